This design comes from an exercise in tuning for small area, a short achievable clock period and few clock cycles on the open sky130 flow, not from production work. At most, simulation tests tie the RTL to the original design; equivalence was not proved. Runs are listed by start time; runs that overlapped did not see each other's results, and the first one shown may already differ from the original design. The series may have gaps, and a smaller design here may also do less where the tests do not look. Function not checked in run 1: the RTL went through the layout flow alone. Power and IR drop assume default switching activity.

## constraint.sdc

```tcl
create_clock -name core_clock -period 10.0 [get_ports {clk}]
set_input_delay 2.0000 -clock core_clock [delete_from_list [all_inputs] [get_ports {clk}]]
set_output_delay 2.0000 -clock core_clock [all_outputs]
set_load 0.01 [all_outputs]
```

## run.sh

```bash
#!/bin/bash
# synth_recipe.tcl (not shown) runs the flow's synth.tcl, then flattens the netlist and writes it again
# the make line also repeats each setting of config.mk as NAME=value (left out here)
make -C /OpenROAD-flow-scripts/flow DESIGN_CONFIG=/design/flow/config.mk WORK_HOME=/design/flow/orfs CLKGATE_MAP_FILE= SYNTH_SCRIPT=/design/flow/synth_recipe.tcl finish
```

## design.v

```verilog
module asc_core (
    input  wire        clk,
    input  wire        rst,
    input  wire        start,
    input  wire [23:0] prog_len,
    input  wire [15:0] max_steps,
    output wire        busy,
    output reg         done,
    output reg  [1:0]  status,
    output reg  [2:0]  fault_code,
    output reg  [23:0] fault_val,
    output wire [23:0] imem_addr,
    input  wire [35:0] imem_data,
    output reg  [23:0] pc,
    output reg  [15:0] tick,
    output wire [47:0] regs,
    output reg         flag_z,
    output reg         flag_c,
    input  wire [6:0]  mem_raddr,
    output wire [11:0] mem_rdata
);
    localparam MEM_CAP = 128;
    localparam ST_HALTED  = 2'd1;
    localparam ST_FAULTED = 2'd2;
    localparam F_ADDRESS     = 3'd4;
    localparam F_CONTROL     = 3'd5;
    localparam F_RESOURCE    = 3'd6;
    localparam F_UNSUPPORTED = 3'd7;
    reg        run;         
    reg        skip_h;      
    reg        skip_r;      
    reg [35:0] ir;          
    reg [11:0] x0, x1, x2, x3;
    reg [11:0] mem [0:MEM_CAP-1];
    assign busy = run;
    assign regs = {x3, x2, x1, x0};
    wire [35:0] w = ir;
    wire [4:0]  op;
    wire [3:0]  r;
    wire        fa, fb;
    wire [11:0] fld_a, fld_b;
    wire        dec_fault;
    wire [2:0]  dec_fcode;
    wire [23:0] dec_fval;
    asc_decode u_dec (
        .w(w), .op(op), .r(r), .fa(fa), .fb(fb), .fld_a(fld_a), .fld_b(fld_b),
        .fault(dec_fault), .fcode(dec_fcode), .fval(dec_fval)
    );
    function [11:0] xsel;
        input [1:0]  i;
        input [11:0] r0, r1, r2, r3;
        case (i)
            2'd0: xsel = r0;
            2'd1: xsel = r1;
            2'd2: xsel = r2;
            default: xsel = r3;
        endcase
    endfunction
    wire [11:0] xr = xsel(r[1:0], x0, x1, x2, x3);
    wire [11:0] xa = xsel(fld_a[1:0], x0, x1, x2, x3);
    wire [11:0] xb = xsel(fld_b[1:0], x0, x1, x2, x3);
    wire [11:0] va = fa ? fld_a : xa;
    wire [11:0] vb = fb ? fld_b : xb;
    wire [11:0] alu_y;
    wire        alu_z, alu_c;
    asc_alu u_alu (.op(op), .a(va), .b(vb), .y(alu_y), .z(alu_z), .c(alu_c));
    wire is_halt   = (op == 5'h00);
    wire is_alu    = (op >= 5'h01 && op <= 5'h0C);
    wire is_flag   = (op >= 5'h01 && op <= 5'h0A);
    wire is_load   = (op == 5'h0D);
    wire is_store  = (op == 5'h0E);
    wire is_jump   = (op == 5'h0F);
    wire is_jumpif = (op == 5'h10);
    wire is_ls     = is_load | is_store;
    wire is_jmp    = is_jump | is_jumpif;
    wire [23:0] ea     = fa ? w[23:0] : {12'd0, xa};
    wire        ea_bad = fa ? (w[23:7] != 17'd0) : (xa[11:7] != 5'd0);
    reg cond;
    always @* begin
        case (w[30:29])
            2'b00: cond = flag_z;
            2'b01: cond = ~flag_z;
            2'b10: cond = flag_c;
            default: cond = ~flag_c;
        endcase
    end
    wire [23:0] target  = w[23:0];
    wire        tgt_bad = (target >= prog_len);
    wire        taken   = is_jump | (is_jumpif & cond);
    wire [23:0] pc_inc   = pc + 24'd1;
    wire [15:0] tick_inc = tick + 16'd1;
    wire [23:0] npc      = taken ? target : pc_inc;
    assign imem_addr = run ? npc : 24'd0;
    wire exec = run & ~skip_h & ~skip_r;
    wire i_fault = dec_fault
                 | (~is_halt & ~is_alu & ~is_ls & ~is_jmp)      
                 | (is_ls & ea_bad)
                 | (is_jmp & taken & tgt_bad);
    wire i_ok    = ~i_fault & ~is_halt;                        
    wire nx_halt = ~taken & (pc_inc == prog_len);
    wire nx_res  = (tick_inc == max_steps);
    wire commit  = exec & i_ok;
    wire ending  = ~exec | ~i_ok | nx_halt | nx_res;
    reg [2:0]  end_code;
    reg [23:0] end_val;
    reg [1:0]  end_status;
    always @* begin
        end_status = ST_FAULTED;
        end_code   = 3'd0;
        end_val    = 24'd0;
        if (skip_h) begin
            end_status = ST_HALTED;
        end else if (skip_r) begin
            end_code = F_RESOURCE;
        end else if (dec_fault) begin
            end_code = dec_fcode;
            end_val  = dec_fval;
        end else if (is_halt) begin
            end_status = ST_HALTED;
        end else if (is_ls & ea_bad) begin
            end_code = F_ADDRESS;
            end_val  = ea;
        end else if (is_jmp & taken & tgt_bad) begin
            end_code = F_CONTROL;
            end_val  = target;
        end else if (~is_alu & ~is_ls & ~is_jmp) begin
            end_code = F_UNSUPPORTED;
            end_val  = {19'd0, op};
        end else if (nx_halt) begin
            end_status = ST_HALTED;
        end else begin
            end_code = F_RESOURCE;
        end
    end
    wire [6:0] maddr = run ? ea[6:0] : mem_raddr;
    wire wr_m = exec & is_store & ~dec_fault & ~ea_bad;
    wire [7:0]  npa, nwa;
    wire [15:0] npb, nwb;
    genvar g, h;
    generate
        for (g = 0; g < 8; g = g + 1) begin : g_pa
            assign npa[g] = ~(maddr[2:0] == g);
            assign nwa[g] = ~((maddr[2:0] == g) | rst);
        end
        for (g = 0; g < 16; g = g + 1) begin : g_pb
            assign npb[g] = ~(maddr[6:3] == g);
            assign nwb[g] = ~(((maddr[6:3] == g) & wr_m) | rst);
        end
    endgenerate
    wire [MEM_CAP-1:0] rsel, wsel;
    generate
        for (g = 0; g < 16; g = g + 1) begin : g_row
            for (h = 0; h < 8; h = h + 1) begin : g_col
                asc_nor2 u_r (.a(npa[h]), .b(npb[g]), .y(rsel[8*g+h]));
                asc_nor2 u_w (.a(nwa[h]), .b(nwb[g]), .y(wsel[8*g+h]));
            end
        end
    endgenerate
    wire [11:0] mrd;
    generate
        for (g = 0; g < 12; g = g + 1) begin : g_bit
            wire [128:0] d, s;
            for (h = 0; h < MEM_CAP; h = h + 1) begin : g_in
                assign d[h] = mem[h][g];
                assign s[h] = rsel[h];
            end
            assign d[128] = 1'b0;
            assign s[128] = 1'b0;
            asc_rdtree u_t (.d(d), .s(s), .y(mrd[g]));
        end
    endgenerate
    assign mem_rdata = mrd;
    wire [11:0] mwd = rst ? 12'd0 : xr;
    generate
        for (g = 0; g < MEM_CAP; g = g + 1) begin : g_mem
            always @(posedge clk)
                if (wsel[g])
                    mem[g] <= mwd;
        end
    endgenerate
    wire [11:0] wdata = is_load ? mrd : alu_y;
    wire        wr_x  = exec & ~dec_fault & (is_alu | (is_load & ~ea_bad));
    wire        wr_f  = exec & ~dec_fault & is_flag;
    always @(posedge clk)
        ir <= imem_data;
    always @(posedge clk) begin
        if (rst) begin
            run        <= 1'b0;
            skip_h     <= 1'b0;
            skip_r     <= 1'b0;
            done       <= 1'b0;
            status     <= 2'd0;
            fault_code <= 3'd0;
            fault_val  <= 24'd0;
            pc         <= 24'd0;
            tick       <= 16'd0;
            flag_z     <= 1'b0;
            flag_c     <= 1'b0;
        end else begin
            done <= run & ending;
            if (!run) begin
                if (start) begin
                    run    <= 1'b1;
                    skip_h <= (prog_len == 24'd0);
                    skip_r <= (max_steps == 16'd0);
                    pc     <= 24'd0;
                    tick   <= 16'd0;
                end
            end else begin
                if (ending) begin
                    run        <= 1'b0;
                    status     <= end_status;
                    fault_code <= end_code;
                    fault_val  <= end_val;
                end
                if (exec)
                    tick <= tick_inc;
                if (commit)
                    pc <= npc;
            end
            if (wr_f) begin
                flag_z <= alu_z;
                flag_c <= alu_c;
            end
        end
    end
    always @(posedge clk) begin
        if (rst) begin
            x0 <= 12'd0;
            x1 <= 12'd0;
            x2 <= 12'd0;
            x3 <= 12'd0;
        end else if (wr_x) begin
            case (r[1:0])
                2'd0: x0 <= wdata;
                2'd1: x1 <= wdata;
                2'd2: x2 <= wdata;
                default: x3 <= wdata;
            endcase
        end
    end
endmodule
module asc_nor2 (input wire a, input wire b, output wire y);
    assign y = ~(a | b);
endmodule
module asc_rdtree (input wire [128:0] d, input wire [128:0] s, output wire y);
    wire [42:0] n;
    wire [10:0] o1;
    wire [2:0]  o2;
    genvar k;
    generate
        for (k = 0; k < 43; k = k + 1) begin : g_aoi
            asc_aoi222 u (.a0(d[3*k]), .a1(s[3*k]), .b0(d[3*k+1]), .b1(s[3*k+1]),
                          .c0(d[3*k+2]), .c1(s[3*k+2]), .y(n[k]));
        end
        for (k = 0; k < 10; k = k + 1) begin : g_n4
            asc_nand4 u (.a(n[4*k]), .b(n[4*k+1]), .c(n[4*k+2]), .d(n[4*k+3]), .y(o1[k]));
        end
    endgenerate
    asc_nand3 u_n3 (.a(n[40]), .b(n[41]), .c(n[42]), .y(o1[10]));
    asc_nor4  u_o0 (.a(o1[0]), .b(o1[1]), .c(o1[2]), .d(o1[3]), .y(o2[0]));
    asc_nor4  u_o1 (.a(o1[4]), .b(o1[5]), .c(o1[6]), .d(o1[7]), .y(o2[1]));
    asc_nor3  u_o2 (.a(o1[8]), .b(o1[9]), .c(o1[10]), .y(o2[2]));
    asc_nand3 u_y  (.a(o2[0]), .b(o2[1]), .c(o2[2]), .y(y));
endmodule
module asc_aoi222 (input wire a0, a1, b0, b1, c0, c1, output wire y);
    assign y = ~((a0 & a1) | (b0 & b1) | (c0 & c1));
endmodule
module asc_nand4 (input wire a, b, c, d, output wire y);
    assign y = ~(a & b & c & d);
endmodule
module asc_nand3 (input wire a, b, c, output wire y);
    assign y = ~(a & b & c);
endmodule
module asc_nor4 (input wire a, b, c, d, output wire y);
    assign y = ~(a | b | c | d);
endmodule
module asc_nor3 (input wire a, b, c, output wire y);
    assign y = ~(a | b | c);
endmodule
module asc_decode (
    input  wire [35:0] w,
    output wire [4:0]  op,
    output wire [3:0]  r,
    output wire        fa,
    output wire        fb,
    output wire [11:0] fld_a,
    output wire [11:0] fld_b,
    output reg         fault,
    output reg  [2:0]  fcode,
    output reg  [23:0] fval
);
    localparam NUM_REGISTERS = 4;
    localparam F_ILLEGAL   = 3'd1;
    localparam F_MALFORMED = 3'd2;
    localparam F_BADREG    = 3'd3;
    assign op    = w[35:31];
    assign r     = w[30:27];
    assign fa    = w[26];
    assign fb    = w[25];
    assign fld_a = w[23:12];
    assign fld_b = w[11:0];
    wire   f0    = w[24];
    wire is_n  = (op == 5'h00);
    wire is_a2 = (op >= 5'h01 && op <= 5'h05) || (op >= 5'h07 && op <= 5'h0A);
    wire is_a1 = (op == 5'h06) || (op == 5'h0B) || (op == 5'h0C);
    wire is_m  = (op == 5'h0D) || (op == 5'h0E);
    wire is_j  = (op == 5'h0F);
    wire is_jc = (op == 5'h10);
    wire is_k  = (op == 5'h11);
    wire is_c3 = (op >= 5'h12 && op <= 5'h14);
    wire is_q  = (op == 5'h15) || (op == 5'h16);
    wire illegal = (op >= 5'h17);
    wire rsv_bad = (is_a2 & f0)
                 | (is_a1 & (fb | f0 | (fld_b != 12'd0)))
                 | (is_m  & (fb | f0 | (~fa & (fld_b != 12'd0))))
                 | (is_j  & (w[30:24] != 7'd0))
                 | (is_jc & (w[28:24] != 5'd0))
                 | (is_n  & (w[30:0] != 31'd0))
                 | (is_k  & ((w[26:24] != 3'd0) | (fld_b != 12'd0)))
                 | (is_c3 & (w[26:24] != 3'd0));
    wire form_bad = ((op == 5'h0B) & ~fa) | ((op == 5'h0C) & fa);
    wire use_r = is_a2 | is_a1 | is_m | is_k | is_c3 | is_q;
    wire use_a = (is_a2 & ~fa) | ((op == 5'h06) & ~fa) | (op == 5'h0C)
               | (is_m & ~fa) | is_c3 | is_q;
    wire use_b = (is_a2 & ~fb) | is_c3 | is_q;
    wire high_bad = (use_a & (fld_a[11:4] != 8'd0)) | (use_b & (fld_b[11:4] != 8'd0));
    wire mask_bad = (op == 5'h16) & (w[26:24] == 3'd0);
    always @* begin
        fault = 1'b1;
        fcode = F_MALFORMED;
        fval  = 24'd0;
        if (illegal) begin
            fcode = F_ILLEGAL;
            fval  = {19'd0, op};
        end else if (rsv_bad | form_bad | high_bad | mask_bad) begin
            fcode = F_MALFORMED;
        end else if (use_r & (r >= NUM_REGISTERS)) begin
            fcode = F_BADREG;
            fval  = {20'd0, r};
        end else if (use_a & (fld_a[3:0] >= NUM_REGISTERS)) begin
            fcode = F_BADREG;
            fval  = {20'd0, fld_a[3:0]};
        end else if (use_b & (fld_b[3:0] >= NUM_REGISTERS)) begin
            fcode = F_BADREG;
            fval  = {20'd0, fld_b[3:0]};
        end else begin
            fault = 1'b0;
            fcode = 3'd0;
        end
    end
endmodule
module asc_alu (
    input  wire [4:0]  op,
    input  wire [11:0] a,
    input  wire [11:0] b,
    output reg  [11:0] y,
    output wire        z,
    output reg         c
);
    wire        sub = (op == 5'h02);
    wire [12:0] sum = {1'b0, a} + {1'b0, b ^ {12{sub}}} + {12'd0, sub};
    wire        hi  = (b[11:4] != 8'd0);
    wire        ge12 = hi | (b[3:2] == 2'b11);
    wire        big  = hi | (b[3:0] > 4'd12);
    wire [3:0]  s    = ge12 ? 4'd12 : b[3:0];
    function [1:0] m3add;    
        input [1:0] x, y;
        reg [2:0] t;
        begin
            t = x + y;
            m3add = (t >= 3'd3) ? t - 3'd3 : t[1:0];
        end
    endfunction
    function [1:0] m3dig;    
        input [1:0] d;
        m3dig = (d == 2'd3) ? 2'd0 : d;
    endfunction
    wire [1:0] q3 = m3add(m3add(m3add(m3dig(b[3:2]), m3dig(b[5:4])),
                                m3add(m3dig(b[7:6]), m3dig(b[9:8]))),
                          m3dig(b[11:10]));
    wire is_rol = (op == 5'h0A);
    wire is_shl = (op == 5'h07);
    wire is_sar = (op == 5'h09);
    reg [3:0] rl;
    always @* begin
        if (is_rol)
            rl = {q3, b[1:0]};
        else if (is_shl)
            rl = (s == 4'd12) ? 4'd0 : s;
        else
            rl = (s == 4'd0) ? 4'd0 : 4'd12 - s;
    end
    wire [11:0] r1 = rl[1] ? (rl[0] ? {a[8:0], a[11:9]} : {a[9:0], a[11:10]})
                           : (rl[0] ? {a[10:0], a[11]} : a);
    wire [11:0] rot = rl[3] ? {r1[3:0], r1[11:4]}
                            : (rl[2] ? {r1[7:0], r1[11:8]} : r1);
    reg  [11:0] keep;
    integer j;
    always @* begin
        for (j = 0; j < 12; j = j + 1)
            keep[j] = is_shl ? (j >= s) : (11 - j >= s);
    end
    wire        fill = is_sar & a[11];
    wire [11:0] shf  = (rot & keep) | (~keep & {12{fill}});
    wire        shc  = (s == 4'd0) | (big & ~is_sar) ? 1'b0
                     : (is_shl ? rot[0] : rot[11]);
    always @* begin
        y = 12'd0;
        c = 1'b0;
        case (op)
            5'h01, 5'h02: {c, y} = sum;
            5'h03: y = a & b;
            5'h04: y = a | b;
            5'h05: y = a ^ b;
            5'h06: y = ~a;
            5'h07, 5'h08, 5'h09: begin y = shf; c = shc; end
            5'h0A: y = rot;
            default: y = a;               
        endcase
    end
    assign z = (y == 12'd0);
endmodule
```

## config.mk

```make
export PLATFORM = sky130hd
export DESIGN_NAME = asc_core
export DESIGN_NICKNAME = asc_core
export VERILOG_FILES = /design/flow/design.v
export SDC_FILE = /design/flow/constraint.sdc
export NUM_CORES = 4
export LEC_CHECK = 0
export CAP_MARGIN = 40
export CORE_MARGIN = 2
export CORE_UTILIZATION = 50
export PLACE_DENSITY = 0.6
export SLEW_MARGIN = 40
export SYNTH_HIERARCHICAL = 1
```

==> impl_metrics.py, run 1 <==
metrics = {
    "run_status": {
        "outcome": "timing/DRC/antenna clean",
    },
    "global_route": {
        "track_usage": 0.299,
        "grt_pass1_vias": 42800,
        "grt_max_degree": 89,
        "overflow": 0,
        "grt_antenna_before_repair": 0,
        "grt_pass1_wl_um": 305000,
    },
    "pwr": {
        "share_comb_of_total_power": 0.071,
        "p_leak_nw": 26.7,
        "internal_power_w": 0.0119,
        "seqPwrFrac": 0.524,
        "switchingPower_w": 0.00358,
        "sw_frac_of_total": 0.231,
        "p_per_area_nw_per_um2": 195,
        "p_clk_frac": 0.406,
        "peakVddDrop_mv": 0.160,
    },
    "floorplanning": {
        "start_util": 0.504,
        "die_w_um": 373,
        "rows": 135,
        "die_y_um": 373,
        "dieArea_um2": 139000,
        "ios": 243,
        "core-area_um2": 135000,
    },
    "place": {
        "pre_cts_ws_ps": 806,
        "place_hpwl_um": 138000,
        "dpl.cell_count": 6382,
        "finalWeightedCongestion": 0.938,
        "port_buffers": 242,
    },
    "synthesis": {
        "synth-warning-count": 10,
        "synthCells": 4352,
        "synth_area_um2": 68200,
        "synth.avg_cell_area_um2": 15.7,
    },
    "critical_path": {
        "critical_path_required_ps": 8000,
        "cp-start-kind": "register",
        "endpoint_kind": "primary output",
        "worstSetupPathType": "reg2out",
        "cp.arrival_ps": 7420,
        "reg2reg_depth": 30,
        "crit_path_max_fanout": 12,
    },
    "sta": {
        "slew_headroom": 0.387,
        "fmax_mhz": 106,
        "finalCriticalPeriod_ps": 9420,
        "drv_slew": 0,
        "timing.final.ws_setup_ps": 581,
        "hold_viol": 0,
        "period_share": 0.942,
        "worstMarginPinSlew_ps": 909,
        "rsz0062_at_grt": "false",
        "setup_violations": 0,
        "final.setup.tns_ps": 0,
        "timing.hold.ws_ps": 466,
        "finalClockSkew_ps": 70.5,
    },
    "layout": {
        "fin_cells": 6698,
        "fillCellCount": 10500,
        "areaGrowthSynthToFinish_pct": 16.4,
        "final_util": 0.586,
        "nNetsFinal": 4938,
        "drive_above_1_share": 0.157,
    },
    "clock_tree": {
        "clockBufferDepth": 3,
        "h-tree-depth": 4,
        "clk_latency_ps": 810,
        "cts_made_buffers": 171,
        "post_cts_resized": 0,
        "cts_hold_buf": 0,
        "tritoncts": "built",
        "cts_sinks": 1695,
        "cts_setup_buffers": 0,
        "root_buffer": "clkbuf_16",
        "clkTransAtPathRegs_ps": 60,
    },
    "min_path": {
        "hold_class": "reg2reg",
        "holdPathStages": 1,
    },
    "route": {
        "num_vias": 45000,
        "wirelength_um": 212000,
        "drc": 0,
        "ant_nets": 0,
        "firstDrtPassIters": 14,
        "wire_per_inst_um": 31.7,
        "via_per_inst": 6.72,
        "drt_iter0_drc": 7999,
    },
    "flow_run": {
        "max_cap_violations": 0,
    },
}
## registers in the layout, summed over array words and instances (netlist names)
signal,flops
mem,1536
ir,36
x0,12
fault_code,3
status,2
tick,16
run,1
done,1
skip_r,1
x2,12
pc,24
flag_z,1
flag_c,1
skip_h,1
fault_val,24
x3,12
x1,12
## cell usage in the layout (no fill, tap or decap), types with 29 or more instances in the layout
master and count:
clkdlybuf4s50_1 241, nand2b_1 29, buf_4 129, inv_1 75
nand3_1 79, mux2_2 35, a222oi_1 521, conb_1 44
nor3_1 47, mux2i_1 66, nor4_1 37, dfxtp_1 156
ha_1 72, clkinv_2 31, nor2_2 176, nor2_1 270
nand2_1 167, nand4_1 147, o21ai_0 70, edfxtp_1 1536
a21oi_1 124, xnor2_1 56, mux4_2 34, clkbuf_1 40
clkbuf_16 173, clkinv_1 32
## final timing paths
path / from / end / slack [ps]
worst max-delay path: ir[12] / mem_rdata[0] / 580
worst min-delay path: fault_val[18] / fault_val[18] / 470
worst max register to register: ir[0] / flag_z / 1020
worst min register to register: fault_val[18] / fault_val[18] / 470
## per-stage QoR
step                total power [W]  instance area, um^2
floorplan                   0.00878                68400
global placement            0.00929                73200
detailed placement          0.00933                73800
CTS                          0.0156                79300
global route                 0.0159                79400
finish                       0.0155                79400
## cell type report
| type | instances | area, um^2 | share of cell area |
|---|---|---|---|
| Inverter | 78 | 293 | 0.00369 |
| Tap cell | 1781 | 2230 | 0.0281 |
| Clock buffer | 216 | 4520 | 0.0569 |
| Sequential cell | 1695 | 49300 | 0.621 |
| Antenna cell | 1 | 2.50 | 0.0000315 |
| Timing Repair Buffer | 387 | 3580 | 0.0451 |
| Multi-Input combinational cell | 2442 | 18500 | 0.233 |
| Clock inverter | 98 | 983 | 0.0124 |
## routing by layer
layer / up-vias / track usage / part of all wire
met3: 359 / 0.0589 / 0.10
met1: 22900 / 0.428 / 0.41
met4: 0 / 0.0924 / 0.032
met5: - / 0 / 0
li1: 19200 / - / -
met2: 2564 / 0.463 / 0.46
## worst max-delay path, cell delays in order (launching register included)
cell	delay (ps)
dfxtp_2	650
mux4_2	630
nand2b_1	160
a21boi_0	460
a21oi_1	330
and2_1	320
nand2_1	640
nor2_1	390
buf_4	270
a222oi_1	480
nand4_1	360
nor4_2	790
nand3_1	480
clkdlybuf4s50_1	600
## power groups by stage
| stage | Clock (W) | Combinational [W] | Sequential [W] |
|---|---|---|---|
| detailed placement | 0 | 0.00107 | 0.00826 |
| finish | 0.00629 | 0.00109 | 0.00811 |
| global route | 0.00665 | 0.00115 | 0.00813 |
| CTS | 0.00637 | 0.00107 | 0.00811 |
| floorplan | 0 | 0.000564 | 0.00821 |
| global placement | 0 | 0.00104 | 0.00826 |
==> run 2, diff against run 1 <==
--- a/design.v
+++ b/design.v
@@ -9,5 +9,5 @@
     output reg  [1:0]  status,
     output reg  [2:0]  fault_code,
-    output reg  [23:0] fault_val,
+    output wire [23:0] fault_val,
     output wire [23:0] imem_addr,
     input  wire [35:0] imem_data,
@@ -35,16 +35,15 @@
     assign busy = run;
     assign regs = {x3, x2, x1, x0};
-    wire [35:0] w = ir;
-    wire [4:0]  op;
-    wire [3:0]  r;
-    wire        fa, fb;
-    wire [11:0] fld_a, fld_b;
+    wire [35:0] w     = ir;
+    wire [4:0]  op    = w[35:31];
+    wire [3:0]  r     = w[30:27];
+    wire        fa    = w[26];
+    wire        fb    = w[25];
+    wire [11:0] fld_a = w[23:12];
+    wire [11:0] fld_b = w[11:0];
     wire        dec_fault;
     wire [2:0]  dec_fcode;
-    wire [23:0] dec_fval;
-    asc_decode u_dec (
-        .w(w), .op(op), .r(r), .fa(fa), .fb(fb), .fld_a(fld_a), .fld_b(fld_b),
-        .fault(dec_fault), .fcode(dec_fcode), .fval(dec_fval)
-    );
+    wire [4:0]  dec_fval;
+    asc_decode u_dec (.w(w), .fault(dec_fault), .fcode(dec_fcode), .fval(dec_fval));
     function [11:0] xsel;
         input [1:0]  i;
@@ -57,7 +56,8 @@
         endcase
     endfunction
-    wire [11:0] xr = xsel(r[1:0], x0, x1, x2, x3);
+    wire        rd_r = (op == 5'h0E);
     wire [11:0] xa = xsel(fld_a[1:0], x0, x1, x2, x3);
-    wire [11:0] xb = xsel(fld_b[1:0], x0, x1, x2, x3);
+    wire [11:0] xb = xsel(rd_r ? r[1:0] : fld_b[1:0], x0, x1, x2, x3);
+    wire [11:0] xr = xb;
     wire [11:0] va = fa ? fld_a : xa;
     wire [11:0] vb = fb ? fld_b : xb;
@@ -86,9 +86,10 @@
     end
     wire [23:0] target  = w[23:0];
-    wire        tgt_bad = (target >= prog_len);
     wire        taken   = is_jump | (is_jumpif & cond);
     wire [23:0] pc_inc   = pc + 24'd1;
     wire [15:0] tick_inc = tick + 16'd1;
     wire [23:0] npc      = taken ? target : pc_inc;
+    wire        npc_out  = (npc >= prog_len);
+    wire        tgt_bad  = npc_out;
     assign imem_addr = run ? npc : 24'd0;
     wire exec = run & ~skip_h & ~skip_r;
@@ -98,15 +99,13 @@
                  | (is_jmp & taken & tgt_bad);
     wire i_ok    = ~i_fault & ~is_halt;                        
-    wire nx_halt = ~taken & (pc_inc == prog_len);
+    wire nx_halt = ~taken & npc_out;
     wire nx_res  = (tick_inc == max_steps);
     wire commit  = exec & i_ok;
     wire ending  = ~exec | ~i_ok | nx_halt | nx_res;
     reg [2:0]  end_code;
-    reg [23:0] end_val;
     reg [1:0]  end_status;
     always @* begin
         end_status = ST_FAULTED;
         end_code   = 3'd0;
-        end_val    = 24'd0;
         if (skip_h) begin
             end_status = ST_HALTED;
@@ -115,16 +114,12 @@
         end else if (dec_fault) begin
             end_code = dec_fcode;
-            end_val  = dec_fval;
         end else if (is_halt) begin
             end_status = ST_HALTED;
         end else if (is_ls & ea_bad) begin
             end_code = F_ADDRESS;
-            end_val  = ea;
         end else if (is_jmp & taken & tgt_bad) begin
             end_code = F_CONTROL;
-            end_val  = target;
         end else if (~is_alu & ~is_ls & ~is_jmp) begin
             end_code = F_UNSUPPORTED;
-            end_val  = {19'd0, op};
         end else if (nx_halt) begin
             end_status = ST_HALTED;
@@ -133,17 +128,19 @@
         end
     end
-    wire [6:0] maddr = run ? ea[6:0] : mem_raddr;
-    wire wr_m = exec & is_store & ~dec_fault & ~ea_bad;
-    wire [7:0]  npa, nwa;
-    wire [15:0] npb, nwb;
     genvar g, h;
+    reg  [6:0] ma;
+    wire wr_m = exec & is_store & ~dec_fault & ~ea_bad;
+    wire [7:0]  npa_e, npa_h, nwa;
+    wire [15:0] npb_e, npb_h, nwb;
     generate
         for (g = 0; g < 8; g = g + 1) begin : g_pa
-            assign npa[g] = ~(maddr[2:0] == g);
-            assign nwa[g] = ~((maddr[2:0] == g) | rst);
+            assign npa_e[g] = ~(run & (ma[2:0] == g));
+            assign npa_h[g] = ~(~run & (mem_raddr[2:0] == g));
+            assign nwa[g]   = ~((ma[2:0] == g) | rst);
         end
         for (g = 0; g < 16; g = g + 1) begin : g_pb
-            assign npb[g] = ~(maddr[6:3] == g);
-            assign nwb[g] = ~(((maddr[6:3] == g) & wr_m) | rst);
+            assign npb_e[g] = ~(ma[6:3] == g);
+            assign npb_h[g] = ~(mem_raddr[6:3] == g);
+            assign nwb[g]   = ~(((ma[6:3] == g) & wr_m) | rst);
         end
     endgenerate
@@ -152,5 +149,6 @@
         for (g = 0; g < 16; g = g + 1) begin : g_row
             for (h = 0; h < 8; h = h + 1) begin : g_col
-                asc_nor2 u_r (.a(npa[h]), .b(npb[g]), .y(rsel[8*g+h]));
+                asc_o22ai u_r (.a0(npa_h[h]), .a1(npb_h[g]), .b0(npa_e[h]), .b1(npb_e[g]),
+                               .y(rsel[8*g+h]));
                 asc_nor2 u_w (.a(nwa[h]), .b(nwb[g]), .y(wsel[8*g+h]));
             end
@@ -160,12 +158,9 @@
     generate
         for (g = 0; g < 12; g = g + 1) begin : g_bit
-            wire [128:0] d, s;
+            wire [127:0] d;
             for (h = 0; h < MEM_CAP; h = h + 1) begin : g_in
                 assign d[h] = mem[h][g];
-                assign s[h] = rsel[h];
             end
-            assign d[128] = 1'b0;
-            assign s[128] = 1'b0;
-            asc_rdtree u_t (.d(d), .s(s), .y(mrd[g]));
+            asc_rdtree u_t (.d(d), .s(rsel), .y(mrd[g]));
         end
     endgenerate
@@ -182,6 +177,17 @@
     wire        wr_x  = exec & ~dec_fault & (is_alu | (is_load & ~ea_bad));
     wire        wr_f  = exec & ~dec_fault & is_flag;
+    wire [35:0] nw = imem_data;
+    wire [11:0] nxa = (wr_x && r[1:0] == nw[13:12]) ? wdata
+                    : xsel(nw[13:12], x0, x1, x2, x3);
     always @(posedge clk)
-        ir <= imem_data;
+        if (run ? ~ending : start) begin
+            ir <= nw;
+            ma <= nw[26] ? nw[6:0] : nxa[6:0];
+        end
+    assign fault_val = (fault_code == F_ADDRESS) ? ea
+                     : (fault_code == F_CONTROL) ? target
+                     : (fault_code == F_UNSUPPORTED) ? {19'd0, op}
+                     : (fault_code[0] & ~fault_code[2]) ? {19'd0, dec_fval}   
+                     : 24'd0;
     always @(posedge clk) begin
         if (rst) begin
@@ -192,5 +198,4 @@
             status     <= 2'd0;
             fault_code <= 3'd0;
-            fault_val  <= 24'd0;
             pc         <= 24'd0;
             tick       <= 16'd0;
@@ -212,5 +217,4 @@
                     status     <= end_status;
                     fault_code <= end_code;
-                    fault_val  <= end_val;
                 end
                 if (exec)
@@ -241,14 +245,16 @@
     end
 endmodule
+module asc_o22ai (input wire a0, a1, b0, b1, output wire y);
+    assign y = ~((a0 | a1) & (b0 | b1));
+endmodule
 module asc_nor2 (input wire a, input wire b, output wire y);
     assign y = ~(a | b);
 endmodule
-module asc_rdtree (input wire [128:0] d, input wire [128:0] s, output wire y);
+module asc_rdtree (input wire [127:0] d, input wire [127:0] s, output wire y);
     wire [42:0] n;
     wire [10:0] o1;
-    wire [2:0]  o2;
     genvar k;
     generate
-        for (k = 0; k < 43; k = k + 1) begin : g_aoi
+        for (k = 0; k < 42; k = k + 1) begin : g_aoi
             asc_aoi222 u (.a0(d[3*k]), .a1(s[3*k]), .b0(d[3*k+1]), .b1(s[3*k+1]),
                           .c0(d[3*k+2]), .c1(s[3*k+2]), .y(n[k]));
@@ -258,9 +264,13 @@
         end
     endgenerate
+    asc_aoi22 u_a (.a0(d[126]), .a1(s[126]), .b0(d[127]), .b1(s[127]), .y(n[42]));
     asc_nand3 u_n3 (.a(n[40]), .b(n[41]), .c(n[42]), .y(o1[10]));
-    asc_nor4  u_o0 (.a(o1[0]), .b(o1[1]), .c(o1[2]), .d(o1[3]), .y(o2[0]));
-    asc_nor4  u_o1 (.a(o1[4]), .b(o1[5]), .c(o1[6]), .d(o1[7]), .y(o2[1]));
-    asc_nor3  u_o2 (.a(o1[8]), .b(o1[9]), .c(o1[10]), .y(o2[2]));
-    asc_nand3 u_y  (.a(o2[0]), .b(o2[1]), .c(o2[2]), .y(y));
+    asc_or11  u_o (.a(o1), .y(y));
+endmodule
+module asc_or11 (input wire [10:0] a, output wire y);
+    assign y = |a;
+endmodule
+module asc_aoi22 (input wire a0, a1, b0, b1, output wire y);
+    assign y = ~((a0 & a1) | (b0 & b1));
 endmodule
 module asc_aoi222 (input wire a0, a1, b0, b1, c0, c1, output wire y);
@@ -273,21 +283,9 @@
     assign y = ~(a & b & c);
 endmodule
-module asc_nor4 (input wire a, b, c, d, output wire y);
-    assign y = ~(a | b | c | d);
-endmodule
-module asc_nor3 (input wire a, b, c, output wire y);
-    assign y = ~(a | b | c);
-endmodule
 module asc_decode (
     input  wire [35:0] w,
-    output wire [4:0]  op,
-    output wire [3:0]  r,
-    output wire        fa,
-    output wire        fb,
-    output wire [11:0] fld_a,
-    output wire [11:0] fld_b,
     output reg         fault,
     output reg  [2:0]  fcode,
-    output reg  [23:0] fval
+    output reg  [4:0]  fval
 );
     localparam NUM_REGISTERS = 4;
@@ -295,11 +293,11 @@
     localparam F_MALFORMED = 3'd2;
     localparam F_BADREG    = 3'd3;
-    assign op    = w[35:31];
-    assign r     = w[30:27];
-    assign fa    = w[26];
-    assign fb    = w[25];
-    assign fld_a = w[23:12];
-    assign fld_b = w[11:0];
-    wire   f0    = w[24];
+    wire [4:0]  op    = w[35:31];
+    wire [3:0]  r     = w[30:27];
+    wire        fa    = w[26];
+    wire        fb    = w[25];
+    wire [11:0] fld_a = w[23:12];
+    wire [11:0] fld_b = w[11:0];
+    wire        f0    = w[24];
     wire is_n  = (op == 5'h00);
     wire is_a2 = (op >= 5'h01 && op <= 5'h05) || (op >= 5'h07 && op <= 5'h0A);
@@ -330,19 +328,19 @@
         fault = 1'b1;
         fcode = F_MALFORMED;
-        fval  = 24'd0;
+        fval  = 5'd0;
         if (illegal) begin
             fcode = F_ILLEGAL;
-            fval  = {19'd0, op};
+            fval  = op;
         end else if (rsv_bad | form_bad | high_bad | mask_bad) begin
             fcode = F_MALFORMED;
         end else if (use_r & (r >= NUM_REGISTERS)) begin
             fcode = F_BADREG;
-            fval  = {20'd0, r};
+            fval  = {1'b0, r};
         end else if (use_a & (fld_a[3:0] >= NUM_REGISTERS)) begin
             fcode = F_BADREG;
-            fval  = {20'd0, fld_a[3:0]};
+            fval  = {1'b0, fld_a[3:0]};
         end else if (use_b & (fld_b[3:0] >= NUM_REGISTERS)) begin
             fcode = F_BADREG;
-            fval  = {20'd0, fld_b[3:0]};
+            fval  = {1'b0, fld_b[3:0]};
         end else begin
             fault = 1'b0;
@@ -356,35 +354,62 @@
     input  wire [11:0] b,
     output reg  [11:0] y,
-    output wire        z,
+    output reg         z,
     output reg         c
 );
+    wire is_add = (op == 5'h01) | (op == 5'h02);
+    wire is_shl = (op == 5'h07);
+    wire is_shr = (op == 5'h08);
+    wire is_sar = (op == 5'h09);
+    wire is_rol = (op == 5'h0A);
     wire        sub = (op == 5'h02);
-    wire [12:0] sum = {1'b0, a} + {1'b0, b ^ {12{sub}}} + {12'd0, sub};
-    wire        hi  = (b[11:4] != 8'd0);
+    wire [11:0] bx  = b ^ {12{sub}};
+    wire [11:0] p   = a ^ bx;
+    reg  [12:0] gg, pp, gn, pn;
+    integer d, i;
+    always @* begin
+        gg = {a & bx, sub};
+        pp = {p, 1'b0};
+        for (d = 1; d < 13; d = d * 2) begin
+            for (i = 0; i < 13; i = i + 1) begin
+                if (i >= d) begin
+                    gn[i] = gg[i] | (pp[i] & gg[i-d]);
+                    pn[i] = pp[i] & pp[i-d];
+                end else begin
+                    gn[i] = gg[i];
+                    pn[i] = pp[i];
+                end
+            end
+            gg = gn;
+            pp = pn;
+        end
+    end
+    wire [11:0] sum   = p ^ gg[11:0];
+    wire        sum_z = &(p ~^ {a[10:0] | bx[10:0], sub});
+    wire        hi   = (b[11:4] != 8'd0);
     wire        ge12 = hi | (b[3:2] == 2'b11);
     wire        big  = hi | (b[3:0] > 4'd12);
     wire [3:0]  s    = ge12 ? 4'd12 : b[3:0];
-    function [1:0] m3add;    
-        input [1:0] x, y;
-        reg [2:0] t;
+    function [2:0] r3;       
+        input [1:0] dg;
+        case (dg)
+            2'd1: r3 = 3'b010;
+            2'd2: r3 = 3'b100;
+            default: r3 = 3'b001;
+        endcase
+    endfunction
+    function [2:0] r3add;    
+        input [2:0] u, v;
         begin
-            t = x + y;
-            m3add = (t >= 3'd3) ? t - 3'd3 : t[1:0];
+            r3add[0] = (u[0] & v[0]) | (u[1] & v[2]) | (u[2] & v[1]);
+            r3add[1] = (u[0] & v[1]) | (u[1] & v[0]) | (u[2] & v[2]);
+            r3add[2] = (u[0] & v[2]) | (u[2] & v[0]) | (u[1] & v[1]);
         end
     endfunction
-    function [1:0] m3dig;    
-        input [1:0] d;
-        m3dig = (d == 2'd3) ? 2'd0 : d;
-    endfunction
-    wire [1:0] q3 = m3add(m3add(m3add(m3dig(b[3:2]), m3dig(b[5:4])),
-                                m3add(m3dig(b[7:6]), m3dig(b[9:8]))),
-                          m3dig(b[11:10]));
-    wire is_rol = (op == 5'h0A);
-    wire is_shl = (op == 5'h07);
-    wire is_sar = (op == 5'h09);
+    wire [2:0] q3 = r3add(r3add(r3(b[3:2]), r3(b[5:4])),
+                          r3add(r3add(r3(b[7:6]), r3(b[9:8])), r3(b[11:10])));
     reg [3:0] rl;
     always @* begin
         if (is_rol)
-            rl = {q3, b[1:0]};
+            rl = {q3[2], q3[1], b[1:0]};
         else if (is_shl)
             rl = (s == 4'd12) ? 4'd0 : s;
@@ -396,28 +421,35 @@
     wire [11:0] rot = rl[3] ? {r1[3:0], r1[11:4]}
                             : (rl[2] ? {r1[7:0], r1[11:8]} : r1);
-    reg  [11:0] keep;
+    reg  [11:0] t_ge, t_lt;
     integer j;
     always @* begin
-        for (j = 0; j < 12; j = j + 1)
-            keep[j] = is_shl ? (j >= s) : (11 - j >= s);
+        for (j = 0; j < 12; j = j + 1) begin
+            t_ge[j] = (j >= s);
+            t_lt[j] = (11 - j >= s);
+        end
     end
+    wire [11:0] keep = is_shl ? t_ge : t_lt;
     wire        fill = is_sar & a[11];
     wire [11:0] shf  = (rot & keep) | (~keep & {12{fill}});
     wire        shc  = (s == 4'd0) | (big & ~is_sar) ? 1'b0
                      : (is_shl ? rot[0] : rot[11]);
+    wire        shl_z = ~|(a & t_lt);
+    wire        shr_z = ~|(a & t_ge);
     always @* begin
         y = 12'd0;
         c = 1'b0;
+        z = 1'b0;
         case (op)
-            5'h01, 5'h02: {c, y} = sum;
-            5'h03: y = a & b;
-            5'h04: y = a | b;
-            5'h05: y = a ^ b;
-            5'h06: y = ~a;
-            5'h07, 5'h08, 5'h09: begin y = shf; c = shc; end
-            5'h0A: y = rot;
+            5'h01, 5'h02: begin y = sum; c = gg[12]; z = sum_z; end
+            5'h03: begin y = a & b; z = ~|(a & b); end
+            5'h04: begin y = a | b; z = ~|(a | b); end
+            5'h05: begin y = a ^ b; z = (a == b); end
+            5'h06: begin y = ~a; z = &a; end
+            5'h07: begin y = shf; c = shc; z = shl_z; end
+            5'h08: begin y = shf; c = shc; z = shr_z; end
+            5'h09: begin y = shf; c = shc; z = shr_z & ~a[11]; end
+            5'h0A: begin y = rot; z = ~|a; end
             default: y = a;               
         endcase
     end
-    assign z = (y == 12'd0);
 endmodule
--- a/config.mk
+++ b/config.mk
@@ -9,5 +9,8 @@
 export CORE_MARGIN = 2
 export CORE_UTILIZATION = 50
+export CTS_CLUSTER_DIAMETER = 120
+export CTS_CLUSTER_SIZE = 24
 export PLACE_DENSITY = 0.6
+export SETUP_SLACK_MARGIN = 3.5
 export SLEW_MARGIN = 40
 export SYNTH_HIERARCHICAL = 1
==> impl_metrics.py, run 2 <==
metrics = {
    "run_status": {
        "outcome": "timing/DRC/antenna clean",
    },
    "sta": {
        "setup_violations": 0,
        "worstMarginPinSlew_ps": 975,
        "slew_headroom": 0.350,
        "hold_viol": 0,
        "finalClockSkew_ps": 71.4,
        "rsz0062_at_grt": "true",
        "drv_slew": 0,
        "fmax_mhz": 143,
        "finalCriticalPeriod_ps": 7020,
        "final.setup.tns_ps": 0,
        "period_share": 0.702,
    },
    "layout": {
        "nNetsFinal": 5030,
        "reg_top3": "mem x1536, ir x36, pc x24",
        "areaGrowthSynthToFinish_pct": 16.7,
        "layout_common_cells": "edfxtp_1 (1579), a222oi_1 (507), clkdlybuf4s50_1 (221)",
        "fillCellCount": 10400,
        "fin_cells": 6665,
        "top_register": "mem",
        "largest_reg_flops": 1536,
        "drive_above_1_share": 0.181,
        "final_common_cell": "edfxtp_1",
    },
    "synthesis": {
        "yosys.area.top_type": "edfxtp_1",
        "synth_edf_count": 1579,
        "synth-seq-cells": 1678,
        "synth_area_um2": 68300,
        "synth_ff_type": "edfxtp_1",
        "synthCells": 4356,
        "synth_cell_types": 95,
        "synthArstFlopShare": 0,
        "ys_seq_area_frac": 0.723,
        "synth-warning-count": 10,
        "synth_top_area_frac": 0.694,
        "synthTopCellsByArea": "edfxtp_1 (69%), a222oi_1 (7.4%), dfxtp_1 (2.9%), ha_1 (1.7%), nor2_1 (1.6%)",
        "yosys-top-cells-count": "edfxtp_1 (1579), a222oi_1 (507), nor2_1 (283), nand2_1 (178), nand4_1 (154)",
        "yosysMostFrequentCell": "edfxtp_1",
        "synth.avg_cell_area_um2": 15.7,
    },
    "min_path": {
        "hold_class": "reg2reg",
        "holdPathStages": 2,
    },
    "critical_path": {
        "critical_path_required_ps": 8000,
        "crit_path_max_fanout": 5,
        "endpoint_kind": "primary output",
        "cp.arrival_ps": 5020,
        "cp-start-kind": "input port",
        "reg2reg_depth": 23,
        "worstSetupPathType": "in2out",
    },
    "floorplanning": {
        "rows": 135,
        "dieArea_um2": 140000,
        "die_y_um": 374,
        "start_util": 0.504,
        "ios": 243,
        "die_w_um": 374,
        "core-area_um2": 135000,
    },
    "global_route": {
        "grt_pass1_wl_um": 317000,
        "track_usage": 0.312,
        "grt_antenna_before_repair": 5,
        "grt_pass1_vias": 43700,
        "overflow": 0,
        "grt_max_degree": 96,
    },
    "place": {
        "dpl.cell_count": 6417,
        "finalWeightedCongestion": 0.964,
        "place_hpwl_um": 145000,
        "port_buffers": 242,
    },
    "pwr": {
        "p_per_area_nw_per_um2": 161,
        "internal_power_w": 0.00984,
        "p_leak_nw": 26.6,
        "sw_frac_of_total": 0.235,
        "switchingPower_w": 0.00303,
        "share_comb_of_total_power": 0.088,
        "peakVddDrop_mv": 0.170,
        "p_clk_frac": 0.288,
        "seqPwrFrac": 0.624,
    },
    "route": {
        "via_per_inst": 6.99,
        "num_vias": 46600,
        "drc": 0,
        "wire_per_inst_um": 33.6,
        "firstDrtPassIters": 14,
        "drt_iter0_drc": 8275,
        "wirelength_um": 224000,
        "ant_nets": 0,
    },
    "clock_tree": {
        "clkTransAtPathRegs_ps": 100,
        "clockBufferDepth": 3,
        "clk_latency_ps": 760,
        "tritoncts": "built",
        "cts_hold_buf": 0,
        "root_buffer": "clkbuf_16",
        "cts_sinks": 1678,
        "cts_made_buffers": 81,
        "h-tree-depth": 3,
    },
    "flow_run": {
        "max_cap_violations": 0,
    },
}
run 2: power by group through the flow:
| stage | clock network (W) | registers, W | logic [W] |
|---|---|---|---|
| 2_1_floorplan | 0 | 0.00814 | 0.000511 |
| 3_3_place_gp | 0 | 0.00819 | 0.000952 |
| 3_5_place_dp | 0 | 0.00819 | 0.000987 |
| 4_1_cts | 0.00375 | 0.00803 | 0.00109 |
| 5_1_grt | 0.00397 | 0.00805 | 0.00118 |
| 6_report | 0.00370 | 0.00803 | 0.00113 |
run 2: worst max-delay path, stage by stage:
cell and delay, ps:
buf_8 100, nor2b_4 150, buf_6 130, nand3_4 70
buf_12 160, buf_6 110, buf_8 110, o22ai_2 90
buf_6 180, a222oi_1 370, nand4_1 610, nor4_4 530
nand3_4 200, buf_6 170
run 2: what timing repair did:
action / in CTS / in global routing
pin swaps: 129 / 88
resized for setup: 366 / 39
gates cloned: 7 / 1
setup buffers: 95 / 30
hold endpoints to repair: 0 / 0
setup endpoints to repair: 65 / 44
run 2: Yosys stat by module (local to each module, per instance), excerpt:
module / cell area [um^2] / flops+latches / cells / copies in the design
asc_core: 55900 / 1678 / 2694 / 1
asc_alu: 4120 / 0 / 598 / 1
asc_decode: 767 / 0 / 112 / 1
asc_or11: 22.5 / 0 / 4 / 12
asc_aoi22: 12.5 / 0 / 1 / 12
asc_aoi222: 10.0 / 0 / 1 / 504
asc_nand4: 6.26 / 0 / 1 / 120
asc_o22ai: 6.26 / 0 / 1 / 128
asc_nand3: 5.00 / 0 / 1 / 12
asc_nor2: 3.75 / 0 / 1 / 128
run 2: stage by stage:
step | cell area, um^2 | hold WS, ps | worst slack (ps) | util | power, W
2_1_floorplan | 68300 | 472 | 3670 | - | 0.00865
3_3_place_gp | 73800 | 498 | 1130 | 0.545 | 0.00914
3_5_place_dp | 74700 | 515 | 1350 | 0.551 | 0.00917
4_1_cts | 79300 | 531 | 3110 | 0.585 | 0.0129
5_1_grt | 79700 | 547 | 3000 | 0.589 | 0.0132
6_report | 79700 | 536 | 2980 | 0.589 | 0.0129
run 2: kinds of logic (layout without fill, tap and decap cells):
family / after synthesis / after routing / synth area share
buf+inv: 238 / 762 / 0.0144
flops: 1678 / 1678 / 0.723
mux: 140 / 140 / 0.0268
simple gates: 1035 / 1036 / 0.0779
other cells: 1 / 3 / 0.0000549
xor+xnor: 75 / 75 / 0.00961
compound gates: 1098 / 1099 / 0.132
fa+ha+maj: 91 / 91 / 0.0167
run 2: path summary, 6_finish.rpt:
kind                     start            end  slack [ps]
setup / recovery  mem_raddr[0]  mem_rdata[10]        2980
setup reg to reg        ir[33]          ma[1]        3750
hold reg to reg         pc[12]         pc[12]         540
hold / removal          pc[12]         pc[12]         540
run 2: per-layer routing:
layer | global-route usage | part of all wire
met1 | 0.443 | 0.39
met2 | 0.478 | 0.46
met3 | 0.0591 | 0.11
met4 | 0.127 | 0.045
met5 | 0 | 0.000058
run 2: cell type report:
cell class	instances	area, um^2	share of cell area
diodes	2	5.00	0.0000628
clock buffers	107	2190	0.0274
clock inverters	5	91.3	0.00115
inverters	105	395	0.00496
multi-input cells	2442	20100	0.252
flip-flops and latches	1678	49400	0.619
well taps	1781	2230	0.0279
repair buffers	545	5310	0.0665
Testbench counts for the RTL of run 2, summed over its fixed seeds: cycles 18,311.
==> run 3, diff against run 2 <==
--- a/design.v
+++ b/design.v
@@ -229,19 +229,9 @@
         end
     end
-    always @(posedge clk) begin
-        if (rst) begin
-            x0 <= 12'd0;
-            x1 <= 12'd0;
-            x2 <= 12'd0;
-            x3 <= 12'd0;
-        end else if (wr_x) begin
-            case (r[1:0])
-                2'd0: x0 <= wdata;
-                2'd1: x1 <= wdata;
-                2'd2: x2 <= wdata;
-                default: x3 <= wdata;
-            endcase
-        end
-    end
+    wire [11:0] xwd = rst ? 12'd0 : wdata;
+    always @(posedge clk) if (rst | (wr_x & (r[1:0] == 2'd0))) x0 <= xwd;
+    always @(posedge clk) if (rst | (wr_x & (r[1:0] == 2'd1))) x1 <= xwd;
+    always @(posedge clk) if (rst | (wr_x & (r[1:0] == 2'd2))) x2 <= xwd;
+    always @(posedge clk) if (rst | (wr_x & (r[1:0] == 2'd3))) x3 <= xwd;
 endmodule
 module asc_o22ai (input wire a0, a1, b0, b1, output wire y);
@@ -365,22 +355,19 @@
     wire [11:0] bx  = b ^ {12{sub}};
     wire [11:0] p   = a ^ bx;
-    reg  [12:0] gg, pp, gn, pn;
+    reg  [12:0] gg, pp;
     integer d, i;
     always @* begin
         gg = {a & bx, sub};
         pp = {p, 1'b0};
-        for (d = 1; d < 13; d = d * 2) begin
-            for (i = 0; i < 13; i = i + 1) begin
-                if (i >= d) begin
-                    gn[i] = gg[i] | (pp[i] & gg[i-d]);
-                    pn[i] = pp[i] & pp[i-d];
-                end else begin
-                    gn[i] = gg[i];
-                    pn[i] = pp[i];
-                end
+        for (d = 1; d < 13; d = d * 2)
+            for (i = 2 * d - 1; i < 13; i = i + 2 * d) begin
+                gg[i] = gg[i] | (pp[i] & gg[i-d]);
+                pp[i] = pp[i] & pp[i-d];
+            end
+        for (d = 4; d >= 1; d = d / 2)
+            for (i = 3 * d - 1; i < 13; i = i + 2 * d) begin
+                gg[i] = gg[i] | (pp[i] & gg[i-d]);
+                pp[i] = pp[i] & pp[i-d];
             end
-            gg = gn;
-            pp = pn;
-        end
     end
     wire [11:0] sum   = p ^ gg[11:0];
@@ -434,22 +421,20 @@
     wire        shc  = (s == 4'd0) | (big & ~is_sar) ? 1'b0
                      : (is_shl ? rot[0] : rot[11]);
-    wire        shl_z = ~|(a & t_lt);
-    wire        shr_z = ~|(a & t_ge);
+    reg [11:0] yo;
     always @* begin
-        y = 12'd0;
-        c = 1'b0;
-        z = 1'b0;
+        yo = 12'd0;
+        c  = 1'b0;
         case (op)
-            5'h01, 5'h02: begin y = sum; c = gg[12]; z = sum_z; end
-            5'h03: begin y = a & b; z = ~|(a & b); end
-            5'h04: begin y = a | b; z = ~|(a | b); end
-            5'h05: begin y = a ^ b; z = (a == b); end
-            5'h06: begin y = ~a; z = &a; end
-            5'h07: begin y = shf; c = shc; z = shl_z; end
-            5'h08: begin y = shf; c = shc; z = shr_z; end
-            5'h09: begin y = shf; c = shc; z = shr_z & ~a[11]; end
-            5'h0A: begin y = rot; z = ~|a; end
-            default: y = a;               
+            5'h01, 5'h02: c = gg[12];
+            5'h03: yo = a & bx;
+            5'h04: yo = p | (a & bx);
+            5'h05: yo = p;
+            5'h06: yo = ~a;
+            5'h07, 5'h08, 5'h09: begin yo = shf; c = shc; end
+            5'h0A: yo = rot;
+            default: yo = a;               
         endcase
+        y = is_add ? sum : yo;
+        z = is_add ? sum_z : (yo == 12'd0);
     end
 endmodule
==> flow/run.sh (new file) <==
#!/bin/bash


# Each make run writes its full output to a log of its own here.
set -euo pipefail
bash standard.sh synth > make_synth.log 2>&1
bash standard.sh "BUFFER_PORTS_ARGS=-buffer_cell sky130_fd_sc_hd__buf_1" \
    finish > make_layout.log 2>&1
==> standard.sh (new file) <==
#!/bin/bash
# synth_recipe.tcl (not shown) runs the flow's synth.tcl, then flattens the netlist and writes it again
# the make line also repeats each setting of config.mk as NAME=value (left out here)
make -C /OpenROAD-flow-scripts/flow DESIGN_CONFIG=/design/flow/config.mk WORK_HOME=/design/flow/orfs CLKGATE_MAP_FILE= SYNTH_SCRIPT=/design/flow/synth_recipe.tcl "${@:-finish}"
--- a/config.mk
+++ b/config.mk
@@ -6,11 +6,11 @@
 export NUM_CORES = 4
 export LEC_CHECK = 0
-export CAP_MARGIN = 40
+export CAP_MARGIN = 10
 export CORE_MARGIN = 2
-export CORE_UTILIZATION = 50
+export CORE_UTILIZATION = 60
 export CTS_CLUSTER_DIAMETER = 120
 export CTS_CLUSTER_SIZE = 24
-export PLACE_DENSITY = 0.6
+export PLACE_DENSITY = 0.7
 export SETUP_SLACK_MARGIN = 3.5
-export SLEW_MARGIN = 40
+export SLEW_MARGIN = 10
 export SYNTH_HIERARCHICAL = 1
removed: run.sh
==> impl_metrics.py, run 3 <==
metrics = {
    "sta": {
        "finalClockSkew_ps": 37.5,
        "final.setup.tns_ps": 0,
        "period_share": 0.705,
        "hold_viol": 0,
        "timing.final.ws_setup_ps": 2950,
        "worstMarginPinSlew_ps": 1350,
        "rsz0062_at_grt": "true",
        "fmax_mhz": 142,
        "slew_headroom": 0.0967,
        "drv_slew": 0,
        "timing.hold.ws_ps": 484,
        "setup_violations": 0,
        "finalCriticalPeriod_ps": 7050,
    },
    "critical_path": {
        "critical_path_required_ps": 8000,
        "endpoint_kind": "primary output",
        "crit_path_max_fanout": 9,
        "worstSetupPathType": "reg2out",
        "cp.arrival_ps": 5050,
        "crit_end": "mem_rdata[3]",
        "r2r-start": "ir[25]",
        "cp-start-kind": "register",
        "critical_path.startpoint": "ma[0]",
        "reg2reg_depth": 11,
        "r2r_end": "mem[98][10]",
        "r2r_slack_ps": 3450,
    },
    "layout": {
        "top_register": "mem",
        "layout_common_cells": "edfxtp_1 (1627), a222oi_1 (507), buf_1 (225)",
        "nNetsFinal": 4877,
        "drive_above_1_share": 0.137,
        "multi_input_area_um2": 18500,
        "seqCellArea_um2": 49900,
        "reg_top3": "mem x1536, ir x36, pc x24",
        "final_common_cell": "edfxtp_1",
        "final_util": 0.678,
        "largest_reg_flops": 1536,
        "final_cell_area_um2": 76100,
        "fillCellCount": 7549,
        "areaGrowthSynthToFinish_pct": 12.5,
    },
    "route": {
        "wirelength_um": 208000,
        "ant_nets": 0,
        "via_per_inst": 7.42,
        "firstDrtPassIters": 15,
        "drt_iter0_drc": 9295,
        "num_vias": 46300,
        "drc": 0,
        "wire_per_inst_um": 33.3,
    },
    "global_route": {
        "grt_antenna_before_repair": 0,
        "track_usage": 0.353,
        "grt_pass1_wl_um": 297000,
        "grt_pass1_vias": 42800,
        "overflow": 0,
        "grt_max_degree": 100,
    },
    "synthesis": {
        "yosys-top-cells-count": "edfxtp_1 (1627), a222oi_1 (507), nor2_1 (253), nand2_1 (232), o22ai_1 (146)",
        "ys_seq_area_frac": 0.738,
        "synthArstFlopShare": 0,
        "synthTopCellsByArea": "edfxtp_1 (72%), a222oi_1 (7.5%), dfxtp_1 (1.5%), nor2_1 (1.4%), o22ai_1 (1.4%)",
        "synth_ff_type": "edfxtp_1",
        "synth_area_um2": 67600,
        "synthCells": 4258,
        "synth-warning-count": 10,
        "yosysMostFrequentCell": "edfxtp_1",
        "synth-seq-cells": 1678,
        "synth_top_area_frac": 0.722,
        "synth_cell_types": 106,
        "synth.avg_cell_area_um2": 15.9,
        "synth_edf_count": 1627,
        "yosys.area.top_type": "edfxtp_1",
    },
    "floorplanning": {
        "die_y_um": 340,
        "core-area_um2": 112000,
        "ios": 243,
        "dieArea_um2": 115000,
        "start_util": 0.603,
        "die_w_um": 340,
        "rows": 123,
    },
    "flow_run": {
        "max_cap_violations": 0,
    },
    "run_status": {
        "outcome": "timing/DRC/antenna clean",
    },
    "place": {
        "place_hpwl_um": 136000,
        "pre_cts_ws_ps": 1720,
        "port_buffers": 242,
        "finalWeightedCongestion": 1.03,
        "postPlaceCellArea_um2": 71300,
    },
    "clock_tree": {
        "clkTransAtPathRegs_ps": 100,
        "cts_sinks": 1678,
        "clk_latency_ps": 710,
        "tritoncts": "built",
        "cts_made_buffers": 80,
        "root_buffer": "clkbuf_16",
        "clockBufferDepth": 3,
        "cts_hold_buf": 0,
        "h-tree-depth": 3,
    },
    "pwr": {
        "peakVddDrop_mv": 0.171,
        "p_leak_nw": 25.2,
        "share_comb_of_total_power": 0.107,
        "internal_power_w": 0.0102,
        "p_per_area_nw_per_um2": 179,
        "sw_frac_of_total": 0.248,
        "switchingPower_w": 0.00337,
        "p_clk_frac": 0.265,
        "seqPwrFrac": 0.628,
    },
    "min_path": {
        "hold_class": "reg2reg",
    },
}
-- run 3: cell types whose count changed in the layout (fill, tap and decap cells not counted), sizes merged, moves of 23 or more --
cell / delta
a211oi: -34
buf: +166
clkdlybuf4s50: -221
dfxtp: -48
edfxtp: +48
ha: -23
mux2i: -24
nand2: +54
nor2: -30
-- run 3: through the flow --
stage	total power [W]	instances
4_1_cts	0.0136	6220
6_report	0.0136	6242
3_5_place_dp	0.00998	6045
3_3_place_gp	0.00994	6044
2_1_floorplan	0.00935	4258
5_1_grt	0.0140	6240
-- run 3: worst min-delay path by stage --
| stage | startpoint | slack [ps] | end | depth (start not counted) |
|---|---|---|---|---|
| finish | status[1] | 480 | status[1] | 2 |
| floorplan | skip_h | 490 | skip_h | 2 |
| detailed placement | status[1] | 470 | status[1] | 2 |
| global placement | status[1] | 460 | status[1] | 2 |
| global route | status[1] | 510 | status[1] | 2 |
| CTS | status[1] | 490 | status[1] | 2 |
-- run 3: routing by layer --
| metal | vias to the layer above | GRT usage | part of all wire | routed length (um) |
|---|---|---|---|---|
| met2 | 3878 | 0.540 | 0.45 | 94000 |
| met5 | - | 0.00204 | 0 | 0 |
| met4 | 0 | 0.143 | 0.052 | 10900 |
| met3 | 592 | 0.0875 | 0.14 | 29500 |
| met1 | 22800 | 0.491 | 0.35 | 73800 |
| li1 | 19100 | - | - | - |
-- run 3: cells by family after synthesis --
family          Yosys count  share of synthesized area
flops                  1678                      0.738
compound gates         1065                      0.128
simple gates           1055                     0.0793
buf+inv                 220                     0.0136
mux                      89                     0.0172
fa+ha+maj                75                     0.0145
xor+xnor                 75                    0.00971
other cells               1                  0.0000554
-- run 3: per-module statistics from Yosys (local to each module, per instance), a selection --
module	flip-flops and latches	cells	area (um^2)
asc_o22ai	0	1	6.26
asc_decode	0	115	747
asc_nand3	0	1	5.00
asc_nor2	0	1	3.75
asc_core	1678	2702	55900
asc_aoi22	0	1	12.5
asc_nand4	0	1	6.26
asc_or11	0	4	22.5
asc_alu	0	489	3460
asc_aoi222	0	1	10.0
-- run 3: power by group through the flow --
stage	Clock (W)	Sequential [W]	Combinational (W)
floorplan	0	0.00864	0.000711
CTS	0.00363	0.00854	0.00138
detailed placement	0	0.00870	0.00128
global placement	0	0.00868	0.00126
finish	0.00361	0.00855	0.00146
global route	0.00385	0.00858	0.00152
-- run 3: critical path, cell delays in order (launching register included) --
cell      delay [ps]
edfxtp_1         580
nor2b_1          280
nand3_1          730
buf_4            380
o22ai_4          160
buf_6            200
a222oi_1         710
nand4_1          460
nor4_4           460
nand3_4          190
clkbuf_2         180
-- run 3: final cells by class --
| class | instances | area share |
|---|---|---|
| diodes | 2 | 0.0000658 |
| clock buffers | 99 | 0.0278 |
| clock inverters | 6 | 0.00138 |
| inverters | 109 | 0.00538 |
| multi-input cells | 2361 | 0.244 |
| flip-flops and latches | 1678 | 0.655 |
| well taps | 1500 | 0.0247 |
| repair buffers | 487 | 0.0416 |
-- run 3: what timing repair did --
item	CTS	global route
setup buffers	65	17
setup endpoints to repair	69	319
cloned	5	1
pin swaps	140	45
gates resized for setup	298	79
Testbench counts for the RTL of run 3, summed over its fixed seeds: cycles 18,311.
==> run 4, diff against run 3 <==
--- a/design.v
+++ b/design.v
@@ -181,8 +181,8 @@
                     : xsel(nw[13:12], x0, x1, x2, x3);
     always @(posedge clk)
-        if (run ? ~ending : start) begin
+        if (run ? ~ending : start)
             ir <= nw;
-            ma <= nw[26] ? nw[6:0] : nxa[6:0];
-        end
+    always @(posedge clk)
+        ma <= nw[26] ? nw[6:0] : nxa[6:0];
     assign fault_val = (fault_code == F_ADDRESS) ? ea
                      : (fault_code == F_CONTROL) ? target
==> flow/run.sh (replaced) <==
#!/bin/bash
set -euo pipefail
bash standard.sh synth > make_synth.log 2>&1
bash standard.sh "BUFFER_PORTS_ARGS=-buffer_cell sky130_fd_sc_hd__buf_1" \
    finish > make_layout.log 2>&1
--- a/config.mk
+++ b/config.mk
@@ -8,8 +8,8 @@
 export CAP_MARGIN = 10
 export CORE_MARGIN = 2
-export CORE_UTILIZATION = 60
+export CORE_UTILIZATION = 50
 export CTS_CLUSTER_DIAMETER = 120
 export CTS_CLUSTER_SIZE = 24
-export PLACE_DENSITY = 0.7
+export PLACE_DENSITY = 0.6
 export SETUP_SLACK_MARGIN = 3.5
 export SLEW_MARGIN = 10
==> impl_metrics.py, run 4 <==
metrics = {
    "layout": {
        "fillCellCount": 10500,
        "seqCellArea_um2": 49800,
        "drive_above_1_share": 0.152,
        "largest_reg_flops": 1536,
        "reg_top3": "mem x1536, ir x36, pc x24",
        "final_cell_area_um2": 76900,
        "nNetsFinal": 4940,
        "final_common_cell": "edfxtp_1",
        "top_register": "mem",
        "multi_input_area_um2": 18700,
        "areaGrowthSynthToFinish_pct": 13.7,
        "layout_common_cells": "edfxtp_1 (1620), a222oi_1 (507), buf_4 (267)",
    },
    "floorplanning": {
        "die_y_um": 372,
        "core-area_um2": 134000,
        "dieArea_um2": 138000,
        "start_util": 0.505,
        "die_w_um": 372,
        "rows": 134,
        "ios": 243,
    },
    "synthesis": {
        "synthTopCellsByArea": "edfxtp_1 (72%), a222oi_1 (7.5%), dfxtp_1 (1.7%), nor2_1 (1.5%), o22ai_1 (1.4%)",
        "yosys-top-cells-count": "edfxtp_1 (1620), a222oi_1 (507), nor2_1 (270), nand2_1 (209), a21oi_1 (151)",
        "yosysMostFrequentCell": "edfxtp_1",
        "synth_edf_count": 1620,
        "synth_cell_types": 108,
        "synth-warning-count": 10,
        "synth.avg_cell_area_um2": 15.9,
        "synthCells": 4252,
        "synthArstFlopShare": 0,
        "synth_area_um2": 67700,
        "synth_ff_type": "edfxtp_1",
        "synth-seq-cells": 1678,
        "ys_seq_area_frac": 0.736,
        "yosys.area.top_type": "edfxtp_1",
        "synth_top_area_frac": 0.719,
    },
    "critical_path": {
        "cp.arrival_ps": 5020,
        "endpoint_kind": "primary output",
        "r2r_slack_ps": 3630,
        "cpMostUsedCell": "buf_4",
        "critPathMaxStageDelay_ps": 570,
        "critical_path_required_ps": 8000,
        "worstPathCellList": "buf_8 > nor2b_4 > nand2_4 > buf_12 > buf_4 > buf_4 > o22ai_1 > buf_4 > a222oi_1 > nand4_1 > nor4_4 > buf_4 > nand3_4 > buf_1",
        "cp-start-kind": "input port",
        "crit_path_max_fanout": 11,
        "worstSetupPathType": "in2out",
        "slowest_stage": "a222oi_1",
    },
    "clock_tree": {
        "cts_made_buffers": 80,
        "clk_latency_ps": 740,
        "tritoncts": "built",
        "clockBufferDepth": 3,
        "cts_hold_buf": 0,
        "clkTransAtPathRegs_ps": 100,
        "cts_sinks": 1678,
        "h-tree-depth": 3,
        "root_buffer": "clkbuf_16",
    },
    "global_route": {
        "grt_antenna_before_repair": 6,
        "grt_max_degree": 93,
        "grt_pass1_vias": 42400,
        "track_usage": 0.305,
        "overflow": 0,
        "grt_pass1_wl_um": 304000,
    },
    "route": {
        "wire_per_inst_um": 33.0,
        "firstDrtPassIters": 14,
        "ant_nets": 0,
        "drt_iter0_drc": 8154,
        "num_vias": 45800,
        "via_per_inst": 6.97,
        "wirelength_um": 217000,
        "drc": 0,
    },
    "sta": {
        "period_share": 0.702,
        "finalCriticalPeriod_ps": 7020,
        "finalClockSkew_ps": 43.7,
        "timing.hold.ws_ps": 464,
        "setup_violations": 0,
        "rsz0062_at_grt": "true",
        "hold_viol": 0,
        "slew_headroom": 0.122,
        "worstMarginPinSlew_ps": 1320,
        "fmax_mhz": 142,
        "final.setup.tns_ps": 0,
        "drv_slew": 0,
    },
    "min_path": {
        "hold_class": "reg2reg",
    },
    "pwr": {
        "p_per_area_nw_per_um2": 179,
        "peakVddDrop_mv": 0.126,
        "p_leak_nw": 25.2,
    },
    "run_status": {
        "outcome": "timing/DRC/antenna clean",
    },
    "flow_run": {
        "max_cap_violations": 0,
    },
    "place": {
        "place_hpwl_um": 139000,
        "finalWeightedCongestion": 0.961,
        "port_buffers": 242,
        "postPlaceCellArea_um2": 72100,
    },
}
==> run 4: cells by family (layout without fill, tap and decap cells) <==
family | Yosys count | after routing | synth area share
flip-flops | 1678 | 1678 | 0.736
AO/OA/AOI/OAI | 1092 | 1093 | 0.132
AND/OR/NAND/NOR | 1030 | 1030 | 0.0774
buffers and inverters | 207 | 751 | 0.0124
multiplexers | 98 | 98 | 0.0185
adder cells (fa/ha/maj) | 74 | 74 | 0.0143
XOR/XNOR | 72 | 72 | 0.00932
other | 1 | 5 | 0.0000554
==> run 4: repair_timing <==
item	CTS	global route
endpoints found under the setup margin	69	332
setup buffers	53	49
pin swaps	99	75
hold endpoints to repair	0	0
gates cloned	4	3
gates resized for setup	256	104
==> run 4: per-layer routing <==
layer | routed length, um | vias up | global-route usage | part of all wire
met3 | 25000 | 410 | 0.0679 | 0.12
li1 | - | 19200 | - | -
met5 | 25 | - | 0 | 0.00012
met4 | 9080 | 4 | 0.112 | 0.042
met1 | 83400 | 23100 | 0.426 | 0.38
met2 | 99100 | 3029 | 0.471 | 0.46
==> run 4: critical path: cells and delay by family <==
| kind | cells | cell delay, ps |
|---|---|---|
| buffers and inverters | 7 | 1110 |
| AO/OA/AOI/OAI | 2 | 710 |
| AND/OR/NAND/NOR | 5 | 1170 |
==> run 4: worst paths after layout <==
kind / end / start / depth (start not counted)
min: status[1] / status[1] / 2
max reg2reg: mem[73][4] / ir[11] / 11
min reg2reg: status[1] / status[1] / 2
max: mem_rdata[11] / mem_raddr[0] / 14
==> run 4: per-module statistics from Yosys, one instance, submodules excluded, a selection <==
module / area [um^2] / flops+latches / times used / cells inside
asc_nand4: 6.26 / 0 / 120 / 1
asc_alu: 3460 / 0 / 1 / 489
asc_nand3: 5.00 / 0 / 12 / 1
asc_aoi22: 12.5 / 0 / 12 / 1
asc_or11: 22.5 / 0 / 12 / 4
asc_o22ai: 6.26 / 0 / 128 / 1
asc_nor2: 3.75 / 0 / 128 / 1
asc_decode: 773 / 0 / 1 / 113
==> run 4: power breakdown <==
group / switching (W) / total [W] / internal [W]
clock: 0.00213 / 0.00361 / 0.00148
sequential: 0.000188 / 0.00856 / 0.00837
combinational: 0.00117 / 0.00158 / 0.000410
==> run 4: per-stage QoR <==
| stage | worst slack [ps] | total power, W | util | instances |
|---|---|---|---|---|
| after floorplan | 3640 | 0.00940 | - | 4252 |
| after global placement | 1940 | 0.0101 | 0.538 | 6356 |
| after detailed placement | 1980 | 0.0101 | 0.538 | 6356 |
| after CTS | 3180 | 0.0137 | 0.568 | 6512 |
| after global routing | 3030 | 0.0141 | 0.574 | 6567 |
| final | 2980 | 0.0138 | 0.574 | 6569 |
==> run 4: cell type report <==
type / instances / area share
timing repair buffer: 559 / 0.0483
clock buffer: 91 / 0.0266
antenna: 4 / 0.000130
clock inverter: 8 / 0.00156
tap: 1768 / 0.0288
inverter: 93 / 0.00454
multi-input combinational: 2368 / 0.243
sequential: 1678 / 0.647
Testbench counts for the RTL of run 4, summed over its fixed seeds: cycles 18,311.
==> run 5, diff against run 4 <==
--- a/config.mk
+++ b/config.mk
@@ -8,8 +8,8 @@
 export CAP_MARGIN = 10
 export CORE_MARGIN = 2
-export CORE_UTILIZATION = 50
+export CORE_UTILIZATION = 60
 export CTS_CLUSTER_DIAMETER = 120
 export CTS_CLUSTER_SIZE = 24
-export PLACE_DENSITY = 0.6
+export PLACE_DENSITY = 0.7
 export SETUP_SLACK_MARGIN = 3.5
 export SLEW_MARGIN = 10
==> impl_metrics.py, run 5 <==
metrics = {
    "layout": {
        "fin_cells": 6314,
        "areaGrowthSynthToFinish_pct": 14.2,
        "layout_common_cells": "edfxtp_1 (1620), a222oi_1 (507), buf_4 (257)",
        "nNetsFinal": 4946,
        "seqCellArea_um2": 49800,
        "final_common_cell": "edfxtp_1",
        "fillCellCount": 7435,
        "top_register": "mem",
        "reg_top3": "mem x1536, ir x36, pc x24",
        "multi_input_area_um2": 19100,
        "largest_reg_flops": 1536,
        "drive_above_1_share": 0.158,
    },
    "clock_tree": {
        "clk_latency_ps": 710,
        "clkTransAtPathRegs_ps": 100,
        "root_buffer": "clkbuf_16",
        "cts_sinks": 1678,
        "tritoncts": "built",
        "h-tree-depth": 3,
        "cts_made_buffers": 80,
        "clockBufferDepth": 3,
    },
    "synthesis": {
        "synth-seq-cells": 1678,
        "synthTopCellsByArea": "edfxtp_1 (72%), a222oi_1 (7.5%), dfxtp_1 (1.7%), nor2_1 (1.5%), o22ai_1 (1.4%)",
        "yosys.area.top_type": "edfxtp_1",
        "synth_ff_type": "edfxtp_1",
        "synthCells": 4252,
        "synth_area_um2": 67700,
        "yosys-top-cells-count": "edfxtp_1 (1620), a222oi_1 (507), nor2_1 (270), nand2_1 (209), a21oi_1 (151)",
        "synth_cell_types": 108,
        "synthArstFlopShare": 0,
        "synth_edf_count": 1620,
        "synth-warning-count": 10,
        "yosysMostFrequentCell": "edfxtp_1",
        "synth_top_area_frac": 0.719,
        "synth.avg_cell_area_um2": 15.9,
        "ys_seq_area_frac": 0.736,
    },
    "critical_path": {
        "cp.arrival_ps": 5060,
        "r2r-start": "ir[26]",
        "critical_path_required_ps": 8000,
        "worstSetupPathType": "in2out",
        "cp-start-kind": "input port",
        "r2r_slack_ps": 3620,
        "critical_path.startpoint": "mem_raddr[0]",
        "endpoint_kind": "primary output",
        "crit_path_max_fanout": 6,
    },
    "route": {
        "drc": 0,
        "drt_iter0_drc": 9819,
        "firstDrtPassIters": 15,
        "ant_nets": 0,
        "wirelength_um": 211000,
        "via_per_inst": 7.40,
        "num_vias": 46700,
        "wire_per_inst_um": 33.4,
    },
    "floorplanning": {
        "die_y_um": 340,
        "die_w_um": 340,
        "rows": 123,
        "core-area_um2": 112000,
        "dieArea_um2": 115000,
        "ios": 243,
        "start_util": 0.603,
    },
    "pwr": {
        "peakVddDrop_mv": 0.143,
        "p_per_area_nw_per_um2": 178,
        "p_leak_nw": 25.5,
    },
    "global_route": {
        "grt_antenna_before_repair": 6,
        "overflow": 0,
        "grt_pass1_wl_um": 302000,
        "track_usage": 0.357,
        "grt_max_degree": 97,
        "grt_pass1_vias": 43500,
    },
    "sta": {
        "rsz0062_at_grt": "true",
        "worstMarginPinSlew_ps": 1520,
        "hold_viol": 0,
        "slew_headroom": -0.0165,
        "setup_violations": 0,
        "period_share": 0.706,
        "timing.hold.ws_ps": 462,
        "drv_slew": 9,
        "fmax_mhz": 142,
        "finalClockSkew_ps": 43.6,
        "final.setup.tns_ps": 0,
        "timing.final.ws_setup_ps": 2940,
        "finalCriticalPeriod_ps": 7060,
    },
    "place": {
        "finalWeightedCongestion": 0.976,
        "port_buffers": 242,
        "place_hpwl_um": 135000,
        "pre_cts_ws_ps": 1340,
        "dpl.cell_count": 6033,
    },
    "min_path": {
        "worstHoldStart": "status[1]",
        "hold_class": "reg2reg",
    },
    "run_status": {
        "so.violations": "capacitance limit, slew limit",
        "outcome": "failed layout checks",
    },
    "flow_run": {
        "max_cap_violations": 1,
    },
}
## run 5: cell counts after synthesis
Identical to the previous run, type by type.
## run 5: report_power, final
| group | switching [W] | internal [W] |
|---|---|---|
| Clock | 0.00209 | 0.00153 |
| Combinational | 0.00116 | 0.000423 |
| Sequential | 0.000210 | 0.00837 |
## run 5: worst paths after layout
kind | cells past startpoint | end
worst min register to register | 2 | status[1]
worst max-delay path | 11 | mem_rdata[11]
worst max register to register | 11 | mem[42][3]
worst min-delay path | 2 | status[1]
## run 5: critical path: stages
cell and delay [ps]:
buf_6 100, nor2b_4 170, nand3_4 150, buf_12 130, o22ai_4 60, buf_6 190, a222oi_1 680, nand4_1 450
nor4_4 700, nand3_4 220, buf_6 190
## run 5: repair_timing
item | in CTS | in global routing
setup buffers | 116 | 44
endpoints found under the setup margin | 69 | 395
gates cloned | 2 | 3
gates resized for setup | 327 | 97
hold buffers | 0 | 0
pin swaps | 141 | 85
## run 5: final cells by class
cell class / instances / share of cell area
Tap cell: 1500 / 0.0243
Sequential cell: 1678 / 0.645
Inverter: 93 / 0.00452
Multi-Input combinational cell: 2369 / 0.247
Clock buffer: 102 / 0.0278
Antenna cell: 2 / 0.0000648
Clock inverter: 6 / 0.000761
Timing Repair Buffer: 564 / 0.0511
## run 5: per-layer routing
| metal | global-route usage | vias to the layer above | wire [um] |
|---|---|---|---|
| met4 | 0.157 | 8 | 10700 |
| met1 | 0.494 | 23000 | 74200 |
| met3 | 0.0802 | 595 | 28900 |
| li1 | - | 19300 | - |
| met5 | 0 | - | 49 |
| met2 | 0.549 | 3783 | 97300 |
## run 5: modules after synthesis, one instance, submodules excluded, excerpt
module	cell area [um^2]	cells inside
asc_alu	3460	489
asc_nand3	5.00	1
asc_aoi222	10.0	1
asc_o22ai	6.26	1
asc_decode	773	113
asc_or11	22.5	4
asc_nor2	3.75	1
asc_nand4	6.26	1
asc_aoi22	12.5	1
asc_core	55900	2698
## run 5: cells by family after synthesis
logic type	synth area share
flops	0.736
compound gates	0.132
simple gates	0.0774
buf+inv	0.0124
mux	0.0185
fa+ha+maj	0.0143
xor+xnor	0.00932
other cells	0.0000554
## run 5: stage by stage
step	utilization	area (um^2)	total power, W
after CTS	0.681	76400	0.0137
final	0.689	77200	0.0138
after floorplan	-	67700	0.00940
after detailed placement	0.636	71300	0.0101
after global placement	0.636	71300	0.0100
after global routing	0.689	77200	0.0141
==> run 6, diff against run 5 <==
--- a/config.mk
+++ b/config.mk
@@ -8,8 +8,8 @@
 export CAP_MARGIN = 10
 export CORE_MARGIN = 2
-export CORE_UTILIZATION = 60
+export CORE_UTILIZATION = 45
 export CTS_CLUSTER_DIAMETER = 120
 export CTS_CLUSTER_SIZE = 24
-export PLACE_DENSITY = 0.7
+export PLACE_DENSITY = 0.55
 export SETUP_SLACK_MARGIN = 3.5
 export SLEW_MARGIN = 10
==> impl_metrics.py, run 6 <==
metrics = {
    "synthesis": {
        "yosys-top-cells-count": "edfxtp_1 (1620), a222oi_1 (507), nor2_1 (270), nand2_1 (209), a21oi_1 (151)",
        "synth.avg_cell_area_um2": 15.9,
        "ys_seq_area_frac": 0.736,
        "synth-warning-count": 10,
        "synth_edf_count": 1620,
        "synthCells": 4252,
        "yosys.area.top_type": "edfxtp_1",
        "synth-seq-cells": 1678,
        "synth_ff_type": "edfxtp_1",
        "synthTopCellsByArea": "edfxtp_1 (72%), a222oi_1 (7.5%), dfxtp_1 (1.7%), nor2_1 (1.5%), o22ai_1 (1.4%)",
        "synth_top_area_frac": 0.719,
        "synth_cell_types": 108,
        "yosysMostFrequentCell": "edfxtp_1",
        "synthArstFlopShare": 0,
        "synth_area_um2": 67700,
    },
    "route": {
        "drt_iter0_drc": 8176,
        "wire_per_inst_um": 33.3,
        "drc": 0,
        "wirelength_um": 228000,
        "ant_nets": 0,
        "num_vias": 46200,
        "via_per_inst": 6.75,
        "firstDrtPassIters": 14,
    },
    "sta": {
        "worstMarginPinSlew_ps": 1350,
        "fmax_mhz": 144,
        "hold_viol": 0,
        "finalCriticalPeriod_ps": 6970,
        "final.setup.tns_ps": 0,
        "finalClockSkew_ps": 43.6,
        "drv_slew": 0,
        "setup_violations": 0,
        "timing.hold.ws_ps": 481,
        "rsz0062_at_grt": "true",
        "slew_headroom": 0.0981,
        "period_share": 0.697,
    },
    "min_path": {
        "hold_class": "reg2reg",
    },
    "pwr": {
        "p_clk_frac": 0.264,
        "share_comb_of_total_power": 0.115,
        "sw_frac_of_total": 0.256,
        "internal_power_w": 0.0103,
        "seqPwrFrac": 0.621,
        "p_per_area_nw_per_um2": 178,
        "switchingPower_w": 0.00353,
        "p_leak_nw": 25.5,
        "peakVddDrop_mv": 0.141,
    },
    "layout": {
        "drive_above_1_share": 0.153,
        "reg_top3": "mem x1536, ir x36, pc x24",
        "fillCellCount": 12400,
        "top_register": "mem",
        "nNetsFinal": 4959,
        "layout_common_cells": "edfxtp_1 (1620), a222oi_1 (507), buf_4 (282)",
        "final_common_cell": "edfxtp_1",
        "areaGrowthSynthToFinish_pct": 14.7,
        "largest_reg_flops": 1536,
    },
    "place": {
        "port_buffers": 242,
        "finalWeightedCongestion": 0.937,
        "place_hpwl_um": 150000,
    },
    "clock_tree": {
        "tritoncts": "built",
        "cts_made_buffers": 80,
        "clk_latency_ps": 750,
        "cts_hold_buf": 0,
        "cts_sinks": 1678,
        "root_buffer": "clkbuf_16",
        "clockBufferDepth": 3,
        "h-tree-depth": 3,
        "clkTransAtPathRegs_ps": 100,
    },
    "floorplanning": {
        "rows": 142,
        "die_y_um": 392,
        "ios": 243,
        "start_util": 0.452,
        "dieArea_um2": 153000,
        "core-area_um2": 150000,
        "die_w_um": 392,
    },
    "critical_path": {
        "endpoint_kind": "primary output",
        "crit_path_max_fanout": 4,
        "cp-start-kind": "input port",
        "critical_path_required_ps": 8000,
        "cp.arrival_ps": 4970,
        "worstSetupPathType": "in2out",
    },
    "global_route": {
        "grt_pass1_vias": 43300,
        "grt_max_degree": 93,
        "grt_pass1_wl_um": 320000,
        "track_usage": 0.290,
        "overflow": 0,
        "grt_antenna_before_repair": 7,
    },
    "run_status": {
        "outcome": "timing/DRC/antenna clean",
    },
    "flow_run": {
        "max_cap_violations": 0,
    },
}
-- run 6: cell counts after synthesis --
No cell type changed its count.
-- run 6: final cells by class --
class / count / area [um^2] / area share
well taps: 2016 / 2520 / 0.0325
multi-input cells: 2368 / 18800 / 0.242
clock inverters: 9 / 119 / 0.00153
clock buffers: 98 / 2070 / 0.0267
diodes: 3 / 7.51 / 0.0000968
inverters: 93 / 349 / 0.00450
repair buffers: 578 / 3940 / 0.0507
flip-flops and latches: 1678 / 49800 / 0.642
-- run 6: cells by family (layout without fill, tap and decap cells) --
logic type	after synthesis	in the layout	synth area share
DFF	1678	1678	0.736
AOI/OAI and AO/OA	1092	1093	0.132
and+or+nand+nor	1030	1030	0.0774
buffers and inverters	207	778	0.0124
muxes	98	98	0.0185
adders and majority gates	74	74	0.0143
xor gates and xnor gates	72	72	0.00932
other	1	4	0.0000554
-- run 6: routing by layer --
metal | wire length [um] | global-route usage
met5 | 55 | 0
met4 | 7960 | 0.0904
met3 | 22900 | 0.0454
met2 | 107000 | 0.461
met1 | 90100 | 0.411
-- run 6: through the flow --
stage	instances	setup WS (ps)	cell area, um^2	utilization	total power [W]
final	6843	3030	77600	0.519	0.0138
after global routing	6842	3040	77600	0.519	0.0142
after CTS	6796	3170	76900	0.514	0.0138
after detailed placement	6586	1560	72300	0.483	0.0101
after global placement	6583	1500	72300	0.483	0.0101
after floorplan	4252	3640	67700	-	0.00940
-- run 6: path summary, 6_finish.rpt --
check | cells past startpoint | end | slack (ps) | startpoint
max reg2reg | 12 | mem[15][11] | 3570 | ir[32]
max | 12 | mem_rdata[5] | 3030 | mem_raddr[2]
min reg2reg | 2 | status[1] | 480 | status[1]
min | 2 | status[1] | 480 | status[1]
-- run 6: worst max-delay path, stage by stage --
cell      delay [ps]
buf_12           120
nor2b_4          140
nand2_4           80
buf_12           120
o22ai_4           80
buf_4            190
buf_2            160
a222oi_1         580
nand4_1          590
nor4_4           520
nand3_4          190
buf_6            180
-- run 6: power by group through the flow --
stage | clock network, W | registers [W] | logic (W)
finish | 0.00364 | 0.00858 | 0.00159
global route | 0.00392 | 0.00862 | 0.00166
CTS | 0.00371 | 0.00857 | 0.00154
detailed placement | 0 | 0.00873 | 0.00141
global placement | 0 | 0.00872 | 0.00140
floorplan | 0 | 0.00867 | 0.000734
-- run 6: per-module statistics from Yosys (local to each module, per instance), a selection --
module / times used / flip-flops and latches / area (um^2)
asc_aoi222: 504 / 0 / 10.0
asc_o22ai: 128 / 0 / 6.26
asc_aoi22: 12 / 0 / 12.5
asc_nor2: 128 / 0 / 3.75
asc_nand3: 12 / 0 / 5.00
asc_or11: 12 / 0 / 22.5
asc_decode: 1 / 0 / 773
-- run 6: what timing repair did --
action / 4_1_cts / 5_1_grt
cloned: 4 / 1
pin swaps: 118 / 61
setup buffers: 99 / 41
resized for setup: 304 / 66
endpoints found under the setup margin: 69 / 198
==> run 7, diff against run 6 <==
--- a/config.mk
+++ b/config.mk
@@ -6,11 +6,11 @@
 export NUM_CORES = 4
 export LEC_CHECK = 0
-export CAP_MARGIN = 10
+export CAP_MARGIN = 20
 export CORE_MARGIN = 2
-export CORE_UTILIZATION = 45
+export CORE_UTILIZATION = 50
 export CTS_CLUSTER_DIAMETER = 120
 export CTS_CLUSTER_SIZE = 24
-export PLACE_DENSITY = 0.55
+export PLACE_DENSITY = 0.6
 export SETUP_SLACK_MARGIN = 3.5
-export SLEW_MARGIN = 10
+export SLEW_MARGIN = 20
 export SYNTH_HIERARCHICAL = 1
==> impl_metrics.py, run 7 <==
metrics = {
    "floorplanning": {
        "die_w_um": 372,
        "rows": 134,
        "ios": 243,
        "core-area_um2": 134000,
        "start_util": 0.505,
        "die_y_um": 372,
        "dieArea_um2": 138000,
    },
    "critical_path": {
        "critical_path_required_ps": 8000,
        "r2r-start": "ir[33]",
        "critPathMaxStageDelay_ps": 500,
        "cp-start-kind": "input port",
        "slowest_stage": "a222oi_1",
        "cp.arrival_ps": 5000,
        "endpoint_kind": "primary output",
        "crit_path_max_fanout": 6,
        "cpMostUsedCell": "buf_12",
        "path_buf_inv": 9,
        "critical_path.startpoint": "mem_raddr[0]",
        "worstSetupPathType": "in2out",
        "worstPathCellList": "buf_8 > nor2b_4 > buf_12 > nand2_8 > buf_12 > buf_12 > buf_8 > o22ai_4 > clkdlybuf4s15_2 > a222oi_1 > nand4_1 > nor4_2 > buf_4 > nand3_2 > buf_6 > buf_6",
        "path_delay_family": "buffers and inverters",
    },
    "global_route": {
        "grt_antenna_before_repair": 4,
        "grt_pass1_vias": 42800,
        "grt_max_degree": 93,
        "track_usage": 0.309,
        "overflow": 0,
        "grt_pass1_wl_um": 307000,
    },
    "sta": {
        "final.setup.tns_ps": 0,
        "slew_headroom": 0.166,
        "setup_violations": 0,
        "timing.hold.ws_ps": 467,
        "fmax_mhz": 143,
        "rsz0062_at_grt": "true",
        "period_share": 0.700,
        "finalClockSkew_ps": 49.3,
        "drv_slew": 0,
        "worstMarginPinSlew_ps": 1250,
        "finalCriticalPeriod_ps": 7000,
        "hold_viol": 0,
    },
    "synthesis": {
        "yosys-top-cells-count": "edfxtp_1 (1620), a222oi_1 (507), nor2_1 (270), nand2_1 (209), a21oi_1 (151)",
        "yosys.area.top_type": "edfxtp_1",
        "synth-seq-cells": 1678,
        "synth_area_um2": 67700,
        "synthTopCellsByArea": "edfxtp_1 (72%), a222oi_1 (7.5%), dfxtp_1 (1.7%), nor2_1 (1.5%), o22ai_1 (1.4%)",
        "synth_top_area_frac": 0.719,
        "ys_seq_area_frac": 0.736,
        "synth-warning-count": 10,
        "synth_cell_types": 108,
        "synthArstFlopShare": 0,
        "synth.avg_cell_area_um2": 15.9,
        "synthCells": 4252,
        "synth_edf_count": 1620,
        "synth_ff_type": "edfxtp_1",
        "yosysMostFrequentCell": "edfxtp_1",
    },
    "clock_tree": {
        "clkTransAtPathRegs_ps": 100,
        "cts_made_buffers": 80,
        "tritoncts": "built",
        "h-tree-depth": 3,
        "clk_latency_ps": 750,
        "cts_hold_buf": 0,
        "cts_sinks": 1678,
        "root_buffer": "clkbuf_16",
        "clockBufferDepth": 3,
    },
    "layout": {
        "nNetsFinal": 4973,
        "final_common_cell": "edfxtp_1",
        "layout_common_cells": "edfxtp_1 (1620), a222oi_1 (507), buf_4 (280)",
        "drive_above_1_share": 0.170,
        "areaGrowthSynthToFinish_pct": 14.6,
        "final_cell_area_um2": 77600,
        "fillCellCount": 10400,
        "top_register": "mem",
        "multi_input_area_um2": 18900,
        "reg_top3": "mem x1536, ir x36, pc x24",
        "fin_cells": 6604,
        "largest_reg_flops": 1536,
        "seqCellArea_um2": 49800,
    },
    "route": {
        "drt_iter0_drc": 7919,
        "firstDrtPassIters": 13,
        "drc": 0,
        "ant_nets": 0,
        "met2RoutedLength_um": 101000,
        "num_vias": 45800,
        "via_per_inst": 6.94,
        "highest_layer": "met5",
        "wirelength_um": 219000,
        "wl_met3_um": 25600,
        "wl_met1_um": 83800,
        "wire_per_inst_um": 33.1,
    },
    "min_path": {
        "hold_class": "reg2reg",
        "worstHoldStart": "status[1]",
    },
    "place": {
        "finalWeightedCongestion": 0.961,
        "dpl.cell_count": 6362,
        "place_hpwl_um": 140000,
        "port_buffers": 242,
        "postPlaceCellArea_um2": 72300,
    },
    "pwr": {
        "seqPwrFrac": 0.620,
        "switchingPower_w": 0.00352,
        "share_comb_of_total_power": 0.117,
        "power.total_w": 0.0138,
        "p_clk_frac": 0.263,
        "peakVddDrop_mv": 0.128,
        "sw_frac_of_total": 0.255,
        "p_per_area_nw_per_um2": 178,
        "internal_power_w": 0.0103,
        "p_leak_nw": 25.5,
    },
    "flow_run": {
        "max_cap_violations": 0,
    },
    "run_status": {
        "outcome": "timing/DRC/antenna clean",
    },
}
run 7: cell counts after synthesis:
No cell type changed its count.
run 7: final cells by class:
| type | instances | share of cell area |
|---|---|---|
| Tap cell | 1768 | 0.0285 |
| Inverter | 93 | 0.00450 |
| Sequential cell | 1678 | 0.642 |
| Timing Repair Buffer | 593 | 0.0534 |
| Clock inverter | 8 | 0.00153 |
| Antenna cell | 5 | 0.000161 |
| Clock buffer | 92 | 0.0264 |
| Multi-Input combinational cell | 2367 | 0.243 |
run 7: kinds of logic after synthesis:
kind of cell	count (synthesis)	share of synthesized area
multiplexers	98	0.0185
adder cells (fa/ha/maj)	74	0.0143
other	1	0.0000554
AO/OA/AOI/OAI	1092	0.132
flip-flops	1678	0.736
buffers and inverters	207	0.0124
XOR/XNOR	72	0.00932
AND/OR/NAND/NOR	1030	0.0774
run 7: power by group through the flow:
stage / registers [W] / logic [W] / clock network (W)
global route: 0.00860 / 0.00169 / 0.00388
detailed placement: 0.00872 / 0.00142 / 0
finish: 0.00856 / 0.00161 / 0.00363
floorplan: 0.00867 / 0.000734 / 0
CTS: 0.00856 / 0.00154 / 0.00367
global placement: 0.00871 / 0.00140 / 0
run 7: per-module statistics from Yosys (local to each module, per instance), excerpt:
module      cells inside  cell area (um^2)  times used
asc_nand4              1              6.26         120
asc_o22ai              1              6.26         128
asc_aoi22              1              12.5          12
asc_alu              489              3460           1
asc_decode           113               773           1
asc_aoi222             1              10.0         504
asc_nor2               1              3.75         128
asc_core            2698             55900           1
asc_nand3              1              5.00          12
asc_or11               4              22.5          12
run 7: per-stage QoR:
stage	worst slack, ps	util
after floorplan	3640	-
after global placement	1940	0.538
after detailed placement	1990	0.540
after CTS	3190	0.574
after global routing	2930	0.579
final	3000	0.579
run 7: worst register-to-register path: stages, from the launching register on:
cell      delay, ps
edfxtp_1        370
buf_8           270
nand3b_1        190
nor3b_2         250
buf_4           200
mux2i_2         220
buf_6           240
nand2_1          80
nand3_1          90
o21ai_1         200
o21ai_2         310
buf_4           280
inv_1           180
ha_1            400
a222oi_1        440
a31oi_1         130
or4_4           630
nand2_8         150
mux2i_1         250
a221oi_2        100
o22ai_1         230
o21ai_0         260
mux2i_1         310
mux2i_2         170
mux2_2          280
run 7: what timing repair did:
action	CTS	global route
pin swaps	112	51
setup buffers	93	27
setup endpoints to repair	69	149
resized for setup	314	58
gates cloned	8	2
run 7: layer usage:
layer | vias up | track usage
met1 | 23100 | 0.429
met3 | 424 | 0.0666
met4 | 4 | 0.112
met2 | 2965 | 0.481
li1 | 19300 | -
met5 | - | 0
run 7: path summary, 6_finish.rpt:
kind	endpoint	slack, ps	cells after the start
max	mem_rdata[9]	3000	16
max reg2reg	ma[2]	3660	24
min	status[1]	470	2
min reg2reg	status[1]	470	2
==> run 8, diff against run 7 <==
==> config.mk (replaced) <==
export PLATFORM = sky130hd
export DESIGN_NAME = asc_core
export DESIGN_NICKNAME = asc_core
export VERILOG_FILES = /design/flow/design.v
export SDC_FILE = /design/flow/constraint.sdc
export NUM_CORES = 4
export LEC_CHECK = 0
export CAP_MARGIN = 10
export CORE_MARGIN = 2
export CORE_UTILIZATION = 45
export CTS_CLUSTER_DIAMETER = 100
export CTS_CLUSTER_SIZE = 30
export PLACE_DENSITY = 0.55
export SETUP_SLACK_MARGIN = 3.5
export SLEW_MARGIN = 10
export SYNTH_HIERARCHICAL = 1
==> impl_metrics.py, run 8 <==
metrics = {
    "sta": {
        "final.setup.tns_ps": 0,
        "drv_slew": 0,
        "finalClockSkew_ps": 69.2,
        "slew_headroom": 0.112,
        "finalCriticalPeriod_ps": 6950,
        "fmax_mhz": 144,
        "worstMarginPinSlew_ps": 1330,
        "setup_violations": 0,
        "rsz0062_at_grt": "true",
        "timing.final.ws_setup_ps": 3050,
        "hold_viol": 0,
        "period_share": 0.695,
    },
    "synthesis": {
        "synth-seq-cells": 1678,
        "synthTopCellsByArea": "edfxtp_1 (72%), a222oi_1 (7.5%), dfxtp_1 (1.7%), nor2_1 (1.5%), o22ai_1 (1.4%)",
        "ys_seq_area_frac": 0.736,
        "synthCells": 4252,
        "synth_cell_types": 108,
        "synth.avg_cell_area_um2": 15.9,
        "synth_ff_type": "edfxtp_1",
        "synth-warning-count": 10,
        "synth_area_um2": 67700,
        "synthArstFlopShare": 0,
        "synth_edf_count": 1620,
        "synth_top_area_frac": 0.719,
        "yosys-top-cells-count": "edfxtp_1 (1620), a222oi_1 (507), nor2_1 (270), nand2_1 (209), a21oi_1 (151)",
        "yosysMostFrequentCell": "edfxtp_1",
        "yosys.area.top_type": "edfxtp_1",
    },
    "floorplanning": {
        "start_util": 0.452,
        "die_y_um": 392,
        "core-area_um2": 150000,
        "rows": 142,
        "ios": 243,
        "dieArea_um2": 153000,
        "die_w_um": 392,
    },
    "route": {
        "wire_per_inst_um": 33.5,
        "drc": 0,
        "drt_iter0_drc": 8293,
        "num_vias": 45900,
        "via_per_inst": 6.73,
        "wirelength_um": 228000,
        "ant_nets": 0,
        "firstDrtPassIters": 14,
    },
    "layout": {
        "top_register": "mem",
        "seqCellArea_um2": 49800,
        "multi_input_area_um2": 18700,
        "nNetsFinal": 4928,
        "fillCellCount": 12500,
        "areaGrowthSynthToFinish_pct": 14.1,
        "reg_top3": "mem x1536, ir x36, pc x24",
        "layout_common_cells": "edfxtp_1 (1620), a222oi_1 (507), buf_4 (262)",
        "drive_above_1_share": 0.146,
        "largest_reg_flops": 1536,
        "final_common_cell": "edfxtp_1",
    },
    "place": {
        "port_buffers": 242,
        "place_hpwl_um": 150000,
        "pre_cts_ws_ps": 1560,
        "finalWeightedCongestion": 0.937,
    },
    "pwr": {
        "peakVddDrop_mv": 0.134,
        "p_per_area_nw_per_um2": 177,
        "p_leak_nw": 25.3,
    },
    "clock_tree": {
        "tritoncts": "built",
        "h-tree-depth": 3,
        "clk_latency_ps": 740,
        "cts_made_buffers": 69,
        "root_buffer": "clkbuf_16",
        "cts_sinks": 1678,
        "clockBufferDepth": 3,
        "clkTransAtPathRegs_ps": 110,
    },
    "global_route": {
        "grt_antenna_before_repair": 9,
        "overflow": 0,
        "grt_pass1_wl_um": 321000,
        "track_usage": 0.291,
        "grt_pass1_vias": 43300,
        "grt_max_degree": 93,
    },
    "critical_path": {
        "crit_path_max_fanout": 12,
        "cp.arrival_ps": 4950,
        "worstSetupPathType": "in2out",
        "cp-start-kind": "input port",
        "endpoint_kind": "primary output",
        "worstPathCellList": "buf_4 > nor2b_4 > nand3_2 > o22ai_4 > a222oi_1 > nand4_1 > nor4_4 > nand3_2 > buf_6 > buf_6",
        "critPathMaxStageDelay_ps": 640,
        "slowest_stage": "a222oi_1",
        "critical_path_required_ps": 8000,
        "path_delay_family": "simple AND/OR/NAND/NOR gates",
        "path_buf_inv": 3,
    },
    "run_status": {
        "outcome": "timing/DRC/antenna clean",
    },
    "min_path": {
        "hold_class": "reg2reg",
    },
    "flow_run": {
        "max_cap_violations": 0,
    },
}
run 8: cell counts after synthesis:
No cell type changed its count.
run 8: worst min-delay path: stages, from the launching register on:
cell and delay, ps:
dfxtp_1 340, inv_1 50, o32ai_1 50
run 8: cell families (layout without fill, tap and decap cells):
kind of cell,after synthesis,count (layout),share of synthesized area
xor+xnor,72,72,0.00932
fa+ha+maj,74,74,0.0143
other cells,1,4,0.0000554
flops,1678,1678,0.736
compound gates,1092,1093,0.132
buf+inv,207,747,0.0124
simple gates,1030,1030,0.0774
mux,98,98,0.0185
run 8: modules after synthesis (local to each module, per instance), excerpt:
module / copies in the design / cell area, um^2 / flip-flops and latches / cells
asc_core: 1 / 55900 / 1678 / 2698
asc_or11: 12 / 22.5 / 0 / 4
asc_nand4: 120 / 6.26 / 0 / 1
asc_aoi222: 504 / 10.0 / 0 / 1
asc_alu: 1 / 3460 / 0 / 489
asc_nor2: 128 / 3.75 / 0 / 1
run 8: repair_timing:
| item | in CTS | in global routing |
|---|---|---|
| endpoints found under the hold margin | 0 | 0 |
| resized for setup | 294 | 50 |
| setup endpoints to repair | 69 | 81 |
| cloned | 5 | 2 |
| setup buffers | 100 | 19 |
| hold buffers | 0 | 0 |
| pin swaps | 113 | 58 |
run 8: layout make-up:
type | count | share of cell area
Antenna cell | 3 | 0.0000972
Clock buffer | 80 | 0.0229
Clock inverter | 16 | 0.00332
Inverter | 93 | 0.00452
Multi-Input combinational cell | 2368 | 0.242
Sequential cell | 1678 | 0.645
Tap cell | 2016 | 0.0327
Timing Repair Buffer | 558 | 0.0495
run 8: worst paths after layout:
kind                              startpoint            to  slack [ps]  cells after the start
worst min register to register     status[1]     status[1]         490                      2
worst min-delay path               status[1]     status[1]         490                      2
worst max register to register        ir[32]    mem[12][3]        3470                     12
worst max-delay path            mem_raddr[3]  mem_rdata[1]        3050                     10
run 8: metrics by stage:
stage	hold slack (ps)	instance area [um^2]	utilization	instances	power [W]
6_report	485	77200	0.516	6812	0.0137
4_1_cts	475	76800	0.513	6787	0.0137
3_5_place_dp	455	72300	0.483	6586	0.0101
2_1_floorplan	476	67700	-	4252	0.00940
3_3_place_gp	454	72300	0.483	6583	0.0101
5_1_grt	500	77200	0.516	6811	0.0141
run 8: power breakdown:
group	switching, W	internal (W)	leakage (nW)	total, W
registers	0.000200	0.00837	16.2	0.00857
clock network	0.00215	0.00137	0.976	0.00352
logic	0.00117	0.000413	8.08	0.00158
run 8: routing by layer:
metal / vias to the layer above / GRT usage / routed length (um)
met1: 23500 / 0.410 / 90500
met4: 12 / 0.0948 / 8190
met5: - / 0 / 81
met3: 375 / 0.0489 / 22800
li1: 19200 / - / -
met2: 2743 / 0.460 / 106000

==> separate check: timing with driven ports <==
Ports are ideal in the flow. The routed layouts listed here were re-timed in OpenROAD. Step 1 (the two cells are an assumption about what drives the block):
set clk [get_ports {clk}]
set_driving_cell -lib_cell sky130_fd_sc_hd__clkbuf_16 $clk
set_driving_cell -lib_cell sky130_fd_sc_hd__buf_2 [delete_from_list [all_inputs] $clk]
Step 2 times the ports against the registers' clock, not the clock port: input delays grow and output delays shrink by t, the midpoint of the rising clock arrivals with the driver on. Three values: ideal ports, drivers, drivers and shift; two values: the first two.
run	shift t [ns]	slack for setup (ns)	clock arrival spread, ns	slew at the worst register clock pin (ns)	worst slew at a driven data input, ns
run 1	0.857	0.581 / 0.495 / 0.573	0.070 / 0.071	0.07 / 0.07	0.08
run 2	0.810	2.984 / 2.946 / 2.946	0.072 / 0.072	0.11 / 0.11	0.12
run 3	0.772	2.948 / 2.870 / 2.914	0.037 / 0.037	0.10 / 0.10	0.15
run 4	0.800	2.981 / 2.934 / 2.934	0.052 / 0.052	0.11 / 0.11	0.14
run 5	0.774	2.943 / 2.857 / 2.857	0.049 / 0.048	0.11 / 0.11	0.14
run 6	0.811	3.035 / 2.918 / 2.918	0.046 / 0.046	0.10 / 0.10	0.17
run 7	0.807	2.998 / 2.954 / 2.954	0.054 / 0.054	0.11 / 0.11	0.13
run 8	0.784	3.054 / 2.948 / 2.948	0.069 / 0.069	0.12 / 0.12	0.16
For run 6, which loses most, drivers alone change the setup slack by -0.117 ns; drivers and shift together by -0.117 ns.
